Context: an optimization exercise on an open-source flow, tuned for small area, a short achievable clock period and few clock cycles. The choices shown serve that exercise and are no tape-out recipe. Function was checked by simulation only, so behaviour that the tests miss may differ from the original. Order is by start time. A run may have started before the one above it ended, and the first run may already hold edits. The series may have gaps, and a smaller design here may also do less where the tests do not look.

`config.mk`:
```
export PLATFORM = sky130hd
export DESIGN_NAME = mpt_core
export DESIGN_NICKNAME = mpt_core
export VERILOG_FILES = /design/flow/design.v
export SDC_FILE = /design/flow/constraint.sdc
export NUM_CORES = 4
export LEC_CHECK = 0
export CAP_MARGIN = 20
export CORE_MARGIN = 2
export CORE_UTILIZATION = 40
export SLEW_MARGIN = 20
```
`constraint.sdc`:
```
create_clock -name core_clock -period 12.0 [get_ports {clk}]
set_input_delay 2.4000 -clock core_clock [delete_from_list [all_inputs] [get_ports {clk}]]
set_output_delay 2.4000 -clock core_clock [all_outputs]
set_load 0.01 [all_outputs]
```
`design.v`:
```
module mpt_core (
    input  wire        clk,
    input  wire        rst,         
    input  wire        bus_req,     
    input  wire        bus_we,      
    input  wire [20:0] bus_slot,    
    input  wire [63:0] bus_wdata,
    output reg  [63:0] bus_rdata,   
    output wire        irq
);
    localparam W        = 16;
    localparam DEPTH    = 32;
    localparam AW       = 5;
    localparam S_ID     = 21'h00;
    localparam S_CTRL   = 21'h01;
    localparam S_STATUS = 21'h02;
    localparam S_CMD    = 21'h03;
    localparam S_P      = 21'h04;
    localparam S_MPN    = 21'h05;
    localparam S_LMASK  = 21'h06;
    localparam S_ABASE  = 21'h07;
    localparam S_ALEN   = 21'h08;
    localparam S_CBASE  = 21'h09;
    localparam S_CLEN   = 21'h0A;
    localparam S_BVAL   = 21'h0B;
    localparam S_OPA    = 21'h0C;
    localparam S_OPB    = 21'h0D;
    localparam S_RLO    = 21'h0E;
    localparam S_RHI    = 21'h0F;
    localparam S_PASSES = 21'h10;
    localparam S_EINFO  = 21'h11;
    localparam S_LM0    = 21'h20000;
    localparam OP_NOP   = 8'h00;
    localparam OP_KADD  = 8'h01;
    localparam OP_KSUB  = 8'h02;
    localparam OP_KMUL  = 8'h03;
    localparam OP_KODD  = 8'h04;
    localparam OP_ADDL  = 8'h10;
    localparam OP_SUBL  = 8'h11;
    localparam OP_SQR   = 8'h20;
    localparam OP_RED   = 8'h30;
    localparam OP_RPASS = 8'h31;
    localparam OP_MKMP  = 8'h32;
    localparam OP_CLR   = 8'h40;
    localparam E_ILLEGAL  = 8'd1;
    localparam E_BADOFF   = 8'd2;
    localparam E_BADP     = 8'd3;
    localparam E_LENGTH   = 8'd4;
    localparam E_RANGE    = 8'd5;
    localparam E_OVERLAP  = 8'd6;
    localparam E_CAPACITY = 8'd7;
    localparam ST_IDLE     = 4'd0;
    localparam ST_DECODE   = 4'd1;
    localparam ST_LIN_SCAN = 4'd2;
    localparam ST_LIN_WR   = 4'd3;
    localparam ST_SQR_CLR  = 4'd4;
    localparam ST_SQR_MAC  = 4'd5;
    localparam ST_SQR_TOP  = 4'd6;
    localparam ST_RED_COPY = 4'd7;
    localparam ST_RED_PASS = 4'd8;
    localparam ST_RED_WR   = 4'd9;
    localparam ST_FILL     = 4'd10;
    reg        capchk, ie;
    reg        busy, done, err, ovr, flag_c, flag_z;
    reg [7:0]  ecode;
    reg [15:0] cmd_word;
    reg        cmd_rsvx;      
    reg [31:0] p_reg;
    reg [31:0] abase, alen, cbase, clen;
    reg [W-1:0] bval, opa, opb, rlo, rhi;
    reg [31:0] passes;
    reg [15:0] einfo;
    reg [W-1:0] lm [0:DEPTH-1];    
    reg [W-1:0] sb [0:DEPTH-1];    
    wire [32:0] mpn_full = ({1'b0, p_reg} + 33'd15) >> 4;
    wire [31:0] mpn      = mpn_full[31:0];
    wire [3:0]  p_mod    = p_reg[3:0];
    wire [W-1:0] lmask   = (p_mod == 4'd0) ? {W{1'b1}} : (({{(W-1){1'b0}}, 1'b1} << p_mod) - 1'b1);
    wire [31:0] q_limbs  = {4'd0, p_reg[31:4]};
    wire [63:0] id_value = {32'd32, 16'h4D50, 8'h01, 8'd16};
    wire [7:0] opc  = cmd_word[7:0];
    wire [5:0] imm6 = cmd_word[13:8];
    wire [32:0] a_end  = {1'b0, abase} + {1'b0, alen};
    wire [32:0] c_end  = {1'b0, cbase} + {1'b0, clen};
    wire        a_out  = a_end > DEPTH;
    wire        c_out  = c_end > DEPTH;
    wire        ovl    = ({1'b0, abase} < c_end) && ({1'b0, cbase} < a_end);
    wire        n_zero = (alen == 32'd0);
    wire        m_zero = (clen == 32'd0);
    wire        badp   = (p_reg < 32'd2);
    reg        known;
    reg [7:0]  chk_err;
    always @(*) begin
        case (opc)
            OP_NOP, OP_KADD, OP_KSUB, OP_KMUL, OP_KODD, OP_ADDL, OP_SUBL,
            OP_SQR, OP_RED, OP_RPASS, OP_MKMP, OP_CLR: known = 1'b1;
            default: known = 1'b0;
        endcase
        chk_err = 8'd0;
        if (cmd_rsvx || cmd_word[15:14] != 2'b00 || !known ||
            (opc != OP_KODD && imm6 != 6'd0))
            chk_err = E_ILLEGAL;
        else begin
            case (opc)
                OP_KODD: if (imm6 >= W) chk_err = E_BADOFF;
                OP_ADDL, OP_SUBL: begin
                    if (n_zero)     chk_err = E_LENGTH;
                    else if (a_out) chk_err = E_RANGE;
                end
                OP_SQR: begin
                    if (n_zero)                                        chk_err = E_LENGTH;
                    else if (m_zero || {1'b0, clen} < {alen, 1'b0})    chk_err = E_LENGTH;
                    else if (a_out || c_out)                           chk_err = E_RANGE;
                    else if (ovl)                                      chk_err = E_OVERLAP;
                end
                OP_RED: begin
                    if (badp)                          chk_err = E_BADP;
                    else if (n_zero)                   chk_err = E_LENGTH;
                    else if (m_zero || clen < mpn)     chk_err = E_LENGTH;
                    else if (a_out || c_out)           chk_err = E_RANGE;
                    else if (ovl)                      chk_err = E_OVERLAP;
                end
                OP_RPASS: begin
                    if (badp)                          chk_err = E_BADP;
                    else if (n_zero)                   chk_err = E_LENGTH;
                    else if (m_zero || clen < alen)    chk_err = E_LENGTH;
                    else if (a_out || c_out)           chk_err = E_RANGE;
                    else if (ovl)                      chk_err = E_OVERLAP;
                end
                OP_MKMP: begin
                    if (badp)                          chk_err = E_BADP;
                    else if (m_zero || clen < mpn)     chk_err = E_LENGTH;
                    else if (c_out)                    chk_err = E_RANGE;
                end
                OP_CLR: begin
                    if (m_zero)                        chk_err = E_LENGTH;
                    else if (c_out)                    chk_err = E_RANGE;
                end
                default: chk_err = 8'd0;
            endcase
        end
    end
    reg [3:0]   state;
    reg [AW:0]  ci;           
    reg [AW:0]  cj;           
    reg [W-1:0] carry;        
    reg         acc_nz;       
    reg         acc_hi;       
    reg         acc_lo;       
    reg         red_zero;     
    reg         red_once;     
    wire [AW-1:0] n5  = alen[AW-1:0];
    wire [AW:0]   n6  = alen[AW:0];
    wire [AW:0]   m6  = clen[AW:0];
    wire [AW-1:0] a0  = abase[AW-1:0];
    wire [AW-1:0] c0  = cbase[AW-1:0];
    wire [W-1:0] lin_limb = lm[a0 + ci[AW-1:0]];
    wire [W-1:0] lin_op   = (ci == 0) ? bval : {{(W-1){1'b0}}, carry[0]};
    wire [W:0]   lin_add  = {1'b0, lin_limb} + {1'b0, lin_op};
    wire [W:0]   lin_sub  = {1'b0, lin_limb} - {1'b0, lin_op};
    wire [W:0]   lin_res  = (opc == OP_ADDL) ? lin_add : lin_sub;
    wire [AW-1:0]  sq_cidx = c0 + ci[AW-1:0] + cj[AW-1:0];
    wire [W-1:0]   sq_ai   = lm[a0 + ci[AW-1:0]];
    wire [W-1:0]   sq_aj   = lm[a0 + cj[AW-1:0]];
    wire [2*W-1:0] sq_prod = sq_ai * sq_aj;
    wire [2*W-1:0] sq_sum  = sq_prod + {{W{1'b0}}, lm[sq_cidx]} + {{W{1'b0}}, carry};
    wire [31:0]  ci32     = {{(32-AW-1){1'b0}}, ci};
    wire         idx_lo   = (ci32 + 32'd1) < mpn;       
    wire         idx_top  = (ci32 + 32'd1) == mpn;      
    wire         mpn_fits = (mpn <= {26'd0, n6});
    wire [W-1:0] rc_v     = lm[a0 + ci[AW-1:0]];
    wire [W-1:0] rp_ai    = idx_lo ? sb[ci[AW-1:0]] : (idx_top ? (sb[ci[AW-1:0]] & lmask) : {W{1'b0}});
    wire [32:0]  rp_i0    = {1'b0, ci32} + {1'b0, q_limbs};
    wire [32:0]  rp_i1    = rp_i0 + 33'd1;
    wire [W-1:0] rp_w0    = (rp_i0 < {27'd0, n6}) ? sb[rp_i0[AW-1:0]] : {W{1'b0}};
    wire [W-1:0] rp_w1    = (rp_i1 < {27'd0, n6}) ? sb[rp_i1[AW-1:0]] : {W{1'b0}};
    wire [2*W-1:0] rp_win = {rp_w1, rp_w0} >> p_mod;
    wire [W:0]   rp_sum   = {1'b0, rp_ai} + {1'b0, rp_win[W-1:0]} + {{W{1'b0}}, carry[0]};
    wire [W-1:0] rp_v     = rp_sum[W-1:0];
    wire [W-1:0] cl_v     = (state == ST_RED_COPY) ? rc_v : rp_v;
    wire         cl_hi    = idx_lo ? 1'b0 : (idx_top ? ((cl_v & ~lmask) != {W{1'b0}}) : (cl_v != {W{1'b0}}));
    wire         cl_lo    = idx_lo ? (cl_v == {W{1'b1}}) : (idx_top ? ((cl_v & lmask) == lmask) : 1'b1);
    wire         cl_mp    = idx_lo ? (cl_v == {W{1'b1}}) : (idx_top ? (cl_v == lmask) : (cl_v == {W{1'b0}}));
    wire [W-1:0] mk_v     = idx_lo ? {W{1'b1}} : (idx_top ? lmask : {W{1'b0}});
    wire [W-1:0] rw_v     = (red_zero || ci >= n6) ? {W{1'b0}} : sb[ci[AW-1:0]];
    wire [W-1:0] fill_v   = (opc == OP_MKMP) ? mk_v : {W{1'b0}};
    wire [W:0]     k_add  = {1'b0, opa} + {1'b0, opb};
    wire [W-1:0]   k_sub  = opa - opb;
    wire [2*W-1:0] k_mul  = opa * opb;
    wire [2*W-1:0] k_odd  = {opb, opa} >> imm6[3:0];
    wire host_wr  = bus_req && bus_we;
    wire host_rd  = bus_req && !bus_we;
    wire slot_lm  = (bus_slot >= S_LM0) && (bus_slot < S_LM0 + DEPTH);
    wire slot_reg = (bus_slot <= S_EINFO);
    wire [AW-1:0] slot_idx = bus_slot[AW-1:0];
    reg [63:0] rd_val;
    always @(*) begin
        rd_val = 64'd0;
        if (slot_lm)
            rd_val = {{(64-W){1'b0}}, lm[slot_idx]};
        else begin
            case (bus_slot)
                S_ID:     rd_val = id_value;
                S_CTRL:   rd_val = {62'd0, ie, capchk};
                S_STATUS: rd_val = {48'd0, ecode, 2'b00, flag_z, flag_c, ovr, err, done, busy};
                S_CMD:    rd_val = {48'd0, cmd_word};
                S_P:      rd_val = {32'd0, p_reg};
                S_MPN:    rd_val = {32'd0, mpn};
                S_LMASK:  rd_val = {{(64-W){1'b0}}, lmask};
                S_ABASE:  rd_val = {32'd0, abase};
                S_ALEN:   rd_val = {32'd0, alen};
                S_CBASE:  rd_val = {32'd0, cbase};
                S_CLEN:   rd_val = {32'd0, clen};
                S_BVAL:   rd_val = {{(64-W){1'b0}}, bval};
                S_OPA:    rd_val = {{(64-W){1'b0}}, opa};
                S_OPB:    rd_val = {{(64-W){1'b0}}, opb};
                S_RLO:    rd_val = {{(64-W){1'b0}}, rlo};
                S_RHI:    rd_val = {{(64-W){1'b0}}, rhi};
                S_PASSES: rd_val = {32'd0, passes};
                S_EINFO:  rd_val = {48'd0, einfo};
                default:  rd_val = 64'd0;
            endcase
        end
    end
    assign irq = ie && (done || err);
    reg          lm_we;
    reg [AW-1:0] lm_wa;
    reg [W-1:0]  lm_wd;
    reg          sb_we;
    reg [AW-1:0] sb_wa;
    reg [W-1:0]  sb_wd;
    always @(*) begin
        lm_we = 1'b0; lm_wa = {AW{1'b0}}; lm_wd = {W{1'b0}};
        sb_we = 1'b0; sb_wa = ci[AW-1:0]; sb_wd = {W{1'b0}};
        if (!busy) begin
            if (host_wr && slot_lm) begin
                lm_we = 1'b1; lm_wa = slot_idx; lm_wd = bus_wdata[W-1:0];
            end
        end else begin
            case (state)
                ST_LIN_WR: begin
                    lm_we = 1'b1; lm_wa = a0 + ci[AW-1:0]; lm_wd = lin_res[W-1:0];
                end
                ST_SQR_CLR: begin
                    lm_we = 1'b1; lm_wa = c0 + ci[AW-1:0]; lm_wd = {W{1'b0}};
                end
                ST_SQR_MAC: begin
                    lm_we = 1'b1; lm_wa = sq_cidx; lm_wd = sq_sum[W-1:0];
                end
                ST_SQR_TOP: begin
                    lm_we = 1'b1; lm_wa = c0 + ci[AW-1:0] + n5; lm_wd = carry;
                end
                ST_RED_WR: begin
                    lm_we = 1'b1; lm_wa = c0 + ci[AW-1:0]; lm_wd = rw_v;
                end
                ST_FILL: begin
                    lm_we = 1'b1; lm_wa = c0 + ci[AW-1:0]; lm_wd = fill_v;
                end
                ST_RED_COPY: begin
                    sb_we = 1'b1; sb_wd = rc_v;
                end
                ST_RED_PASS: begin
                    sb_we = 1'b1; sb_wd = rp_v;
                end
                default: ;
            endcase
        end
    end
    always @(posedge clk) begin
        if (lm_we) lm[lm_wa] <= lm_wd;
        if (sb_we) sb[sb_wa] <= sb_wd;
    end
    always @(posedge clk) begin
        if (host_rd)
            bus_rdata <= rd_val;
        if (rst) begin
            capchk   <= 1'b1;  ie     <= 1'b0;
            busy     <= 1'b0;  done   <= 1'b0;  err <= 1'b0;  ovr <= 1'b0;
            flag_c   <= 1'b0;  flag_z <= 1'b0;  ecode <= 8'd0;
            cmd_word <= 16'd0; cmd_rsvx <= 1'b0;
            p_reg    <= 32'd0;
            abase    <= 32'd0; alen <= 32'd0; cbase <= 32'd0; clen <= 32'd0;
            bval     <= {W{1'b0}}; opa <= {W{1'b0}}; opb <= {W{1'b0}};
            rlo      <= {W{1'b0}}; rhi <= {W{1'b0}};
            passes   <= 32'd0; einfo <= 16'd0;
            state    <= ST_IDLE;
            ci <= 0; cj <= 0; carry <= {W{1'b0}};
            acc_nz <= 1'b0; acc_hi <= 1'b0; acc_lo <= 1'b0; red_zero <= 1'b0; red_once <= 1'b0;
        end else begin
            if (host_wr) begin
                if (bus_slot == S_STATUS) begin
                    if (bus_wdata[1]) done <= 1'b0;
                    if (bus_wdata[2]) begin err <= 1'b0; ecode <= 8'd0; end
                    if (bus_wdata[3]) ovr <= 1'b0;
                end else if (busy) begin
                    if (slot_reg || slot_lm) ovr <= 1'b1;
                end else begin
                    case (bus_slot)
                        S_CTRL:  begin capchk <= bus_wdata[0]; ie <= bus_wdata[1]; end
                        S_CMD: begin
                            if (err) ovr <= 1'b1;
                            else begin
                                cmd_word <= bus_wdata[15:0];
                                cmd_rsvx <= (bus_wdata[63:16] != 48'd0);
                                busy  <= 1'b1;
                                done  <= 1'b0;
                                state <= ST_DECODE;
                            end
                        end
                        S_P:     p_reg <= bus_wdata[31:0];
                        S_ABASE: abase <= bus_wdata[31:0];
                        S_ALEN:  alen  <= bus_wdata[31:0];
                        S_CBASE: cbase <= bus_wdata[31:0];
                        S_CLEN:  clen  <= bus_wdata[31:0];
                        S_BVAL:  bval  <= bus_wdata[W-1:0];
                        S_OPA:   opa   <= bus_wdata[W-1:0];
                        S_OPB:   opb   <= bus_wdata[W-1:0];
                        default: ;
                    endcase
                end
            end
            case (state)
                ST_DECODE: begin
                    ci <= 0; cj <= 0; carry <= {W{1'b0}};
                    acc_nz <= 1'b0; acc_hi <= 1'b0; acc_lo <= 1'b1;
                    red_zero <= 1'b0; red_once <= (opc == OP_RPASS);
                    if (chk_err != 8'd0) begin
                        busy <= 1'b0; err <= 1'b1; ecode <= chk_err; einfo <= cmd_word;
                        state <= ST_IDLE;
                    end else begin
                        case (opc)
                            OP_NOP: begin
                                busy <= 1'b0; done <= 1'b1; state <= ST_IDLE;
                            end
                            OP_KADD: begin
                                rlo <= k_add[W-1:0]; rhi <= {{(W-1){1'b0}}, k_add[W]};
                                busy <= 1'b0; done <= 1'b1; state <= ST_IDLE;
                            end
                            OP_KSUB: begin
                                rlo <= k_sub; rhi <= {{(W-1){1'b0}}, (opa < opb)};
                                busy <= 1'b0; done <= 1'b1; state <= ST_IDLE;
                            end
                            OP_KMUL: begin
                                rlo <= k_mul[W-1:0]; rhi <= k_mul[2*W-1:W];
                                busy <= 1'b0; done <= 1'b1; state <= ST_IDLE;
                            end
                            OP_KODD: begin
                                rlo <= k_odd[W-1:0]; rhi <= {W{1'b0}};
                                busy <= 1'b0; done <= 1'b1; state <= ST_IDLE;
                            end
                            OP_ADDL, OP_SUBL: state <= ST_LIN_SCAN;
                            OP_SQR:           state <= ST_SQR_CLR;
                            OP_RED, OP_RPASS: state <= ST_RED_COPY;
                            default:          state <= ST_FILL;    
                        endcase
                    end
                end
                ST_LIN_SCAN: begin
                    carry <= {{(W-1){1'b0}}, lin_res[W]};
                    if (ci == n6 - 1) begin
                        if (lin_res[W] && capchk) begin
                            busy <= 1'b0; err <= 1'b1; ecode <= E_CAPACITY; einfo <= cmd_word;
                            state <= ST_IDLE;
                        end else begin
                            ci <= 0; state <= ST_LIN_WR;
                        end
                    end else
                        ci <= ci + 1'b1;
                end
                ST_LIN_WR: begin
                    carry <= {{(W-1){1'b0}}, lin_res[W]};
                    if (lin_res[W-1:0] != {W{1'b0}}) acc_nz <= 1'b1;
                    if (ci == n6 - 1) begin
                        flag_c <= lin_res[W];
                        flag_z <= !(acc_nz || (lin_res[W-1:0] != {W{1'b0}}));
                        busy <= 1'b0; done <= 1'b1; state <= ST_IDLE;
                    end else
                        ci <= ci + 1'b1;
                end
                ST_SQR_CLR: begin
                    if (ci == m6 - 1) begin
                        ci <= 0; cj <= 0; carry <= {W{1'b0}}; state <= ST_SQR_MAC;
                    end else
                        ci <= ci + 1'b1;
                end
                ST_SQR_MAC: begin
                    carry <= sq_sum[2*W-1:W];
                    if (sq_aj != {W{1'b0}}) acc_nz <= 1'b1;
                    if (cj == n6 - 1) state <= ST_SQR_TOP;
                    else cj <= cj + 1'b1;
                end
                ST_SQR_TOP: begin
                    carry <= {W{1'b0}};
                    cj <= 0;
                    if (ci == n6 - 1) begin
                        flag_c <= 1'b0; flag_z <= !acc_nz;
                        busy <= 1'b0; done <= 1'b1; state <= ST_IDLE;
                    end else begin
                        ci <= ci + 1'b1; state <= ST_SQR_MAC;
                    end
                end
                ST_RED_COPY: begin
                    if (cl_hi) acc_hi <= 1'b1;
                    if (!cl_lo) acc_lo <= 1'b0;
                    if (ci == n6 - 1) begin
                        ci <= 0; carry <= {W{1'b0}};
                        acc_hi <= 1'b0; acc_lo <= 1'b1; acc_nz <= 1'b1;
                        if (red_once || acc_hi || cl_hi || (mpn_fits && acc_lo && cl_lo)) begin
                            passes <= 32'd0; state <= ST_RED_PASS;
                        end
                        else begin
                            passes <= 32'd0; state <= ST_RED_WR;
                        end
                    end else
                        ci <= ci + 1'b1;
                end
                ST_RED_PASS: begin
                    carry <= {{(W-1){1'b0}}, rp_sum[W]};
                    if (cl_hi) acc_hi <= 1'b1;
                    if (!cl_lo) acc_lo <= 1'b0;
                    if (!cl_mp) acc_nz <= 1'b0;
                    if (ci == n6 - 1) begin
                        ci <= 0; carry <= {W{1'b0}};
                        acc_hi <= 1'b0; acc_lo <= 1'b1; acc_nz <= 1'b1;
                        passes <= passes + 32'd1;
                        if (mpn_fits && acc_nz && cl_mp) begin
                            red_zero <= 1'b1; state <= ST_RED_WR;
                        end else if (!red_once && (acc_hi || cl_hi || (mpn_fits && acc_lo && cl_lo)))
                            state <= ST_RED_PASS;
                        else
                            state <= ST_RED_WR;
                    end else
                        ci <= ci + 1'b1;
                end
                ST_RED_WR: begin
                    if (rw_v != {W{1'b0}}) acc_hi <= 1'b1;
                    if (ci == m6 - 1) begin
                        flag_c <= 1'b0; flag_z <= !(acc_hi || (rw_v != {W{1'b0}}));
                        busy <= 1'b0; done <= 1'b1; state <= ST_IDLE;
                    end else
                        ci <= ci + 1'b1;
                end
                ST_FILL: begin
                    if (ci == m6 - 1) begin
                        flag_c <= 1'b0; flag_z <= (opc == OP_CLR);
                        busy <= 1'b0; done <= 1'b1; state <= ST_IDLE;
                    end else
                        ci <= ci + 1'b1;
                end
                default: ;
            endcase
        end
    end
endmodule
```
`run.sh`:
```
#!/bin/bash
# synth_recipe.tcl (not shown) runs the flow's synth.tcl, then flattens the netlist and writes it again
# the make line also repeats each setting of config.mk as NAME=value (left out here)
make -C /OpenROAD-flow-scripts/flow DESIGN_CONFIG=/design/flow/config.mk WORK_HOME=/design/flow/orfs CLKGATE_MAP_FILE= SYNTH_SCRIPT=/design/flow/synth_recipe.tcl finish
```
==> out/metrics.csv, run 1 <==
metric,value,unit
outcome,timing/DRC/antenna clean,
slowest CP cell,fa_4,
Synth top area share,27.7,%
critical path endpoint category,flip-flop,
routability-driven placement congestion ratio,1.03,
initial core utilization,40.2,%
# IOs,154,
clk root buf,clkbuf_16,
die area,290000,sq um
postcts setup bufs,0,
Slew @ Worst Pin,1.32,ns
Finish-stage setup viols,0,
Fin. Hold Viols,0,
H-tree level count,4,
vias in the first global route,90500,
sequential element share of the synthesized area,34.1,%
Max Fclk,93.3,MHz
gr ovfl total,0,
crit path launch type,flip-flop,
GRT Overall Usage,30.7,%
Layout area overhead,10.5,%
final std cells w/o fill,13900,
layout cell share with drive strength beyond 1,18.6,%
iteration count of the initial detailed-routing pass,10,
CTS Sinks,1420,
CP most frequent cell,fa_1,
Worst Hold Class,reg -> reg,
row cnt,196,
Core ar.,285000,sq um
Worst Path Required,12.77,ns
CTS Buf Count,168,
CP arrival,11.49,ns
dpl cells,13600,
"EDFF count, synth",1057,
Routed WL per cell,32.7,microns
skew final,0.0937,ns
setup TNS,0,ns
CP max FO,31,
CP Class,reg -> reg,
port buffer count,122,
Final Cycle Share,89.3,%
cts repair resizes,0,
DP Wirelength,321000,microns
RSZ-0062 raised after global routing,no,
synth unique cells,107,
Starting DRT DRC Count,13200,
Mapped Area,114000,sq um
syn avg cell area,11.3,sq um
"Largest stage delay, worst path",1.16,ns
commonest register cell after synthesis,edfxtp_1,
Final nets,11100,
most frequent cell after synthesis,nand2_1,
clock latency on the worst-skew pair,0.89,ns
"FFs w/ async S/R, synth",0,%
Final Slew Violations,0,
max cap viols,0,
first-pass GRT wire length,653000,microns
hold buffer count at cts,0,
largest net degree at the start of global routing,130,
Vias,92400,
largest registers,"lm: 512 flops, sb: 512 flops, bus_rdata: 33 flops",
die width,539,microns
DR DRC count,0,
Max clock buf depth,4,
vias per cell,6.64,
cells after synthesis,10100,
ranking of synthesized cells by area,"edfxtp_1, mux4_2, fa_1",
Die H,539,microns
clk slew on worst S/H paths,0.06,ns
count of warnings emitted by yosys,1,
final WL,455000,microns
Rel. slew slack,11.7,%
#FFs+latches synth,1420,
Final ANT Viol Nets,0,
leading area contributor after synthesis,edfxtp_1,
initial antenna violation count,28,
synth cell count leaders,"nand2_1, mux4_2, edfxtp_1",
final critical-path required period,10.72,ns
CTS tree,built,
-- cell families after synthesis --
kind of cell / count (synthesis) / share of synthesized area (%)
adders and majority gates: 1021 / 14.0
AOI/OAI and AO/OA: 1768 / 10.2
DFF: 1420 / 34.1
other: 2 / 0.00656
and+or+nand+nor: 2908 / 11.6
buffers and inverters: 1439 / 4.89
muxes: 1339 / 23.4
xor gates and xnor gates: 230 / 1.78
-- stage by stage --
step / utilization (%) / hold WS (ns) / setup slack, ns / area [sq um]
2_1_floorplan: - / 0.414 / 2.41 / 115000
4_1_cts: 44.3 / 0.437 / 1.24 / 126000
5_1_grt: 44.4 / 0.453 / 0.824 / 126000
3_5_place_dp: 42.3 / 0.427 / 1.20 / 121000
6_report: 44.4 / 0.440 / 1.28 / 126000
3_3_place_gp: 42.3 / 0.424 / 1.27 / 121000
-- layer usage --
metal	routed length [microns]	GRT usage, %	up-vias
met1	166000	38.5	46600
met3	50200	7.42	1410
met4	34600	19.7	8
li1	-	-	38000
met2	204000	47.4	6401
met5	55	0	-
-- final timing paths --
| path | slack, ns | end | depth (start not counted) | start |
|---|---|---|---|---|
| worst max-delay path | 1.28 | carry[14] | 28 | ci[0] |
| worst max register to register | 1.28 | carry[14] | 28 | ci[0] |
| worst min register to register | 0.44 | ecode[7] | 2 | ecode[7] |
| worst min-delay path | 0.44 | ecode[7] | 2 | ecode[7] |
-- placed cells by master (no fill, tap or decap), types with 52 or more instances in the layout --
cell	n
o211ai_1	55
a31oi_1	66
a21o_1	114
and3_1	66
nor2_2	52
a21oi_1	595
clkbuf_16	173
buf_4	271
dfxtp_1	358
nand4_1	82
xnor2_1	131
ha_1	582
nand2_1	1374
mux4_2	1068
xor2_1	84
mux2i_1	220
nor3_1	145
a22oi_1	69
o21ai_0	271
nor2_1	453
a222oi_1	72
clkdlybuf4s50_1	116
inv_1	699
and2_1	126
fa_1	429
nand3_1	189
edfxtp_1	1057
nor4_1	82
nor2b_1	64
-- critical path: cells and delay by family (launching register included) --
family | cells | cell delay [ns]
AND/OR/NAND/NOR | 2 | 0.44
XOR/XNOR | 1 | 0.14
multiplexers | 3 | 1.69
adder cells (fa/ha/maj) | 9 | 4.63
AO/OA/AOI/OAI | 8 | 1.73
flip-flops | 1 | 0.56
buffers and inverters | 5 | 1.42
-- cell type report --
class | instances | area (sq um)
flip-flops and latches | 1420 | 39000
fillers | 25900 | 158000
repair buffers | 410 | 3570
clock inverters | 97 | 1190
diodes | 13 | 32.5
inverters | 712 | 2670
well taps | 3762 | 4710
clock buffers | 201 | 4520
multi-input cells | 7299 | 70800
Testbench counts, summed over its fixed seeds: cycles 345,864.
Power of run 1 is not shown: the default activity estimate is doubtful for this run.
==> run 2, diff against run 1 <==
==> design.v (replaced) <==
module mpt_core (
    input  wire        clk,
    input  wire        rst,         
    input  wire        bus_req,     
    input  wire        bus_we,      
    input  wire [20:0] bus_slot,    
    input  wire [63:0] bus_wdata,
    output reg  [63:0] bus_rdata,   
    output wire        irq
);
    localparam W        = 16;
    localparam DEPTH    = 32;
    localparam S_ID     = 21'h00;
    localparam S_CTRL   = 21'h01;
    localparam S_STATUS = 21'h02;
    localparam S_CMD    = 21'h03;
    localparam S_P      = 21'h04;
    localparam S_MPN    = 21'h05;
    localparam S_LMASK  = 21'h06;
    localparam S_ABASE  = 21'h07;
    localparam S_ALEN   = 21'h08;
    localparam S_CBASE  = 21'h09;
    localparam S_CLEN   = 21'h0A;
    localparam S_BVAL   = 21'h0B;
    localparam S_OPA    = 21'h0C;
    localparam S_OPB    = 21'h0D;
    localparam S_RLO    = 21'h0E;
    localparam S_RHI    = 21'h0F;
    localparam S_PASSES = 21'h10;
    localparam S_EINFO  = 21'h11;
    localparam OP_NOP   = 8'h00;
    localparam OP_KADD  = 8'h01;
    localparam OP_KSUB  = 8'h02;
    localparam OP_KMUL  = 8'h03;
    localparam OP_KODD  = 8'h04;
    localparam OP_ADDL  = 8'h10;
    localparam OP_SUBL  = 8'h11;
    localparam OP_SQR   = 8'h20;
    localparam OP_RED   = 8'h30;
    localparam OP_RPASS = 8'h31;
    localparam OP_MKMP  = 8'h32;
    localparam OP_CLR   = 8'h40;
    localparam E_ILLEGAL  = 3'd1;
    localparam E_BADOFF   = 3'd2;
    localparam E_BADP     = 3'd3;
    localparam E_LENGTH   = 3'd4;
    localparam E_RANGE    = 3'd5;
    localparam E_OVERLAP  = 3'd6;
    localparam E_CAPACITY = 3'd7;
    localparam T_KM    = 0;
    localparam T_LIN   = 1;
    localparam T_SQ    = 2;
    localparam T_RP    = 3;
    localparam T_RPF   = 4;
    localparam T_RINC  = 5;
    localparam T_FIN   = 6;
    localparam T_MK1   = 7;
    localparam T_MK2   = 8;
    localparam T_KODD  = 9;
    localparam NT      = 10;
    reg        capchk, ie;
    reg        busy, done, err, ovr, flag_c, flag_z;
    reg [2:0]  ecode;
    reg [15:0] cmd_word;
    reg [31:0] p_reg;
    reg [31:0] abase, alen, cbase, clen;
    reg [W-1:0] bval, opa, opb, rlo, rhi;
    reg [9:0]  passes;            
    reg [15:0] einfo;
    reg [W*DEPTH-1:0] lmv;         
    wire [W-1:0] lm [0:DEPTH-1];
    wire [DEPTH-1:0] nzv;          
    genvar g;
    generate
        for (g = 0; g < DEPTH; g = g + 1) begin : g_lm
            assign lm[g]  = lmv[W*g +: W];
            assign nzv[g] = |lmv[W*g +: W];
        end
    endgenerate
    wire        p_frac   = (p_reg[3:0] != 4'd0);
    wire [31:0] mpn      = {4'd0, p_reg[31:4]} + {31'd0, p_frac};      
    wire [5:0]  mpn6     = p_reg[9:4] + {5'd0, p_frac};               
    wire        mpn_big  = (p_reg[31:10] != 22'd0) || (p_reg[9] && p_reg[8:0] != 9'd0);    
    wire [3:0]  pm       = p_reg[3:0];
    wire [W-1:0] lmask   = (pm == 4'd0) ? {W{1'b1}} : (({{(W-1){1'b0}}, 1'b1} << pm) - 1'b1);
    wire [6:0]  a_end7 = {1'b0, abase[5:0]} + {1'b0, alen[5:0]};
    wire [6:0]  c_end7 = {1'b0, cbase[5:0]} + {1'b0, clen[5:0]};
    wire        a_out  = (abase[31:6] != 26'd0) || (alen[31:6] != 26'd0) || (a_end7 > 7'd32);
    wire        c_out  = (cbase[31:6] != 26'd0) || (clen[31:6] != 26'd0) || (c_end7 > 7'd32);
    wire        n_zero = (alen == 32'd0);
    wire        m_zero = (clen == 32'd0);
    wire        badp   = (p_reg[31:1] == 31'd0);
    wire        c_lt_2a  = {1'b0, clen} < {alen, 1'b0};
    wire        c_lt_mpn = (clen[31:28] == 4'd0) && (p_reg > {clen[27:0], 4'd0});
    wire        a_lt_mpn = (alen[31:28] == 4'd0) && (p_reg > {alen[27:0], 4'd0});
    wire        c_lt_a   = clen < alen;
    wire [5:0]  n6     = alen[5:0];
    wire [4:0]  a0     = abase[4:0];
    wire [4:0]  c0     = cbase[4:0];
    wire [5:0]  a_end6 = abase[5:0] + alen[5:0];
    wire [5:0]  c_end6 = cbase[5:0] + clen[5:0];
    wire        ovl    = ({1'b0, abase[5:0]} < {1'b0, c_end6}) && ({1'b0, cbase[5:0]} < {1'b0, a_end6});
    wire [5:0]  mpn_t  = mpn_big ? 6'd63 : (mpn6 - 6'd1);
    wire [10:0] p_off  = (p_reg[31:11] != 21'd0) ? 11'h7FF : p_reg[10:0];
    wire [4:0]  a0q    = a0 + p_reg[8:4];      
    wire [4:0]  a0p1   = a0 + 5'd1;
    wire host_wr  = bus_req && bus_we;
    wire host_rd  = bus_req && !bus_we;
    wire slot_lm  = (bus_slot[20:5] == 16'h1000);
    wire slot_reg = (bus_slot[20:5] == 16'h0000) && (bus_slot[4:0] <= 5'h11);
    wire [4:0] slot_idx = bus_slot[4:0];
    wire host_lm_we = host_wr && slot_lm && !busy;
    wire cmd_wr     = host_wr && (bus_slot == S_CMD) && !busy;
    wire accept     = cmd_wr && !err;
    wire [15:0] in_word = bus_wdata[15:0];
    wire        in_rsvx = (bus_wdata[63:16] != 48'd0);
    wire [7:0]  in_opc  = in_word[7:0];
    wire [5:0]  in_imm  = in_word[13:8];
    wire [2:0] e_lin  = n_zero ? E_LENGTH : (a_out ? E_RANGE : 3'd0);
    wire [2:0] e_sqr  = (n_zero || m_zero || c_lt_2a) ? E_LENGTH :
                        ((a_out || c_out) ? E_RANGE : (ovl ? E_OVERLAP : 3'd0));
    wire [2:0] e_red  = badp ? E_BADP : ((n_zero || m_zero || c_lt_mpn) ? E_LENGTH :
                        ((a_out || c_out) ? E_RANGE : (ovl ? E_OVERLAP : 3'd0)));
    wire [2:0] e_rps  = badp ? E_BADP : ((n_zero || m_zero || c_lt_a) ? E_LENGTH :
                        ((a_out || c_out) ? E_RANGE : (ovl ? E_OVERLAP : 3'd0)));
    wire [2:0] e_mkmp = badp ? E_BADP : ((m_zero || c_lt_mpn) ? E_LENGTH : (c_out ? E_RANGE : 3'd0));
    wire [2:0] e_clr  = m_zero ? E_LENGTH : (c_out ? E_RANGE : 3'd0);
    reg        known;
    reg [2:0]  chk_err;
    always @(*) begin
        case (in_opc)
            OP_NOP, OP_KADD, OP_KSUB, OP_KMUL, OP_KODD, OP_ADDL, OP_SUBL,
            OP_SQR, OP_RED, OP_RPASS, OP_MKMP, OP_CLR: known = 1'b1;
            default: known = 1'b0;
        endcase
        if (in_rsvx || in_word[15:14] != 2'b00 || !known ||
            (in_opc != OP_KODD && in_imm != 6'd0))
            chk_err = E_ILLEGAL;
        else begin
            case (in_opc)
                OP_KODD:          chk_err = (in_imm >= W) ? E_BADOFF : 3'd0;
                OP_ADDL, OP_SUBL: chk_err = e_lin;
                OP_SQR:           chk_err = e_sqr;
                OP_RED:           chk_err = e_red;
                OP_RPASS:         chk_err = e_rps;
                OP_MKMP:          chk_err = e_mkmp;
                OP_CLR:           chk_err = e_clr;
                default:          chk_err = 3'd0;
            endcase
        end
    end
    wire acc_ok  = accept && (chk_err == 3'd0);
    wire acc_red = acc_ok && (in_opc == OP_RED || in_opc == OP_RPASS);
    reg [NT-1:0] st;          
    reg [4:0]   p0a, p1a;     
    reg         sub_ok_q, sub_vq;
    reg         lwr;          
    reg [5:0]   ci;           
    reg         lv;           
    reg [5:0]   li;
    reg [4:0]   la;
    reg [W-1:0] lrd;
    reg         lcy;
    reg         acc_nz;
    reg [4:0]   sg, si, sj;   
    reg         sfirst, sact;
    reg [W-1:0] pf;           
    reg [W-1:0] ra, bl, bh;
    reg         dl, s1v, s1e, s1k;
    reg [4:0]   s1g;
    reg [48:0]  mps, mpc;     
    reg         s2v, s2e, s2k;
    reg [4:0]   s2g;
    reg [4:0]   s2wa;         
    reg [54:0]  acc;
    reg [5:0]   rp_i;
    reg [7:0]   rp_wi;
    reg         rp_act;
    reg         q_v, q_last, q_lo, q_tp;
    reg [5:0]   q_i;
    reg [4:0]   q_wa;
    reg [W-1:0] q_c0, q_w;
    reg [W-1:0] wl;
    reg         pass1, is_rp;
    reg [5:0]   plen;
    reg         ltop;
    reg [5:0]   tidx;
    reg [10:0]  off;
    reg         cy;
    reg         c0mp, cnz, lmp, lnz, l0ones, l0pm1, uones;
    reg [W-1:0] l0;
    reg [5:0]   nzlo;
    reg         r_v, r_last;
    reg [4:0]   r_wa;
    reg [W-1:0] r_out;
    reg         r_e, r_hib;
    reg         rw_act, rw_fill;
    reg [5:0]   rw_lo, rw_hi;
    wire [4:0] r0a = busy ? p0a : a0;
    wire [4:0] r1a = busy ? p1a : (host_rd ? slot_idx : (in_word[4] ? a0q : a0p1));
    wire [W-1:0] r0d = lm[r0a];
    wire [W-1:0] r1d = lm[r1a];
    wire [5:0] nq_lo = busy ? nzlo : ({1'b0, a0} + 6'd1);
    reg  [DEPTH-1:0] nq_m;
    integer k;
    always @(*) begin
        for (k = 0; k < DEPTH; k = k + 1)
            nq_m[k] = (k >= nq_lo) && (k < a_end6);
    end
    wire anynz = |(nzv & nq_m);
    wire [W-1:0] lin_op   = (li == 6'd0) ? bval : {{(W-1){1'b0}}, lcy};
    wire         lin_add  = (cmd_word[7:0] == OP_ADDL);
    wire [W:0]   lin_res  = lin_add ? ({1'b0, lrd} + {1'b0, lin_op}) : ({1'b0, lrd} - {1'b0, lin_op});
    wire         lin_last = (li == n6 - 6'd1);
    wire [W:0]   sub0     = {1'b0, r0d} - {1'b0, bval};
    wire [W:0]   k_add    = {1'b0, opa} + {1'b0, opb};
    wire [W:0]   k_sub    = {1'b0, opa} - {1'b0, opb};
    wire [2*W-1:0] fs_out = {q_w, wl} >> off[3:0];
    wire [32:0]  sq_b     = {bh, (dl ? {bl, 1'b0} : {1'b0, bl})};
    wire [48:0]  pp [0:15];
    generate
        for (g = 0; g < 16; g = g + 1) begin : g_pp
            assign pp[g] = {16'd0, sq_b & {33{ra[g]}}} << g;
        end
    endgenerate
    function [97:0] csa;
        input [48:0] x, y, z;
        begin
            csa = {((x & y) | (x & z) | (y & z)) << 1, x ^ y ^ z};
        end
    endfunction
    wire [97:0] t1a = csa(pp[0],  pp[1],  pp[2]);
    wire [97:0] t1b = csa(pp[3],  pp[4],  pp[5]);
    wire [97:0] t1c = csa(pp[6],  pp[7],  pp[8]);
    wire [97:0] t1d = csa(pp[9],  pp[10], pp[11]);
    wire [97:0] t1e = csa(pp[12], pp[13], pp[14]);
    wire [97:0] t2a = csa(t1a[48:0],  t1a[97:49], t1b[48:0]);
    wire [97:0] t2b = csa(t1b[97:49], t1c[48:0],  t1c[97:49]);
    wire [97:0] t2c = csa(t1d[48:0],  t1d[97:49], t1e[48:0]);
    wire [97:0] t3a = csa(t2a[48:0],  t2a[97:49], t2b[48:0]);
    wire [97:0] t3b = csa(t2b[97:49], t2c[48:0],  t2c[97:49]);
    wire [97:0] t4a = csa(t3a[48:0],  t3a[97:49], t3b[48:0]);
    wire [97:0] t4b = csa(t3b[97:49], t1e[97:49], pp[15]);
    wire [97:0] t5a = csa(t4a[48:0],  t4a[97:49], t4b[48:0]);
    wire [97:0] t6a = csa(t5a[48:0],  t5a[97:49], t4b[97:49]);
    wire [54:0]  sq_tot   = acc + {6'd0, mps} + {6'd0, mpc};
    wire         s_diag   = (si == sg);
    wire [4:0]   ng       = sg + 5'd1;
    wire [5:0]   ng2p1    = {ng, 1'b1};                  
    wire [5:0]   nilo6    = (ng2p1 > n6) ? (ng2p1 - n6) : 6'd0;    
    wire [4:0]   nsi      = s_diag ? nilo6[4:0] : (si + 5'd1);
    wire [4:0]   nsj      = s_diag ? ({ng[3:0], 1'b0} - nilo6[4:0]) : (sj - 5'd1);
    wire [4:0]   nsg      = s_diag ? ng : sg;
    wire         n_diag   = (nsi == nsg);
    wire [5:0]   npf6     = {nsg, 1'b1} + 6'd2;           
    wire         s_pfok   = ({sg, 1'b1} + 6'd2) < n6;     
    wire [W-1:0] m_c0   = q_lo ? {W{1'b1}} : (q_tp ? lmask : {W{1'b0}});    
    wire [W-1:0] m_cv   = is_rp ? {W{1'b1}} : m_c0;
    wire [W-1:0] pcv    = fs_out[W-1:0] & m_cv;
    wire [W-1:0] pc0m   = q_c0 & m_c0;
    wire [W:0]   pu     = {1'b0, pc0m} + {1'b0, pcv} + {{W{1'b0}}, cy};
    wire [W-1:0] pout   = pu[W-1:0] & m_cv;
    wire         pe     = (!is_rp && q_tp && pm != 4'd0) ? pu[pm] : pu[W];
    wire         phib   = |(fs_out & {{W{1'b1}}, ~lmask});
    wire         d_X    = ltop & (r_hib | anynz);
    wire         d_H    = d_X | r_e;
    wire [11:0]  off_nx = {1'b0, off} + {1'b0, p_off};
    wire [10:0]  off_n  = off_nx[11] ? 11'h7FF : off_nx[10:0];
    function [5:0] nz_from;
        input [4:0] b;
        input [6:0] li;
        input [5:0] len;
        reg   [8:0] s;
        begin
            s = {4'd0, b} + {2'd0, li} + {3'd0, len} + 9'd1;
            nz_from = (s > 9'd32) ? 6'd32 : s[5:0];
        end
    endfunction
    wire [4:0] rs = bus_slot[4:0];
    wire       rz = (bus_slot[20:5] == 16'h0000);
    wire [31:0] rd_lo =
          ({32{rz && rs == 5'h00}} & 32'h4D50_0110)
        | ({32{rz && rs == 5'h01}} & {30'd0, ie, capchk})
        | ({32{rz && rs == 5'h02}} & {21'd0, ecode, 2'b00, flag_z, flag_c, ovr, err, done, busy})
        | ({32{rz && rs == 5'h03}} & {16'd0, cmd_word})
        | ({32{rz && rs == 5'h04}} & p_reg)
        | ({32{rz && rs == 5'h05}} & mpn)
        | ({32{rz && rs == 5'h06}} & {16'd0, lmask})
        | ({32{rz && rs == 5'h07}} & abase)
        | ({32{rz && rs == 5'h08}} & alen)
        | ({32{rz && rs == 5'h09}} & cbase)
        | ({32{rz && rs == 5'h0A}} & clen)
        | ({32{rz && rs == 5'h0B}} & {16'd0, bval})
        | ({32{rz && rs == 5'h0C}} & {16'd0, opa})
        | ({32{rz && rs == 5'h0D}} & {16'd0, opb})
        | ({32{rz && rs == 5'h0E}} & {16'd0, rlo})
        | ({32{rz && rs == 5'h0F}} & {16'd0, rhi})
        | ({32{rz && rs == 5'h10}} & {22'd0, passes})
        | ({32{rz && rs == 5'h11}} & {16'd0, einfo})
        | ({32{slot_lm}} & {16'd0, r1d});
    wire [63:0] rd_val = {26'd0, rz && rs == 5'h00, 5'd0, rd_lo};
    assign irq = ie && (done || err);
    reg          dwe, dw2;
    reg [4:0]    dw_a;
    reg [W-1:0]  dw_lo, dw_hi;
    always @(*) begin
        dwe = 1'b0; dw2 = 1'b0; dw_a = r_wa; dw_lo = r_out; dw_hi = r_out;
        if (st[T_LIN]) begin
            dwe = lv && lwr; dw_a = la; dw_lo = lin_res[W-1:0]; dw_hi = lin_res[W-1:0];
        end
        if (st[T_SQ]) begin
            dwe = s2v && s2e; dw2 = 1'b1; dw_a = s2wa; dw_lo = sq_tot[W-1:0]; dw_hi = sq_tot[2*W-1:W];
        end
        if (st[T_RP]) begin
            dwe = r_v;
        end
        if (st[T_RINC]) begin
            dwe = 1'b1; dw_a = c0; dw_lo = l0 + 1'b1; dw_hi = l0 + 1'b1;
        end
        if (st[T_MK2]) begin
            dwe = 1'b1; dw_a = c0 + mpn6[4:0] - 5'd1; dw_lo = lmask; dw_hi = lmask;
        end
    end
    wire [4:0] dw_b = dw_a + 5'd1;
    wire       dw_sw = dw_a[0];                
    wire       rg_busy = busy && rw_act;
    wire [5:0] c0_mpn  = {1'b0, c0} + mpn6;
    wire [5:0] c0_n    = {1'b0, c0} + n6;
    wire [5:0] rg_lo   = busy ? rw_lo : (in_opc[0] ? c0_n : c0_mpn);
    wire [5:0] rg_hi   = busy ? rw_hi : c_end6;
    wire       rg_on   = rg_busy || acc_red;
    reg  [DEPTH-1:0] rg_m;
    always @(*) begin
        for (k = 0; k < DEPTH; k = k + 1)
            rg_m[k] = (k >= rg_lo) && (k < rg_hi);
    end
    wire acc_subl = acc_ok && (in_opc == OP_SUBL) && sub_vq && sub_ok_q;
    wire [W-1:0] idle_wd = in_word[5] ? {W{1'b0}} : sub0[W-1:0];
    wire [W-1:0] wd_e = host_lm_we ? bus_wdata[W-1:0] :
                        !busy      ? idle_wd :
                        rg_busy    ? {W{rw_fill}} :
                        (dw_sw ? dw_hi : dw_lo);
    wire [W-1:0] wd_o = host_lm_we ? bus_wdata[W-1:0] :
                        !busy      ? idle_wd :
                        rg_busy    ? {W{rw_fill}} :
                        (dw_sw ? dw_lo : dw_hi);
    generate
        for (g = 0; g < DEPTH; g = g + 1) begin : g_lmw
            wire we = (host_lm_we && slot_idx == g) ||
                      (acc_subl && a0 == g) ||
                      (rg_on && rg_m[g]) ||
                      (busy && dwe && (dw_a == g || (dw2 && dw_b == g)));
            always @(posedge clk)
                if (we) lmv[W*g +: W] <= (g % 2 == 0) ? wd_e : wd_o;
        end
    endgenerate
    always @(posedge clk) begin
        if (host_rd)
            bus_rdata <= rd_val;
        sub_ok_q <= !sub0[W];
        sub_vq   <= !busy && !cmd_wr && !(host_wr && (bus_slot == S_ABASE || bus_slot == S_BVAL || slot_lm));
        mps <= t6a[48:0];
        mpc <= t6a[97:49];
        s2v <= s1v; s2e <= s1e; s2k <= s1k; s2g <= s1g;
        s2wa <= c0 + {s1g[3:0], 1'b0};
        s1v <= 1'b0;
        s1k <= 1'b0;
        rw_act <= 1'b0;
        r_v <= 1'b0;
        r_last <= 1'b0;
        if (host_wr) begin
            if (bus_slot == S_STATUS) begin
                if (bus_wdata[1]) done <= 1'b0;
                if (bus_wdata[2]) begin err <= 1'b0; ecode <= 3'd0; end
                if (bus_wdata[3]) ovr <= 1'b0;
            end else if (busy) begin
                if (slot_reg || slot_lm) ovr <= 1'b1;
            end else begin
                case (bus_slot)
                    S_CTRL:  begin capchk <= bus_wdata[0]; ie <= bus_wdata[1]; end
                    S_CMD:   if (err) ovr <= 1'b1;
                    S_P:     p_reg <= bus_wdata[31:0];
                    S_ABASE: abase <= bus_wdata[31:0];
                    S_ALEN:  alen  <= bus_wdata[31:0];
                    S_CBASE: cbase <= bus_wdata[31:0];
                    S_CLEN:  clen  <= bus_wdata[31:0];
                    S_BVAL:  bval  <= bus_wdata[W-1:0];
                    S_OPA:   opa   <= bus_wdata[W-1:0];
                    S_OPB:   opb   <= bus_wdata[W-1:0];
                    default: ;
                endcase
            end
        end
        if (accept) begin
            cmd_word <= in_word;
            done     <= 1'b0;
            if (chk_err != 3'd0) begin
                err <= 1'b1; ecode <= chk_err; einfo <= in_word;
            end else begin
                case (in_opc)
                    OP_NOP: done <= 1'b1;
                    OP_KADD: begin
                        rlo <= k_add[W-1:0]; rhi <= {{(W-1){1'b0}}, k_add[W]};
                        done <= 1'b1;
                    end
                    OP_KSUB: begin
                        rlo <= k_sub[W-1:0]; rhi <= {{(W-1){1'b0}}, k_sub[W]};
                        done <= 1'b1;
                    end
                    OP_KODD: begin
                        busy <= 1'b1; st <= (1 << T_KODD);
                        q_w <= opb; wl <= opa; off <= {7'd0, in_imm[3:0]};
                    end
                    OP_KMUL: begin
                        busy <= 1'b1; st <= (1 << T_KM);
                        ra <= opa; bl <= opb; bh <= {W{1'b0}}; dl <= 1'b0;
                        s1k <= 1'b1;
                        acc <= 55'd0;
                    end
                    OP_ADDL, OP_SUBL: begin
                        ci <= 6'd0; lv <= 1'b0; lwr <= 1'b0; lcy <= 1'b0; acc_nz <= 1'b0; p0a <= a0;
                        if (in_opc == OP_SUBL && sub_vq && sub_ok_q) begin
                            flag_c <= 1'b0;
                            flag_z <= (sub0[W-1:0] == {W{1'b0}}) && !anynz;
                            done   <= 1'b1;
                        end else begin
                            busy <= 1'b1; st <= (1 << T_LIN);
                        end
                    end
                    OP_SQR: begin
                        busy <= 1'b1; st <= (1 << T_SQ);
                        flag_c <= 1'b0;
                        flag_z <= (r0d == {W{1'b0}}) && !anynz;
                        pf <= (n6 != 6'd1) ? r1d : {W{1'b0}};
                        sg <= 5'd0; si <= 5'd0; sj <= 5'd0;
                        sfirst <= 1'b1; sact <= 1'b1;
                        p0a <= a0; p1a <= a0 + 5'd3;
                        acc <= 55'd0;
                        rw_act <= 1'b1; rw_fill <= 1'b0;
                        rw_lo <= {1'b0, c0} + {n6[4:0], 1'b0}; rw_hi <= c_end6;
                    end
                    OP_RED, OP_RPASS: begin
                        busy <= 1'b1; st <= (1 << T_RP);
                        is_rp <= (in_opc == OP_RPASS);
                        pass1 <= 1'b1;
                        plen <= (in_opc == OP_RPASS) ? n6 : mpn6;
                        ltop <= (in_opc == OP_RPASS) ? !a_lt_mpn : 1'b1;
                        tidx <= mpn_t;
                        off <= p_off;
                        wl  <= (p_off[10:4] < {1'b0, n6}) ? r1d : {W{1'b0}};
                        rp_i <= 6'd0; rp_act <= 1'b1;
                        rp_wi <= {1'b0, p_off[10:4]} + 8'd1;
                        p0a <= a0; p1a <= a0q + 5'd1;
                        q_v <= 1'b0;
                        cy <= 1'b0;
                        c0mp <= 1'b1; cnz <= 1'b0; lmp <= 1'b1; lnz <= 1'b0; uones <= 1'b1;
                        nzlo <= nz_from(a0, p_off[10:4], mpn6);
                    end
                    OP_MKMP: begin
                        busy <= 1'b1; st <= (1 << T_MK1);
                        rw_act <= 1'b1; rw_fill <= 1'b1;
                        rw_lo <= {1'b0, c0}; rw_hi <= {1'b0, c0} + mpn6 - 6'd1;
                    end
                    default: begin    
                        busy <= 1'b1; st <= (1 << T_FIN);
                        rw_act <= 1'b1; rw_fill <= 1'b0;
                        rw_lo <= {1'b0, c0}; rw_hi <= c_end6;
                    end
                endcase
            end
        end
        if (st[T_KODD]) begin
            rlo <= fs_out[W-1:0]; rhi <= {W{1'b0}};
            busy <= 1'b0; done <= 1'b1; st <= {NT{1'b0}};
        end
        if (st[T_KM] && s2k) begin
            rlo <= sq_tot[W-1:0]; rhi <= sq_tot[2*W-1:W];
            busy <= 1'b0; done <= 1'b1; st <= {NT{1'b0}};
        end
        if (st[T_LIN]) begin
            lv <= (ci < n6);
            if (ci < n6) begin
                lrd <= r0d; li <= ci; la <= p0a;
                ci <= ci + 6'd1; p0a <= p0a + 5'd1;
            end
            if (lv) begin
                lcy <= lin_res[W];
                if (lwr && lin_res[W-1:0] != {W{1'b0}}) acc_nz <= 1'b1;
                if (lin_last) begin
                    if (!lwr) begin
                        if (lin_res[W] && capchk) begin
                            busy <= 1'b0; err <= 1'b1; ecode <= E_CAPACITY; einfo <= cmd_word;
                            st <= {NT{1'b0}};
                        end else begin
                            lwr <= 1'b1; ci <= 6'd0; p0a <= a0; lv <= 1'b0; lcy <= 1'b0;
                        end
                    end else begin
                        flag_c <= lin_res[W];
                        flag_z <= !(acc_nz || (lin_res[W-1:0] != {W{1'b0}}));
                        busy <= 1'b0; done <= 1'b1; st <= {NT{1'b0}};
                    end
                end
            end
        end
        if (st[T_SQ]) begin
            if (sact) begin
                ra <= r0d;
                bl <= s_diag ? r0d : r1d;
                bh <= sfirst ? pf : bl;
                dl <= !s_diag;
                s1v <= 1'b1; s1e <= s_diag; s1g <= sg;
                if (s_diag) begin
                    pf <= s_pfok ? r1d : {W{1'b0}};
                    if (ng == n6[4:0]) sact <= 1'b0;
                end
                sg <= nsg; si <= nsi; sj <= nsj;
                sfirst <= s_diag;
                p0a <= a0 + nsi;
                p1a <= n_diag ? (a0 + npf6[4:0]) : (a0 + nsj);
            end
            if (s2v) begin
                if (s2e) begin
                    acc <= {32'd0, sq_tot[54:32]};
                    if (s2g == n6[4:0] - 5'd1) begin
                        busy <= 1'b0; done <= 1'b1; st <= {NT{1'b0}};
                    end
                end else
                    acc <= sq_tot;
            end
        end
        if (st[T_RP]) begin
            q_v <= rp_act;
            if (rp_act) begin
                q_c0  <= (pass1 && !(rp_i < n6)) ? {W{1'b0}} : r0d;
                q_w   <= (rp_wi < {2'b0, n6}) ? r1d : {W{1'b0}};
                q_i   <= rp_i;
                q_lo  <= (rp_i < tidx);
                q_tp  <= (rp_i == tidx);
                q_last <= (rp_i == plen - 6'd1);
                q_wa  <= c0 + rp_i[4:0];
                rp_i  <= rp_i + 6'd1;
                rp_wi <= rp_wi + 8'd1;
                p0a   <= p0a + 5'd1;
                p1a   <= p1a + 5'd1;
                if (rp_i == plen - 6'd1) rp_act <= 1'b0;
            end
            if (q_v) begin
                wl <= q_w;
                cy <= pu[W];
                if (pc0m != m_c0) c0mp <= 1'b0;
                if (pcv != {W{1'b0}}) cnz <= 1'b1;
                if (pout != m_c0) lmp <= 1'b0;
                if (pout != {W{1'b0}}) lnz <= 1'b1;
                if (q_i == 6'd0) begin
                    l0 <= pout; l0ones <= (pout == m_c0); l0pm1 <= (pout == m_c0 - 1'b1);
                end else if (pout != m_c0)
                    uones <= 1'b0;
                r_v <= 1'b1; r_last <= q_last; r_wa <= q_wa; r_out <= pout;
                r_e <= pe; r_hib <= phib;
            end
            if (r_last) begin
                if (pass1 && !is_rp && !(cnz || d_X || (c0mp && ltop))) begin
                    passes <= 10'd0;
                    flag_c <= 1'b0; flag_z <= !lnz;
                    busy <= 1'b0; done <= 1'b1; st <= {NT{1'b0}};
                end else begin
                    passes <= pass1 ? 10'd1 : passes + 10'd1;
                    if ((lmp && ltop) && (is_rp || !d_H)) begin
                        rw_act <= 1'b1; rw_fill <= 1'b0;
                        rw_lo <= {1'b0, c0}; rw_hi <= {1'b0, c0} + plen;
                        flag_c <= 1'b0; flag_z <= 1'b1;
                        st <= (1 << T_FIN);
                    end else if (is_rp || !d_H) begin
                        flag_c <= 1'b0; flag_z <= !lnz;
                        busy <= 1'b0; done <= 1'b1; st <= {NT{1'b0}};
                    end else if (!d_X && !l0ones) begin
                        st <= (1 << T_RINC);
                    end else begin
                        off <= off_n;
                        p1a <= a0 + off_n[8:4];
                        cy  <= r_e;
                        st <= (1 << T_RPF);
                    end
                end
            end
        end
        if (st[T_RPF]) begin
            wl  <= (off[10:4] < {1'b0, n6}) ? r1d : {W{1'b0}};
            rp_wi <= {1'b0, off[10:4]} + 8'd1;
            p1a <= p1a + 5'd1;
            p0a <= c0;
            rp_i <= 6'd0; rp_act <= 1'b1;
            pass1 <= 1'b0;
            c0mp <= 1'b1; cnz <= 1'b0; lmp <= 1'b1; lnz <= 1'b0; uones <= 1'b1;
            nzlo <= nz_from(a0, off[10:4], plen);
            st <= (1 << T_RP);
        end
        if (st[T_RINC]) begin
            passes <= passes + 10'd1;
            flag_c <= 1'b0;
            if (uones && l0pm1) begin
                rw_act <= 1'b1; rw_fill <= 1'b0;
                rw_lo <= {1'b0, c0}; rw_hi <= {1'b0, c0} + plen;
                flag_z <= 1'b1;
                st <= (1 << T_FIN);
            end else begin
                flag_z <= 1'b0;
                busy <= 1'b0; done <= 1'b1; st <= {NT{1'b0}};
            end
        end
        if (st[T_MK1]) st <= (1 << T_MK2);
        if (st[T_MK2]) begin
            rw_act <= 1'b1; rw_fill <= 1'b0;
            rw_lo <= {1'b0, c0} + mpn6; rw_hi <= c_end6;
            flag_c <= 1'b0; flag_z <= 1'b0;
            st <= (1 << T_FIN);
        end
        if (st[T_FIN]) begin
            if (cmd_word[7:0] == OP_CLR) begin
                flag_c <= 1'b0; flag_z <= 1'b1;
            end
            busy <= 1'b0; done <= 1'b1; st <= {NT{1'b0}};
        end
        if (rst) begin
            capchk   <= 1'b1;  ie     <= 1'b0;
            busy     <= 1'b0;  done   <= 1'b0;  err <= 1'b0;  ovr <= 1'b0;
            flag_c   <= 1'b0;  flag_z <= 1'b0;  ecode <= 3'd0;
            cmd_word <= 16'd0;
            p_reg    <= 32'd0;
            abase    <= 32'd0; alen <= 32'd0; cbase <= 32'd0; clen <= 32'd0;
            bval     <= {W{1'b0}}; opa <= {W{1'b0}}; opb <= {W{1'b0}};
            rlo      <= {W{1'b0}}; rhi <= {W{1'b0}};
            passes   <= 10'd0; einfo <= 16'd0;
            st       <= {NT{1'b0}};
        end
    end
endmodule
--- a/config.mk
+++ b/config.mk
@@ -9,3 +9,4 @@
 export CORE_MARGIN = 2
 export CORE_UTILIZATION = 40
+export SETUP_SLACK_MARGIN = 5
 export SLEW_MARGIN = 20
==> out/metrics.csv, run 2 <==
metric,value,unit
cells after synthesis,10500,
Max clock buf depth,3,
Fin Hold WS,0.340,ns
synth cell count leaders,"nand2_1, a21oi_1, edfxtp_1",
Worst Path Required,12.75,ns
Core ar.,238000,sq um
Max Fclk,138,MHz
Seq. cell area,33100,sq um
final critical-path required period,7.23,ns
slowest CP cell,a21oi_2,
H-tree level count,4,
DR DRC count,0,
CTS tree,built,
Final nets,11700,
die width,493,microns
count of warnings emitted by yosys,1,
"Largest stage delay, worst path",0.97,ns
multi-input logic area,58700,sq um
Mapped Area,95600,sq um
"EDFF count, synth",671,
Filler cells,22600,
die area,243000,sq um
ranking of synthesized cells by area,"edfxtp_1, dfxtp_1, fa_1",
Reg2Reg Setup Slack,4.90,ns
CP top delay family,compound AO/OA/AOI/OAI gates,
leading area contributor after synthesis,edfxtp_1,
WP buf/inv,4,
most frequent cells in the layout,"nand2_1, a21oi_1, edfxtp_1, inv_1, dfxtp_1",
"Most flops, register",lmv,
Die H,493,microns
setup TNS,0,ns
Synth top area share,21.1,%
max cap viols,0,
GR Layer Usage met3,30.3,%
CTS Buf Count,158,
CP arrival,7.98,ns
most frequent cell after synthesis,nand2_1,
Rel. slew slack,7.11,%
RSZ-0062 raised after global routing,yes,
reg2reg start,abase[3],
DP Wirelength,476000,microns
CP most frequent cell,nand4_1,
row cnt,179,
WP depth,15,
Largest register FFs,512,
crit-path cells,clkdlybuf4s50_1 > nand2b_1 > inv_2 > buf_6 > o311ai_2 > and2_1 > a21oi_2 > and3_2 > buf_4 > a22oi_1 > and3_1 > nand4_1 > o22a_1 > nand2_1 > nand4_1,
commonest register cell after synthesis,edfxtp_1,
GRT met2 Usage,62.6,%
Final ANT Viol Nets,0,
outcome,timing/DRC/antenna clean,
CP max FO,42,
sequential element share of the synthesized area,34.6,%
layout cell share with drive strength beyond 1,9.75,%
worst r2r dst,lmv[239],
Worst Hold Class,reg -> reg,
port buffer count,122,
# IOs,154,
#FFs+latches synth,1318,
Slew @ Worst Pin,1.39,ns
initial core utilization,40.2,%
busiest layer in global routing,met1,
largest registers,"lmv: 512 flops, acc: 55 flops, mps: 48 flops",
vias in the first global route,91400,
routability-driven placement congestion ratio,1.24,
vias per cell,7.13,
clk root buf,clkbuf_16,
CP Class,in -> reg,
first-pass GRT wire length,814000,microns
Final Cycle Share,60.2,%
Fin. Hold Viols,0,
clock latency on the worst-skew pair,0.90,ns
critical path endpoint category,flip-flop,
Final Slew Violations,0,
Finish-stage setup viols,0,
gr ovfl total,0,
clk slew on worst S/H paths,0.07,ns
Reg2Reg Depth,24,
"commonest non-fill, non-tap cell in the layout",nand2_1,
final WL,619000,microns
Critical path origin,bus_we,
iteration count of the initial detailed-routing pass,12,
met1 Use GR,63.1,%
synth unique cells,108,
Vias,99900,
CTS Sinks,1318,
syn avg cell area,9.10,sq um
Layout area overhead,14.0,%
Routed WL per cell,44.1,microns
initial antenna violation count,124,
crit path launch type,primary input,
GRT Overall Usage,49.2,%
"FFs w/ async S/R, synth",0,%
Setup crit end,bus_rdata[11],
largest net degree at the start of global routing,90,
Starting DRT DRC Count,20000,
skew final,0.0750,ns
[run 2: cell types whose count changed after synthesis, moves of 104 or more]
| cell | previous run | this run |
|---|---|---|
| mux4_2 | 1068 | 8 |
| nor2_1 | 527 | 639 |
| edfxtp_1 | 1057 | 671 |
| a21oi_1 | 596 | 778 |
| nor4_1 | 84 | 208 |
| a22oi_1 | 69 | 274 |
| nand2_1 | 1376 | 1220 |
| ha_1 | 587 | 483 |
| and2_1 | 127 | 420 |
| o21ai_0 | 273 | 445 |
| dfxtp_1 | 363 | 647 |
[run 2: cell type report]
| class | instances | area share (%) |
|---|---|---|
| clock buffer | 196 | 3.93 |
| inverter | 679 | 2.34 |
| clock inverter | 99 | 1.17 |
| timing repair buffer | 570 | 4.50 |
| tap | 3167 | 3.63 |
| antenna | 91 | 0.209 |
| multi-input combinational | 7902 | 53.8 |
| sequential | 1318 | 30.4 |
[run 2: worst reg2reg max path: stages (launching register included)]
cell       delay [ns]
dfxtp_1          0.31
buf_4            0.23
nand2b_1         0.36
o21ai_4          0.19
buf_4            0.48
buf_6            0.48
nand2_1          0.17
buf_4            0.29
o22ai_1          0.74
a211oi_1         0.17
o21ai_0          0.23
o22ai_2          0.15
buf_4            0.21
inv_1            0.14
ha_1             0.30
a21oi_1          0.23
a211oi_1         0.10
o2111a_1         0.30
a2111oi_4        0.45
nand2b_1         0.16
a21oi_1          0.07
xor2_1           0.14
a21boi_0         0.27
o22ai_1          0.16
or2_4            0.42
[run 2: how the worst min path moves through the flow]
stage	startpoint	to	slack (ns)	cells past startpoint
after global routing	s1k	s2k	0.35	0
final	s1k	s2k	0.34	0
after global placement	s1v	s2v	0.31	0
after detailed placement	s1k	s2k	0.33	0
after floorplan	s1k	s2k	0.31	0
after CTS	s1k	s2k	0.34	0
[run 2: layer usage]
layer / share of wire (%) / routed length (microns)
met1: 38 / 235000
met3: 18 / 114000
met4: 6.2 / 38200
met2: 37 / 227000
met5: 0.75 / 4630
[run 2: cells by family (layout without fill, tap and decap cells)]
family	after synthesis	count (layout)	synth area share [%]
DFF	1318	1318	34.6
muxes	218	218	2.44
other	1	122	0.00392
AOI/OAI and AO/OA	2813	2813	19.7
adders and majority gates	997	997	17.1
and+or+nand+nor	3534	3534	17.9
buffers and inverters	1321	1544	5.42
xor gates and xnor gates	309	309	2.84
[run 2: timing repair]
item / in CTS / in global routing
hold buffers: 0 / 0
setup buffers: 29 / 5
pin swaps: 12 / 6
gates resized for setup: 52 / 47
setup endpoints to repair: 722 / 640
[run 2: metrics by stage]
stage / instance area (sq um) / utilization [%] / worst slack (ns) / cells
CTS: 108000 / 45.6 / 5.02 / 13900
global route: 109000 / 45.8 / 4.90 / 14000
finish: 109000 / 45.8 / 4.77 / 14000
floorplan: 95700 / - / 5.14 / 10500
detailed placement: 102000 / 43.0 / 3.32 / 13600
global placement: 102000 / 43.0 / 3.25 / 13600
Testbench counts for the RTL of run 2, summed over its fixed seeds: cycles 90,912.
Power of run 2 is not shown: the default activity estimate is doubtful for this run.
==> run 3, diff against run 2 <==
==> design.v (replaced) <==
module mpt_core (
    input  wire        clk,
    input  wire        rst,         
    input  wire        bus_req,     
    input  wire        bus_we,      
    input  wire [20:0] bus_slot,    
    input  wire [63:0] bus_wdata,
    output reg  [63:0] bus_rdata,   
    output wire        irq
);
    localparam W        = 16;
    localparam DEPTH    = 32;
    localparam S_ID     = 21'h00;
    localparam S_CTRL   = 21'h01;
    localparam S_STATUS = 21'h02;
    localparam S_CMD    = 21'h03;
    localparam S_P      = 21'h04;
    localparam S_MPN    = 21'h05;
    localparam S_LMASK  = 21'h06;
    localparam S_ABASE  = 21'h07;
    localparam S_ALEN   = 21'h08;
    localparam S_CBASE  = 21'h09;
    localparam S_CLEN   = 21'h0A;
    localparam S_BVAL   = 21'h0B;
    localparam S_OPA    = 21'h0C;
    localparam S_OPB    = 21'h0D;
    localparam S_RLO    = 21'h0E;
    localparam S_RHI    = 21'h0F;
    localparam S_PASSES = 21'h10;
    localparam S_EINFO  = 21'h11;
    localparam OP_NOP   = 8'h00;
    localparam OP_KADD  = 8'h01;
    localparam OP_KSUB  = 8'h02;
    localparam OP_KMUL  = 8'h03;
    localparam OP_KODD  = 8'h04;
    localparam OP_ADDL  = 8'h10;
    localparam OP_SUBL  = 8'h11;
    localparam OP_SQR   = 8'h20;
    localparam OP_RED   = 8'h30;
    localparam OP_RPASS = 8'h31;
    localparam OP_MKMP  = 8'h32;
    localparam OP_CLR   = 8'h40;
    localparam E_ILLEGAL  = 3'd1;
    localparam E_BADOFF   = 3'd2;
    localparam E_BADP     = 3'd3;
    localparam E_LENGTH   = 3'd4;
    localparam E_RANGE    = 3'd5;
    localparam E_OVERLAP  = 3'd6;
    localparam E_CAPACITY = 3'd7;
    localparam T_KAS   = 0;      
    localparam T_KODD  = 1;
    localparam T_KM0   = 2;
    localparam T_KM    = 3;
    localparam T_LIN0  = 4;
    localparam T_LIN   = 5;
    localparam T_SQ    = 6;
    localparam T_RPF   = 7;
    localparam T_RP    = 8;
    localparam T_RINC  = 9;
    localparam T_MK0   = 10;
    localparam T_MK1   = 11;
    localparam T_MK2   = 12;
    localparam T_CLR0  = 13;
    localparam T_FIN   = 14;
    localparam T_ERR   = 15;
    localparam NT      = 16;
    reg        capchk, ie;
    reg        busy, done, err, ovr, flag_c, flag_z;
    reg [2:0]  ecode;
    reg [15:0] cmd_word;
    reg        cmd_rsvx;          
    reg [31:0] p_reg;
    reg [31:0] abase, alen, cbase, clen;
    reg [W-1:0] bval, opa, opb, rlo, rhi;
    reg [9:0]  passes;            
    reg [15:0] einfo;
    reg [W*DEPTH-1:0] lmv;         
    wire [W-1:0] lm [0:DEPTH-1];
    wire [DEPTH-1:0] nzv;          
    genvar g;
    generate
        for (g = 0; g < DEPTH; g = g + 1) begin : g_lm
            assign lm[g]  = lmv[W*g +: W];
            assign nzv[g] = |lmv[W*g +: W];
        end
    endgenerate
    wire        p_frac   = (p_reg[3:0] != 4'd0);
    wire [31:0] mpn      = {4'd0, p_reg[31:4]} + {31'd0, p_frac};      
    wire [5:0]  mpn6     = p_reg[9:4] + {5'd0, p_frac};               
    wire        mpn_big  = (p_reg[31:10] != 22'd0) || (p_reg[9] && p_reg[8:0] != 9'd0);    
    wire [3:0]  pm       = p_reg[3:0];
    wire [W-1:0] lmask   = (pm == 4'd0) ? {W{1'b1}} : (({{(W-1){1'b0}}, 1'b1} << pm) - 1'b1);
    wire [6:0]  a_end7 = {1'b0, abase[5:0]} + {1'b0, alen[5:0]};
    wire [6:0]  c_end7 = {1'b0, cbase[5:0]} + {1'b0, clen[5:0]};
    wire        a_out  = (abase[31:6] != 26'd0) || (alen[31:6] != 26'd0) || (a_end7 > 7'd32);
    wire        c_out  = (cbase[31:6] != 26'd0) || (clen[31:6] != 26'd0) || (c_end7 > 7'd32);
    wire        n_zero = (alen == 32'd0);
    wire        m_zero = (clen == 32'd0);
    wire        badp   = (p_reg[31:1] == 31'd0);
    wire        c_lt_2a  = {1'b0, clen} < {alen, 1'b0};
    wire        c_lt_mpn = (clen[31:28] == 4'd0) && (p_reg > {clen[27:0], 4'd0});
    wire        a_lt_mpn = (alen[31:28] == 4'd0) && (p_reg > {alen[27:0], 4'd0});
    wire        c_lt_a   = clen < alen;
    wire [5:0]  n6     = alen[5:0];
    wire [4:0]  a0     = abase[4:0];
    wire [4:0]  c0     = cbase[4:0];
    wire [5:0]  a_end6 = a_end7[5:0];
    wire [5:0]  c_end6 = c_end7[5:0];
    wire        ovl    = ({1'b0, abase[5:0]} < c_end7) && ({1'b0, cbase[5:0]} < a_end7);
    wire [5:0]  mpn_t  = mpn_big ? 6'd63 : (mpn6 - 6'd1);
    wire [10:0] p_off  = (p_reg[31:11] != 21'd0) ? 11'h7FF : p_reg[10:0];
    wire [4:0]  a0q    = a0 + p_reg[8:4];      
    wire [2:0] e_lin  = n_zero ? E_LENGTH : (a_out ? E_RANGE : 3'd0);
    wire [2:0] e_sqr  = (n_zero || m_zero || c_lt_2a) ? E_LENGTH :
                        ((a_out || c_out) ? E_RANGE : (ovl ? E_OVERLAP : 3'd0));
    wire [2:0] e_red  = badp ? E_BADP : ((n_zero || m_zero || c_lt_mpn) ? E_LENGTH :
                        ((a_out || c_out) ? E_RANGE : (ovl ? E_OVERLAP : 3'd0)));
    wire [2:0] e_rps  = badp ? E_BADP : ((n_zero || m_zero || c_lt_a) ? E_LENGTH :
                        ((a_out || c_out) ? E_RANGE : (ovl ? E_OVERLAP : 3'd0)));
    wire [2:0] e_mkmp = badp ? E_BADP : ((m_zero || c_lt_mpn) ? E_LENGTH : (c_out ? E_RANGE : 3'd0));
    wire [2:0] e_clr  = m_zero ? E_LENGTH : (c_out ? E_RANGE : 3'd0);
    wire host_wr  = bus_req && bus_we;
    wire host_rd  = bus_req && !bus_we;
    wire slot_lm  = (bus_slot[20:5] == 16'h1000);
    wire rz       = (bus_slot[20:5] == 16'h0000);
    wire [4:0] rs = bus_slot[4:0];
    wire slot_reg = rz && (rs <= 5'h11);
    wire [4:0] slot_idx = bus_slot[4:0];
    wire host_lm_we = host_wr && slot_lm && !busy;
    wire cmd_wr     = host_wr && rz && (rs == 5'h03) && !busy;
    wire accept     = cmd_wr && !err;
    wire [15:0] in_word = bus_wdata[15:0];
    wire [7:0]  in_opc  = in_word[7:0];
    wire [5:0]  in_imm  = in_word[13:8];
    wire        w_hz    = (bus_wdata[63:14] == 50'd0);
    wire        w_iz    = (in_imm == 6'd0);
    wire        o_nop   = (in_opc == OP_NOP);
    wire        o_kadd  = (in_opc == OP_KADD);
    wire        o_ksub  = (in_opc == OP_KSUB);
    wire        o_kmul  = (in_opc == OP_KMUL);
    wire        o_kodd  = (in_opc == OP_KODD);
    wire        o_addl  = (in_opc == OP_ADDL);
    wire        o_subl  = (in_opc == OP_SUBL);
    wire        o_sqr   = (in_opc == OP_SQR);
    wire        o_red   = (in_opc == OP_RED);
    wire        o_rps   = (in_opc == OP_RPASS);
    wire        o_mkmp  = (in_opc == OP_MKMP);
    wire        o_clr   = (in_opc == OP_CLR);
    wire        o_known = o_nop || o_kadd || o_ksub || o_kmul || o_kodd || o_addl || o_subl ||
                          o_sqr || o_red || o_rps || o_mkmp || o_clr;
    wire        w_legal = w_hz && o_known && (o_kodd || w_iz);
    wire k_nop  = w_legal && o_nop;
    wire k_kas  = w_legal && (o_kadd || o_ksub || (o_kodd && !in_imm[5] && !in_imm[4]));
    wire k_kmul = w_legal && o_kmul;
    wire k_lin  = w_legal && (o_addl || o_subl) && (e_lin == 3'd0);
    wire k_sqr  = w_legal && o_sqr  && (e_sqr  == 3'd0);
    wire k_red  = w_legal && ((o_red && e_red == 3'd0) || (o_rps && e_rps == 3'd0));
    wire k_mkmp = w_legal && o_mkmp && (e_mkmp == 3'd0);
    wire k_clr  = w_legal && o_clr  && (e_clr  == 3'd0);
    wire k_ok   = k_nop || k_kas || k_kmul || k_lin || k_sqr || k_red || k_mkmp || k_clr;
    wire [7:0] c_opc = cmd_word[7:0];
    reg  [2:0] chk_err;
    always @(*) begin
        if (cmd_rsvx || cmd_word[15:14] != 2'b00 ||
            !(c_opc == OP_NOP || c_opc == OP_KADD || c_opc == OP_KSUB || c_opc == OP_KMUL ||
              c_opc == OP_KODD || c_opc == OP_ADDL || c_opc == OP_SUBL || c_opc == OP_SQR ||
              c_opc == OP_RED || c_opc == OP_RPASS || c_opc == OP_MKMP || c_opc == OP_CLR) ||
            (c_opc != OP_KODD && cmd_word[13:8] != 6'd0))
                                   chk_err = E_ILLEGAL;
        else if (c_opc == OP_KODD) chk_err = E_BADOFF;
        else if (c_opc == OP_ADDL || c_opc == OP_SUBL) chk_err = e_lin;
        else if (c_opc == OP_SQR)  chk_err = e_sqr;
        else if (c_opc == OP_RED)  chk_err = e_red;
        else if (c_opc == OP_RPASS) chk_err = e_rps;
        else if (c_opc == OP_MKMP) chk_err = e_mkmp;
        else                       chk_err = e_clr;
    end
    reg [NT-1:0] st;          
    reg [4:0]   p0a, p1a;     
    reg         sub_ok_q, sub_vq;
    reg [W-1:0] sub_d_q;
    reg         lwr;          
    reg [5:0]   ci;           
    reg         lv;           
    reg [5:0]   li;
    reg [4:0]   la;
    reg [W-1:0] lrd;
    reg         lcy;
    reg         lfin;         
    reg         acc_nz;
    reg [4:0]   sg, si, sj, silo;    
    reg [4:0]   gp, gp1;             
    reg         sact;
    reg [W-1:0] ra, bl, bh;
    reg         dl, s1v, s1e, s1k;
    reg [4:0]   s1g;
    reg [48:0]  mps, mpc;     
    reg         s2v, s2e, s2k;
    reg [4:0]   s2g;
    reg [4:0]   s2wa;         
    reg         s2last;
    reg [54:0]  acc;
    reg [5:0]   rp_i;
    reg [7:0]   rp_wi;
    reg         rp_act;
    reg         q_v, q_last, q_lo, q_tp, q_first;
    reg [4:0]   q_wa;
    reg [W-1:0] q_c0, q_w;
    reg [W-1:0] wl;
    reg         pass1, is_rp;
    reg [5:0]   plen;
    reg         ltop;
    reg [5:0]   tidx;
    reg [10:0]  off;
    reg         cy;
    reg         c0mp, cnz, lmp, lnz, l0ones, l0pm1, uones;
    reg [W-1:0] l0;
    reg [5:0]   nzlo;
    reg         r_v, r_last;
    reg [4:0]   r_wa;
    reg [W-1:0] r_out;
    reg         r_e, r_hib;
    reg [4:0]   mk_a;         
    reg [W-1:0] lm_q;         
    reg [16:1]  pmsel;        
    reg         rw_act, rw_fill;
    reg [5:0]   rw_lo, rw_hi;
    wire [4:0] r0a = busy ? p0a : a0;
    wire [4:0] r1a = !busy ? (a0 + 5'd1) : ((st[T_RPF] && pass1) ? a0q : p1a);
    wire [W-1:0] r0d = lm[r0a];
    wire [W-1:0] r1d = lm[r1a];
    wire [W-1:0] hrd = lm[slot_idx];
    wire [5:0] nq_lo = busy ? nzlo : ({1'b0, a0} + 6'd1);
    reg  [DEPTH-1:0] nq_m;
    integer k;
    always @(*) begin
        for (k = 0; k < DEPTH; k = k + 1)
            nq_m[k] = (k >= nq_lo) && (k < a_end6);
    end
    wire anynz = |(nzv & nq_m);
    wire [W-1:0] lin_op   = (li == 6'd0) ? bval : {{(W-1){1'b0}}, lcy};
    wire         lin_add  = (cmd_word[7:0] == OP_ADDL);
    wire [W:0]   lin_res  = lin_add ? ({1'b0, lrd} + {1'b0, lin_op}) : ({1'b0, lrd} - {1'b0, lin_op});
    wire         lin_last = (li == n6 - 6'd1);
    wire [W:0]   sub0     = {1'b0, r0d} - {1'b0, bval};
    wire [W:0]   k_add    = {1'b0, opa} + {1'b0, opb};
    wire [W:0]   k_sub    = {1'b0, opa} - {1'b0, opb};
    wire [2*W-1:0] fs_out = {q_w, wl} >> off[3:0];
    wire [32:0]  sq_b     = {bh, (dl ? {bl, 1'b0} : {1'b0, bl})};
    wire [48:0]  pp [0:15];
    generate
        for (g = 0; g < 16; g = g + 1) begin : g_pp
            assign pp[g] = {16'd0, sq_b & {33{ra[g]}}} << g;
        end
    endgenerate
    function [97:0] csa;
        input [48:0] x, y, z;
        begin
            csa = {((x & y) | (x & z) | (y & z)) << 1, x ^ y ^ z};
        end
    endfunction
    wire [97:0] t1a = csa(pp[0],  pp[1],  pp[2]);
    wire [97:0] t1b = csa(pp[3],  pp[4],  pp[5]);
    wire [97:0] t1c = csa(pp[6],  pp[7],  pp[8]);
    wire [97:0] t1d = csa(pp[9],  pp[10], pp[11]);
    wire [97:0] t1e = csa(pp[12], pp[13], pp[14]);
    wire [97:0] t2a = csa(t1a[48:0],  t1a[97:49], t1b[48:0]);
    wire [97:0] t2b = csa(t1b[97:49], t1c[48:0],  t1c[97:49]);
    wire [97:0] t2c = csa(t1d[48:0],  t1d[97:49], t1e[48:0]);
    wire [97:0] t3a = csa(t2a[48:0],  t2a[97:49], t2b[48:0]);
    wire [97:0] t3b = csa(t2b[97:49], t2c[48:0],  t2c[97:49]);
    wire [97:0] t4a = csa(t3a[48:0],  t3a[97:49], t3b[48:0]);
    wire [97:0] t4b = csa(t3b[97:49], t1e[97:49], pp[15]);
    wire [97:0] t5a = csa(t4a[48:0],  t4a[97:49], t4b[48:0]);
    wire [97:0] t6a = csa(t5a[48:0],  t5a[97:49], t4b[97:49]);
    wire [54:0]  s2_x     = acc ^ {6'd0, mps} ^ {6'd0, mpc};
    wire [54:0]  s2_y     = ((acc & {6'd0, mps}) | (acc & {6'd0, mpc}) | ({6'd0, mps} & {6'd0, mpc})) << 1;
    wire [54:0]  sq_tot   = s2_x + s2_y;
    wire         s_diag   = (si == sg);
    wire         s_end    = (si == silo);
    wire         s_hiok   = ({1'b0, sj} < n6);
    wire [4:0]   ng       = sg + 5'd1;
    wire [5:0]   ng2p1    = {ng, 1'b1};                  
    wire [5:0]   nilo6    = (ng2p1 > n6) ? (ng2p1 - n6) : 6'd0;    
    wire [W-1:0] m_c0   = q_lo ? {W{1'b1}} : (q_tp ? lm_q : {W{1'b0}});    
    wire [W-1:0] m_cv   = is_rp ? {W{1'b1}} : m_c0;
    wire [W-1:0] pcv    = fs_out[W-1:0] & m_cv;
    wire [W-1:0] pc0m   = q_c0 & m_c0;
    wire [W:0]   pu     = {1'b0, pc0m} + {1'b0, pcv} + {{W{1'b0}}, cy};
    wire [W-1:0] pout   = pu[W-1:0] & m_cv;
    wire         pe     = (!is_rp && q_tp) ? |(pu[W:1] & pmsel) : pu[W];
    wire         phib   = |(fs_out & {{W{1'b1}}, ~lm_q});
    function sum_eq;
        input [W-1:0] x, y, kk, msk;
        input         cin;
        reg   [W-1:0] t, c;
        begin
            t = x ^ y ^ kk;
            c = {((x[W-2:0] & y[W-2:0]) | ((x[W-2:0] | y[W-2:0]) & ~kk[W-2:0])), cin};
            sum_eq = &((t ~^ c) | ~msk);
        end
    endfunction
    wire         eq_mp  = sum_eq(pc0m, pcv, m_c0, m_cv, cy);             
    wire         eq_mp1 = sum_eq(pc0m, pcv, m_c0 - 1'b1, m_cv, cy);      
    wire         eq_z   = sum_eq(pc0m, pcv, {W{1'b0}}, m_cv, cy);        
    wire         d_X    = ltop & (r_hib | anynz);
    wire         d_H    = d_X | r_e;
    wire [11:0]  off_nx = {1'b0, off} + {1'b0, p_off};
    wire [10:0]  off_n  = off_nx[11] ? 11'h7FF : off_nx[10:0];
    function [5:0] nz_from;
        input [4:0] b;
        input [6:0] li;
        input [5:0] len;
        reg   [8:0] s;
        begin
            s = {4'd0, b} + {2'd0, li} + {3'd0, len} + 9'd1;
            nz_from = (s > 9'd32) ? 6'd32 : s[5:0];
        end
    endfunction
    wire [31:0] rd_reg =
          ({32{rs == 5'h00}} & 32'h4D50_0110)
        | ({32{rs == 5'h01}} & {30'd0, ie, capchk})
        | ({32{rs == 5'h02}} & {21'd0, ecode, 2'b00, flag_z, flag_c, ovr, err, done, busy})
        | ({32{rs == 5'h03}} & {16'd0, cmd_word})
        | ({32{rs == 5'h04}} & p_reg)
        | ({32{rs == 5'h05}} & mpn)
        | ({32{rs == 5'h06}} & {16'd0, lmask})
        | ({32{rs == 5'h07}} & abase)
        | ({32{rs == 5'h08}} & alen)
        | ({32{rs == 5'h09}} & cbase)
        | ({32{rs == 5'h0A}} & clen)
        | ({32{rs == 5'h0B}} & {16'd0, bval})
        | ({32{rs == 5'h0C}} & {16'd0, opa})
        | ({32{rs == 5'h0D}} & {16'd0, opb})
        | ({32{rs == 5'h0E}} & {16'd0, rlo})
        | ({32{rs == 5'h0F}} & {16'd0, rhi})
        | ({32{rs == 5'h10}} & {22'd0, passes})
        | ({32{rs == 5'h11}} & {16'd0, einfo});
    wire [31:0] rd_lo  = ({32{rz}} & rd_reg) | ({32{slot_lm}} & {16'd0, hrd});
    wire [63:0] rd_val = {26'd0, rz && rs == 5'h00, 5'd0, rd_lo};
    assign irq = ie && (done || err);
    reg          dwe, dw2;
    reg [4:0]    dw_a;
    reg [W-1:0]  dw_lo, dw_hi;
    always @(*) begin
        dwe = 1'b0; dw2 = 1'b0; dw_a = r_wa; dw_lo = r_out; dw_hi = r_out;
        if (st[T_LIN]) begin
            dwe = lv && lwr; dw_a = la; dw_lo = lin_res[W-1:0]; dw_hi = lin_res[W-1:0];
        end
        if (st[T_SQ]) begin
            dwe = s2v && s2e; dw2 = 1'b1; dw_a = s2wa; dw_lo = sq_tot[W-1:0]; dw_hi = sq_tot[2*W-1:W];
        end
        if (st[T_RP]) begin
            dwe = r_v;
        end
        if (st[T_RINC]) begin
            dwe = 1'b1; dw_a = c0; dw_lo = l0 + 1'b1; dw_hi = l0 + 1'b1;
        end
        if (st[T_MK2]) begin
            dwe = 1'b1; dw_a = mk_a; dw_lo = lm_q; dw_hi = lm_q;
        end
    end
    wire [4:0] dw_b = dw_a + 5'd1;
    wire       dw_sw = dw_a[0];                
    wire       rg_on = busy && rw_act;
    reg  [DEPTH-1:0] rg_m;
    always @(*) begin
        for (k = 0; k < DEPTH; k = k + 1)
            rg_m[k] = (k >= rw_lo) && (k < rw_hi);
    end
    wire acc_subl = accept && k_lin && o_subl && sub_vq && sub_ok_q;
    wire [W-1:0] wd_e = host_lm_we ? bus_wdata[W-1:0] :
                        !busy      ? sub_d_q :
                        rg_on      ? {W{rw_fill}} :
                        (dw_sw ? dw_hi : dw_lo);
    wire [W-1:0] wd_o = host_lm_we ? bus_wdata[W-1:0] :
                        !busy      ? sub_d_q :
                        rg_on      ? {W{rw_fill}} :
                        (dw_sw ? dw_lo : dw_hi);
    generate
        for (g = 0; g < DEPTH; g = g + 1) begin : g_lmw
            wire we = (host_lm_we && slot_idx == g) ||
                      (acc_subl && a0 == g) ||
                      (rg_on && rg_m[g]) ||
                      (busy && dwe && (dw_a == g || (dw2 && dw_b == g)));
            always @(posedge clk)
                if (we) lmv[W*g +: W] <= (g % 2 == 0) ? wd_e : wd_o;
        end
    endgenerate
    always @(posedge clk) begin
        if (host_rd)
            bus_rdata <= rd_val;
        sub_ok_q <= !sub0[W];
        sub_d_q  <= sub0[W-1:0];
        sub_vq   <= !busy && !cmd_wr && !(host_wr && (bus_slot == S_ABASE || bus_slot == S_BVAL || slot_lm));
        mps <= t6a[48:0];
        mpc <= t6a[97:49];
        s2v <= s1v; s2e <= s1e; s2k <= s1k; s2g <= s1g;
        s2wa <= c0 + {s1g[3:0], 1'b0};
        s2last <= (s1g == n6[4:0] - 5'd1);
        s1v <= 1'b0;
        s1k <= 1'b0;
        rw_act <= 1'b0;
        r_v <= 1'b0;
        r_last <= 1'b0;
        if (!busy) begin
            ra <= r0d; bl <= r0d; bh <= (n6 != 6'd1) ? r1d : {W{1'b0}}; dl <= 1'b0;
            s1e <= 1'b1; s1g <= 5'd0;
            acc_nz <= (r0d != {W{1'b0}});
            sg <= 5'd1; si <= 5'd1; sj <= 5'd2;
            silo <= (n6 < 6'd3) ? (5'd3 - n6[4:0]) : 5'd0;
            sact <= (n6 != 6'd1);
            p0a <= a0 + 5'd1; p1a <= a0 + 5'd2;
            gp <= a0 + 5'd2; gp1 <= a0 + 5'd3;
            acc <= 55'd0;
            off <= p_off; pass1 <= 1'b1; cy <= 1'b0; q_v <= 1'b0; rp_act <= 1'b0;
            tidx <= mpn_t;
            lm_q <= lmask;
            pmsel <= (pm == 4'd0) ? 16'h8000 : (16'd1 << (pm - 4'd1));
            rw_fill <= 1'b0;
            rw_lo <= {1'b0, c0} + (in_opc[4] ? (in_opc[0] ? n6 : mpn6) : {n6[4:0], 1'b0});
            rw_hi <= c_end6;
        end
        if (host_wr) begin
            if (bus_slot == S_STATUS) begin
                if (bus_wdata[1]) done <= 1'b0;
                if (bus_wdata[2]) begin err <= 1'b0; ecode <= 3'd0; end
                if (bus_wdata[3]) ovr <= 1'b0;
            end else if (busy) begin
                if (slot_reg || slot_lm) ovr <= 1'b1;
            end else begin
                case (bus_slot)
                    S_CTRL:  begin capchk <= bus_wdata[0]; ie <= bus_wdata[1]; end
                    S_CMD:   if (err) ovr <= 1'b1;
                    S_P:     p_reg <= bus_wdata[31:0];
                    S_ABASE: abase <= bus_wdata[31:0];
                    S_ALEN:  alen  <= bus_wdata[31:0];
                    S_CBASE: cbase <= bus_wdata[31:0];
                    S_CLEN:  clen  <= bus_wdata[31:0];
                    S_BVAL:  bval  <= bus_wdata[W-1:0];
                    S_OPA:   opa   <= bus_wdata[W-1:0];
                    S_OPB:   opb   <= bus_wdata[W-1:0];
                    default: ;
                endcase
            end
        end
        if (accept) begin
            cmd_word <= in_word;
            cmd_rsvx <= (bus_wdata[63:16] != 48'd0);
            done     <= 1'b0;
            if (!k_ok) begin
                busy <= 1'b1; st <= (1 << T_ERR);
            end
            if (k_nop) done <= 1'b1;
            if (k_kas) begin busy <= 1'b1; st <= (1 << T_KAS); end
            if (k_kmul) begin busy <= 1'b1; st <= (1 << T_KM0); end
            if (k_lin) begin
                if (o_subl && sub_vq && sub_ok_q) begin
                    flag_c <= 1'b0;
                    flag_z <= (sub_d_q == {W{1'b0}}) && !anynz;
                    done   <= 1'b1;
                end else begin
                    busy <= 1'b1; st <= (1 << T_LIN0);
                end
            end
            if (k_sqr) begin
                busy <= 1'b1; st <= (1 << T_SQ);
                s1v <= 1'b1; rw_act <= 1'b1;
            end
            if (k_red) begin
                busy <= 1'b1; st <= (1 << T_RPF);
                rw_act <= 1'b1;
            end
            if (k_mkmp) begin busy <= 1'b1; st <= (1 << T_MK0); end
            if (k_clr) begin busy <= 1'b1; st <= (1 << T_CLR0); end
        end
        if (st[T_KAS]) begin
            if (cmd_word[2:0] == 3'd4) begin
                q_w <= opb; wl <= opa; off <= {7'd0, cmd_word[11:8]};
                st <= (1 << T_KODD);
            end else begin
                if (cmd_word[1]) begin
                    rlo <= k_sub[W-1:0]; rhi <= {{(W-1){1'b0}}, k_sub[W]};
                end else begin
                    rlo <= k_add[W-1:0]; rhi <= {{(W-1){1'b0}}, k_add[W]};
                end
                busy <= 1'b0; done <= 1'b1; st <= {NT{1'b0}};
            end
        end
        if (st[T_KODD]) begin
            rlo <= fs_out[W-1:0]; rhi <= {W{1'b0}};
            busy <= 1'b0; done <= 1'b1; st <= {NT{1'b0}};
        end
        if (st[T_KM0]) begin
            ra <= opa; bl <= opb; bh <= {W{1'b0}}; dl <= 1'b0;
            s1k <= 1'b1; acc <= 55'd0;
            st <= (1 << T_KM);
        end
        if (st[T_KM] && s2k) begin
            rlo <= sq_tot[W-1:0]; rhi <= sq_tot[2*W-1:W];
            busy <= 1'b0; done <= 1'b1; st <= {NT{1'b0}};
        end
        if (st[T_LIN0]) begin
            p0a <= a0; ci <= 6'd0; lv <= 1'b0; lwr <= 1'b0; lcy <= 1'b0; lfin <= 1'b0;
            st <= (1 << T_LIN);
        end
        if (st[T_LIN]) begin
            lv <= (ci < n6);
            if (ci < n6) begin
                lrd <= r0d; li <= ci; la <= p0a;
                ci <= ci + 6'd1; p0a <= p0a + 5'd1;
            end
            lfin <= lv && lin_last;
            if (lv) begin
                lcy <= lin_res[W];
                if (lwr && lin_res[W-1:0] != {W{1'b0}}) acc_nz <= 1'b1;
            end
            if (lfin) begin
                if (!lwr) begin
                    if (lcy && capchk) begin
                        busy <= 1'b0; err <= 1'b1; ecode <= E_CAPACITY; einfo <= cmd_word;
                        st <= {NT{1'b0}};
                    end else begin
                        lwr <= 1'b1; ci <= 6'd0; p0a <= a0; lv <= 1'b0; lcy <= 1'b0;
                        acc_nz <= 1'b0;
                    end
                end else begin
                    flag_c <= lcy;
                    flag_z <= !acc_nz;
                    busy <= 1'b0; done <= 1'b1; st <= {NT{1'b0}};
                end
            end
        end
        if (st[T_SQ]) begin
            if (sact) begin
                if (s_diag && r0d != {W{1'b0}}) acc_nz <= 1'b1;
                ra <= r0d;
                bh <= s_hiok ? r1d : {W{1'b0}};
                bl <= s_diag ? r0d : bh;
                dl <= !s_diag;
                s1v <= 1'b1; s1e <= s_end; s1g <= sg;
                if (s_end) begin
                    if (ng == n6[4:0]) sact <= 1'b0;
                    sg <= ng; si <= ng; sj <= ng + 5'd1;
                    silo <= nilo6[4:0];
                    p0a <= gp; p1a <= gp1;
                    gp <= gp1; gp1 <= gp1 + 5'd1;
                end else begin
                    si <= si - 5'd1; sj <= sj + 5'd1;
                    p0a <= p0a - 5'd1; p1a <= p1a + 5'd1;
                end
            end
            if (s2v) begin
                if (s2e) begin
                    acc <= {32'd0, sq_tot[54:32]};
                    if (s2last) begin
                        flag_c <= 1'b0; flag_z <= !acc_nz;
                        busy <= 1'b0; done <= 1'b1; st <= {NT{1'b0}};
                    end
                end else
                    acc <= sq_tot;
            end
        end
        if (st[T_RPF]) begin
            wl  <= (off[10:4] < {1'b0, n6}) ? r1d : {W{1'b0}};
            rp_wi <= {1'b0, off[10:4]} + 8'd1;
            p1a <= (pass1 ? a0q : p1a) + 5'd1;
            p0a <= pass1 ? a0 : c0;
            rp_i <= 6'd0; rp_act <= 1'b1;
            c0mp <= 1'b1; cnz <= 1'b0; lmp <= 1'b1; lnz <= 1'b0; uones <= 1'b1;
            nzlo <= nz_from(a0, off[10:4], mpn6);
            if (pass1) begin
                is_rp <= cmd_word[0];
                plen  <= cmd_word[0] ? n6 : mpn6;
                ltop  <= cmd_word[0] ? !a_lt_mpn : 1'b1;
            end
            st <= (1 << T_RP);
        end
        if (st[T_RP]) begin
            q_v <= rp_act;
            if (rp_act) begin
                q_c0  <= (pass1 && !(rp_i < n6)) ? {W{1'b0}} : r0d;
                q_w   <= (rp_wi < {2'b0, n6}) ? r1d : {W{1'b0}};
                q_first <= (rp_i == 6'd0);
                q_lo  <= (rp_i < tidx);
                q_tp  <= (rp_i == tidx);
                q_last <= (rp_i == plen - 6'd1);
                q_wa  <= c0 + rp_i[4:0];
                rp_i  <= rp_i + 6'd1;
                rp_wi <= rp_wi + 8'd1;
                p0a   <= p0a + 5'd1;
                p1a   <= p1a + 5'd1;
                if (rp_i == plen - 6'd1) rp_act <= 1'b0;
            end
            if (q_v) begin
                wl <= q_w;
                cy <= pu[W];
                if (pc0m != m_c0) c0mp <= 1'b0;
                if (pcv != {W{1'b0}}) cnz <= 1'b1;
                if (!eq_mp) lmp <= 1'b0;
                if (!eq_z) lnz <= 1'b1;
                if (q_first) begin
                    l0 <= pout; l0ones <= eq_mp; l0pm1 <= eq_mp1;
                end else if (!eq_mp)
                    uones <= 1'b0;
                r_v <= 1'b1; r_last <= q_last; r_wa <= q_wa; r_out <= pout;
                r_e <= pe; r_hib <= phib;
            end
            if (r_last) begin
                if (pass1 && !is_rp && !(cnz || d_X || (c0mp && ltop))) begin
                    passes <= 10'd0;
                    flag_c <= 1'b0; flag_z <= !lnz;
                    busy <= 1'b0; done <= 1'b1; st <= {NT{1'b0}};
                end else begin
                    passes <= pass1 ? 10'd1 : passes + 10'd1;
                    if ((lmp && ltop) && (is_rp || !d_H)) begin
                        rw_act <= 1'b1; rw_fill <= 1'b0;
                        rw_lo <= {1'b0, c0}; rw_hi <= {1'b0, c0} + plen;
                        flag_c <= 1'b0; flag_z <= 1'b1;
                        st <= (1 << T_FIN);
                    end else if (is_rp || !d_H) begin
                        flag_c <= 1'b0; flag_z <= !lnz;
                        busy <= 1'b0; done <= 1'b1; st <= {NT{1'b0}};
                    end else if (!d_X && !l0ones) begin
                        st <= (1 << T_RINC);
                    end else begin
                        off <= off_n;
                        p1a <= a0 + off_n[8:4];
                        cy  <= r_e;
                        pass1 <= 1'b0;
                        st <= (1 << T_RPF);
                    end
                end
            end
        end
        if (st[T_RINC]) begin
            passes <= passes + 10'd1;
            flag_c <= 1'b0;
            if (uones && l0pm1) begin
                rw_act <= 1'b1; rw_fill <= 1'b0;
                rw_lo <= {1'b0, c0}; rw_hi <= {1'b0, c0} + plen;
                flag_z <= 1'b1;
                st <= (1 << T_FIN);
            end else begin
                flag_z <= 1'b0;
                busy <= 1'b0; done <= 1'b1; st <= {NT{1'b0}};
            end
        end
        if (st[T_MK0]) begin
            mk_a <= c0 + mpn6[4:0] - 5'd1;
            rw_act <= 1'b1; rw_fill <= 1'b1;
            rw_lo <= {1'b0, c0}; rw_hi <= {1'b0, c0} + mpn6 - 6'd1;
            st <= (1 << T_MK1);
        end
        if (st[T_MK1]) st <= (1 << T_MK2);
        if (st[T_MK2]) begin
            rw_act <= 1'b1; rw_fill <= 1'b0;
            rw_lo <= {1'b0, c0} + mpn6; rw_hi <= c_end6;
            flag_c <= 1'b0; flag_z <= 1'b0;
            st <= (1 << T_FIN);
        end
        if (st[T_CLR0]) begin
            rw_act <= 1'b1; rw_fill <= 1'b0;
            rw_lo <= {1'b0, c0}; rw_hi <= c_end6;
            flag_c <= 1'b0; flag_z <= 1'b1;
            st <= (1 << T_FIN);
        end
        if (st[T_ERR]) begin
            err <= 1'b1; ecode <= chk_err; einfo <= cmd_word;
            busy <= 1'b0; st <= {NT{1'b0}};
        end
        if (st[T_FIN]) begin
            busy <= 1'b0; done <= 1'b1; st <= {NT{1'b0}};
        end
        if (rst) begin
            capchk   <= 1'b1;  ie     <= 1'b0;
            busy     <= 1'b0;  done   <= 1'b0;  err <= 1'b0;  ovr <= 1'b0;
            flag_c   <= 1'b0;  flag_z <= 1'b0;  ecode <= 3'd0;
            cmd_word <= 16'd0;
            p_reg    <= 32'd0;
            abase    <= 32'd0; alen <= 32'd0; cbase <= 32'd0; clen <= 32'd0;
            bval     <= {W{1'b0}}; opa <= {W{1'b0}}; opb <= {W{1'b0}};
            rlo      <= {W{1'b0}}; rhi <= {W{1'b0}};
            passes   <= 10'd0; einfo <= 16'd0;
            st       <= {NT{1'b0}};
        end
    end
endmodule
--- a/config.mk
+++ b/config.mk
@@ -6,7 +6,7 @@
 export NUM_CORES = 4
 export LEC_CHECK = 0
-export CAP_MARGIN = 20
+export CAP_MARGIN = 35
 export CORE_MARGIN = 2
 export CORE_UTILIZATION = 40
 export SETUP_SLACK_MARGIN = 5
-export SLEW_MARGIN = 20
+export SLEW_MARGIN = 35
==> out/metrics.csv, run 3 <==
metric,value,unit
sequential element share of the synthesized area,34.8,%
outcome,timing/DRC/antenna clean,
most frequent cells in the layout,"nand2_1, a21oi_1, inv_1, edfxtp_1, dfxtp_1",
"FFs w/ async S/R, synth",0,%
cells after synthesis,10700,
DP Wirelength,493000,microns
CP arrival,7.95,ns
slowest CP cell,dfxtp_1,
Fin Hold WS,0.326,ns
Worst Path Required,12.81,ns
"EDFF count, synth",699,
Max clock buf depth,3,
Finished Cell Area,112000,sq um
"Cell Area, Placed",106000,sq um
gr ovfl total,0,
clock latency on the worst-skew pair,0.91,ns
"Most flops, register",lmv,
initial core utilization,40.2,%
Finish-stage setup viols,0,
die area,251000,sq um
CTS Buf Count,161,
max cap viols,0,
Worst Hold Class,reg -> reg,
Die H,501,microns
iteration count of the initial detailed-routing pass,10,
count of warnings emitted by yosys,1,
die width,501,microns
#FFs+latches synth,1368,
commonest register cell after synthesis,edfxtp_1,
routability-driven placement congestion ratio,1.16,
crit-path cells,nand3b_2 > nand2_2 > buf_4 > and3_2 > buf_4 > a22o_1 > a221oi_1 > nand3_1 > nor2_1 > a31oi_2 > buf_4 > ha_1 > nor2b_1 > o21ai_0 > a21boi_0 > o21ai_0 > nand2_1 > a21o_1 > nand2_1 > a21oi_1 > o41ai_1 > o2111ai_1 > a21oi_1 > xnor2_1,
synth unique cells,120,
RSZ-0062 raised after global routing,yes,
"commonest non-fill, non-tap cell in the layout",nand2_1,
initial antenna violation count,110,
Core ar.,246000,sq um
leading area contributor after synthesis,edfxtp_1,
vias per cell,7.27,
Synth top area share,21.3,%
largest net degree at the start of global routing,87,
Final Slew Violations,0,
skew final,0.0474,ns
Final Cycle Share,59.5,%
DR DRC count,0,
WP buf/inv,3,
CP most frequent cell,buf_4,
port buffer count,122,
syn avg cell area,9.21,sq um
CP Class,reg -> reg,
CTS tree,built,
critical path endpoint category,flip-flop,
CP max FO,15,
vias in the first global route,95800,
Largest register FFs,512,
hold buffer count at cts,0,
Final nets,11900,
synth cell count leaders,"nand2_1, a21oi_1, inv_1",
CP top delay family,compound AO/OA/AOI/OAI gates,
most frequent cell after synthesis,nand2_1,
Max Fclk,140,MHz
Layout area overhead,13.8,%
first-pass GRT wire length,867000,microns
"Largest stage delay, worst path",0.79,ns
crit path launch type,flip-flop,
largest registers,"lmv: 512 flops, acc: 55 flops, mps: 48 flops",
clk slew on worst S/H paths,0.07,ns
# IOs,154,
Rel. slew slack,22.1,%
row cnt,182,
final WL,657000,microns
setup TNS,0,ns
Vias,104000,
ranking of synthesized cells by area,"edfxtp_1, dfxtp_1, fa_1",
Starting DRT DRC Count,17500,
Mapped Area,98800,sq um
final critical-path required period,7.14,ns
CTS Sinks,1368,
clk root buf,clkbuf_16,
Final ANT Viol Nets,0,
Fin. Hold Viols,0,
Routed WL per cell,46.0,microns
H-tree level count,4,
Slew @ Worst Pin,1.16,ns
layout cell share with drive strength beyond 1,10.3,%
GRT Overall Usage,51.0,%
run 3: area by class of cell:
cell class,instances,area [sq um]
antenna,90,225
clock buffer,209,4490
timing repair buffer,586,4840
sequential,1368,34400
fill,23300,133000
inverter,718,2700
clock inverter,91,1020
multi-input combinational,7992,60700
tap,3220,4030
run 3: final timing paths:
| kind | from | to | slack, ns | cells after the start |
|---|---|---|---|---|
| hold reg to reg | s1v | s2v | 0.33 | 0 |
| hold / removal | s1v | s2v | 0.33 | 0 |
| setup reg to reg | p0a[1] | sub_d_q[15] | 4.86 | 24 |
| setup / recovery | p0a[1] | sub_d_q[15] | 4.86 | 24 |
run 3: per-layer routing:
layer	up-vias	track usage, %	routed length, microns
li1	39400	-	-
met1	51900	60.0	233000
met4	58	39.8	65400
met3	2827	25.0	97200
met2	9466	70.0	260000
met5	-	2.16	1110
run 3: through the flow:
step / std cells / utilization, % / setup WS, ns
6_report: 14300 / 45.7 / 4.86
5_1_grt: 14200 / 45.7 / 4.98
4_1_cts: 14200 / 45.5 / 5.09
3_5_place_dp: 13900 / 43.3 / 4.19
3_3_place_gp: 13800 / 42.9 / 3.86
2_1_floorplan: 10800 / - / 5.51
run 3: repair_timing:
action | in CTS | in global routing
setup buffers | 0 | 3
setup endpoints to repair | 0 | 38
gates resized for setup | 0 | 5
run 3: kinds of logic (layout without fill, tap and decap cells):
logic type	after synthesis	in the layout	share of synthesized area, %
other	2	122	0.00760
XOR/XNOR	335	335	3.00
adder cells (fa/ha/maj)	1006	1006	16.8
flip-flops	1368	1368	34.8
AND/OR/NAND/NOR	3486	3486	17.4
AO/OA/AOI/OAI	2961	2961	20.5
buffers and inverters	1400	1604	5.63
multiplexers	172	172	1.87
run 3: worst register-to-register path: cells and delay by family, from the launching register on:
kind / cells / cell delay [ns]
fa+ha+maj: 1 / 0.30
xor+xnor: 1 / 0.13
buf+inv: 3 / 1.32
simple gates: 8 / 1.79
compound gates: 11 / 2.69
flops: 1 / 0.79
Testbench counts for the RTL of run 3, summed over its fixed seeds: cycles 90,933.
Power of run 3 is not shown: the default activity estimate is doubtful for this run.
==> run 4, diff against run 3 <==
--- a/design.v
+++ b/design.v
@@ -185,5 +185,4 @@
     reg [5:0]   li;
     reg [4:0]   la;
-    reg [W-1:0] lrd;
     reg         lcy;
     reg         lfin;         
@@ -192,5 +191,5 @@
     reg [4:0]   gp, gp1;             
     reg         sact;
-    reg [W-1:0] ra, bl, bh;
+    reg [W-1:0] ra, bl, bh;   
     reg         dl, s1v, s1e, s1k;
     reg [4:0]   s1g;
@@ -206,5 +205,5 @@
     reg         q_v, q_last, q_lo, q_tp, q_first;
     reg [4:0]   q_wa;
-    reg [W-1:0] q_c0, q_w;
+    reg [W-1:0] q_w;
     reg [W-1:0] wl;
     reg         pass1, is_rp;
@@ -217,18 +216,12 @@
     reg [W-1:0] l0;
     reg [5:0]   nzlo;
-    reg         r_v, r_last;
-    reg [4:0]   r_wa;
-    reg [W-1:0] r_out;
-    reg         r_e, r_hib;
     reg [4:0]   mk_a;         
-    reg [W-1:0] lm_q;         
-    reg [16:1]  pmsel;        
     reg         rw_act, rw_fill;
     reg [5:0]   rw_lo, rw_hi;
     wire [4:0] r0a = busy ? p0a : a0;
-    wire [4:0] r1a = !busy ? (a0 + 5'd1) : ((st[T_RPF] && pass1) ? a0q : p1a);
+    wire [4:0] r1a = busy ? p1a : (host_rd ? slot_idx : (in_word[4] ? a0q : (a0 + 5'd1)));
     wire [W-1:0] r0d = lm[r0a];
     wire [W-1:0] r1d = lm[r1a];
-    wire [W-1:0] hrd = lm[slot_idx];
+    wire [W-1:0] hrd = r1d;
     wire [5:0] nq_lo = busy ? nzlo : ({1'b0, a0} + 6'd1);
     reg  [DEPTH-1:0] nq_m;
@@ -241,5 +234,5 @@
     wire [W-1:0] lin_op   = (li == 6'd0) ? bval : {{(W-1){1'b0}}, lcy};
     wire         lin_add  = (cmd_word[7:0] == OP_ADDL);
-    wire [W:0]   lin_res  = lin_add ? ({1'b0, lrd} + {1'b0, lin_op}) : ({1'b0, lrd} - {1'b0, lin_op});
+    wire [W:0]   lin_res  = lin_add ? ({1'b0, ra} + {1'b0, lin_op}) : ({1'b0, ra} - {1'b0, lin_op});
     wire         lin_last = (li == n6 - 6'd1);
     wire [W:0]   sub0     = {1'b0, r0d} - {1'b0, bval};
@@ -283,12 +276,12 @@
     wire [5:0]   ng2p1    = {ng, 1'b1};                  
     wire [5:0]   nilo6    = (ng2p1 > n6) ? (ng2p1 - n6) : 6'd0;    
-    wire [W-1:0] m_c0   = q_lo ? {W{1'b1}} : (q_tp ? lm_q : {W{1'b0}});    
+    wire [W-1:0] m_c0   = q_lo ? {W{1'b1}} : (q_tp ? lmask : {W{1'b0}});    
     wire [W-1:0] m_cv   = is_rp ? {W{1'b1}} : m_c0;
     wire [W-1:0] pcv    = fs_out[W-1:0] & m_cv;
-    wire [W-1:0] pc0m   = q_c0 & m_c0;
+    wire [W-1:0] pc0m   = ra & m_c0;
     wire [W:0]   pu     = {1'b0, pc0m} + {1'b0, pcv} + {{W{1'b0}}, cy};
     wire [W-1:0] pout   = pu[W-1:0] & m_cv;
-    wire         pe     = (!is_rp && q_tp) ? |(pu[W:1] & pmsel) : pu[W];
-    wire         phib   = |(fs_out & {{W{1'b1}}, ~lm_q});
+    wire         pe     = (!is_rp && q_tp && pm != 4'd0) ? pu[pm] : pu[W];
+    wire         phib   = |(fs_out & {{W{1'b1}}, ~lmask});
     function sum_eq;
         input [W-1:0] x, y, kk, msk;
@@ -304,6 +297,11 @@
     wire         eq_mp1 = sum_eq(pc0m, pcv, m_c0 - 1'b1, m_cv, cy);      
     wire         eq_z   = sum_eq(pc0m, pcv, {W{1'b0}}, m_cv, cy);        
-    wire         d_X    = ltop & (r_hib | anynz);
-    wire         d_H    = d_X | r_e;
+    wire         f_lmp  = lmp & eq_mp & ltop;
+    wire         f_lnz  = lnz | !eq_z;
+    wire         f_cnz  = cnz | (pcv != {W{1'b0}});
+    wire         f_c0mp = c0mp & (pc0m == m_c0) & ltop;
+    wire         f_X    = ltop & (phib | anynz);
+    wire         f_H    = f_X | pe;
+    wire         f_l0on = q_first ? eq_mp : l0ones;
     wire [11:0]  off_nx = {1'b0, off} + {1'b0, p_off};
     wire [10:0]  off_n  = off_nx[11] ? 11'h7FF : off_nx[10:0];
@@ -344,5 +342,5 @@
     reg [W-1:0]  dw_lo, dw_hi;
     always @(*) begin
-        dwe = 1'b0; dw2 = 1'b0; dw_a = r_wa; dw_lo = r_out; dw_hi = r_out;
+        dwe = 1'b0; dw2 = 1'b0; dw_a = q_wa; dw_lo = pout; dw_hi = pout;
         if (st[T_LIN]) begin
             dwe = lv && lwr; dw_a = la; dw_lo = lin_res[W-1:0]; dw_hi = lin_res[W-1:0];
@@ -352,5 +350,5 @@
         end
         if (st[T_RP]) begin
-            dwe = r_v;
+            dwe = q_v;
         end
         if (st[T_RINC]) begin
@@ -358,5 +356,5 @@
         end
         if (st[T_MK2]) begin
-            dwe = 1'b1; dw_a = mk_a; dw_lo = lm_q; dw_hi = lm_q;
+            dwe = 1'b1; dw_a = mk_a; dw_lo = lmask; dw_hi = lmask;
         end
     end
@@ -402,6 +400,4 @@
         s1k <= 1'b0;
         rw_act <= 1'b0;
-        r_v <= 1'b0;
-        r_last <= 1'b0;
         if (!busy) begin
             ra <= r0d; bl <= r0d; bh <= (n6 != 6'd1) ? r1d : {W{1'b0}}; dl <= 1'b0;
@@ -411,11 +407,18 @@
             silo <= (n6 < 6'd3) ? (5'd3 - n6[4:0]) : 5'd0;
             sact <= (n6 != 6'd1);
-            p0a <= a0 + 5'd1; p1a <= a0 + 5'd2;
+            p0a <= in_opc[4] ? a0 : (a0 + 5'd1);
+            p1a <= in_opc[4] ? (a0q + 5'd1) : (a0 + 5'd2);
             gp <= a0 + 5'd2; gp1 <= a0 + 5'd3;
             acc <= 55'd0;
-            off <= p_off; pass1 <= 1'b1; cy <= 1'b0; q_v <= 1'b0; rp_act <= 1'b0;
+            off <= p_off; pass1 <= 1'b1; cy <= 1'b0; q_v <= 1'b0;
+            wl  <= (p_off[10:4] < {1'b0, n6}) ? r1d : {W{1'b0}};
+            rp_wi <= {1'b0, p_off[10:4]} + 8'd1;
+            rp_i <= 6'd0; rp_act <= 1'b1;
+            c0mp <= 1'b1; cnz <= 1'b0; lmp <= 1'b1; lnz <= 1'b0; uones <= 1'b1;
+            nzlo <= nz_from(a0, p_off[10:4], mpn6);
+            is_rp <= in_opc[0];
+            plen  <= in_opc[0] ? n6 : mpn6;
+            ltop  <= in_opc[0] ? !a_lt_mpn : 1'b1;
             tidx <= mpn_t;
-            lm_q <= lmask;
-            pmsel <= (pm == 4'd0) ? 16'h8000 : (16'd1 << (pm - 4'd1));
             rw_fill <= 1'b0;
             rw_lo <= {1'b0, c0} + (in_opc[4] ? (in_opc[0] ? n6 : mpn6) : {n6[4:0], 1'b0});
@@ -469,5 +472,5 @@
             end
             if (k_red) begin
-                busy <= 1'b1; st <= (1 << T_RPF);
+                busy <= 1'b1; st <= (1 << T_RP);
                 rw_act <= 1'b1;
             end
@@ -508,5 +511,5 @@
             lv <= (ci < n6);
             if (ci < n6) begin
-                lrd <= r0d; li <= ci; la <= p0a;
+                ra <= r0d; li <= ci; la <= p0a;
                 ci <= ci + 6'd1; p0a <= p0a + 5'd1;
             end
@@ -565,14 +568,9 @@
             wl  <= (off[10:4] < {1'b0, n6}) ? r1d : {W{1'b0}};
             rp_wi <= {1'b0, off[10:4]} + 8'd1;
-            p1a <= (pass1 ? a0q : p1a) + 5'd1;
-            p0a <= pass1 ? a0 : c0;
+            p1a <= p1a + 5'd1;
+            p0a <= c0;
             rp_i <= 6'd0; rp_act <= 1'b1;
             c0mp <= 1'b1; cnz <= 1'b0; lmp <= 1'b1; lnz <= 1'b0; uones <= 1'b1;
             nzlo <= nz_from(a0, off[10:4], mpn6);
-            if (pass1) begin
-                is_rp <= cmd_word[0];
-                plen  <= cmd_word[0] ? n6 : mpn6;
-                ltop  <= cmd_word[0] ? !a_lt_mpn : 1'b1;
-            end
             st <= (1 << T_RP);
         end
@@ -580,5 +578,5 @@
             q_v <= rp_act;
             if (rp_act) begin
-                q_c0  <= (pass1 && !(rp_i < n6)) ? {W{1'b0}} : r0d;
+                ra  <= (pass1 && !(rp_i < n6)) ? {W{1'b0}} : r0d;
                 q_w   <= (rp_wi < {2'b0, n6}) ? r1d : {W{1'b0}};
                 q_first <= (rp_i == 6'd0);
@@ -604,28 +602,26 @@
                 end else if (!eq_mp)
                     uones <= 1'b0;
-                r_v <= 1'b1; r_last <= q_last; r_wa <= q_wa; r_out <= pout;
-                r_e <= pe; r_hib <= phib;
             end
-            if (r_last) begin
-                if (pass1 && !is_rp && !(cnz || d_X || (c0mp && ltop))) begin
+            if (q_v && q_last) begin
+                if (pass1 && !is_rp && !(f_cnz || f_X || f_c0mp)) begin
                     passes <= 10'd0;
-                    flag_c <= 1'b0; flag_z <= !lnz;
+                    flag_c <= 1'b0; flag_z <= !f_lnz;
                     busy <= 1'b0; done <= 1'b1; st <= {NT{1'b0}};
                 end else begin
                     passes <= pass1 ? 10'd1 : passes + 10'd1;
-                    if ((lmp && ltop) && (is_rp || !d_H)) begin
+                    if (f_lmp && (is_rp || !f_H)) begin
                         rw_act <= 1'b1; rw_fill <= 1'b0;
                         rw_lo <= {1'b0, c0}; rw_hi <= {1'b0, c0} + plen;
                         flag_c <= 1'b0; flag_z <= 1'b1;
                         st <= (1 << T_FIN);
-                    end else if (is_rp || !d_H) begin
-                        flag_c <= 1'b0; flag_z <= !lnz;
+                    end else if (is_rp || !f_H) begin
+                        flag_c <= 1'b0; flag_z <= !f_lnz;
                         busy <= 1'b0; done <= 1'b1; st <= {NT{1'b0}};
-                    end else if (!d_X && !l0ones) begin
+                    end else if (!f_X && !f_l0on) begin
                         st <= (1 << T_RINC);
                     end else begin
                         off <= off_n;
                         p1a <= a0 + off_n[8:4];
-                        cy  <= r_e;
+                        cy  <= pe;
                         pass1 <= 1'b0;
                         st <= (1 << T_RPF);
--- a/config.mk
+++ b/config.mk
@@ -6,7 +6,7 @@
 export NUM_CORES = 4
 export LEC_CHECK = 0
-export CAP_MARGIN = 35
+export CAP_MARGIN = 30
 export CORE_MARGIN = 2
 export CORE_UTILIZATION = 40
 export SETUP_SLACK_MARGIN = 5
-export SLEW_MARGIN = 35
+export SLEW_MARGIN = 30
==> out/metrics.csv, run 4 <==
metric,value,unit
outcome,timing/DRC/antenna clean,
CP Class,in -> reg,
"worst slack, placed",3.31,ns
Finish-stage setup viols,0,
Worst Path Required,12.43,ns
Largest register FFs,512,
CTS Buf Count,153,
Core ar.,233000,sq um
clk slew on worst S/H paths,0.06,ns
Max Fclk,142,MHz
vias per cell,6.85,
Reg2Reg Setup Slack,5.08,ns
GR Layer Usage met3,14.9,%
WP buf/inv,2,
Final Cycle Share,58.7,%
die area,239000,sq um
Fin. Hold Viols,0,
Synth top area share,19.6,%
sequential element share of the synthesized area,33.8,%
Layout area overhead,13.9,%
most frequent cells in the layout,"nand2_1, a21oi_1, inv_1, dfxtp_1, edfxtp_1",
syn avg cell area,9.11,sq um
Routed WL per cell,41.4,microns
# IOs,154,
initial antenna violation count,62,
Filler cells,22300,
Final Slew Violations,0,
GRT met2 Usage,66.5,%
Starting DRT DRC Count,15000,
critical path endpoint category,flip-flop,
gr ovfl total,0,
synth unique cells,105,
slowest CP cell,o21ai_4,
largest registers,"lmv: 512 flops, acc: 55 flops, mps: 48 flops",
leading area contributor after synthesis,edfxtp_1,
DR DRC count,0,
initial core utilization,40.3,%
Worst Hold Class,reg -> reg,
GRT Overall Usage,46.5,%
#FFs+latches synth,1279,
"EDFF count, synth",612,
most frequent cell after synthesis,nand2_1,
"commonest non-fill, non-tap cell in the layout",nand2_1,
clk root buf,clkbuf_16,
port buffer count,122,
skew final,0.0575,ns
DP Wirelength,422000,microns
vias in the first global route,87400,
met1 Use GR,59.2,%
max cap viols,0,
RSZ-0062 raised after global routing,yes,
setup ws final,4.96,ns
Final nets,11500,
routability-driven placement congestion ratio,1.13,
clock latency on the worst-skew pair,0.85,ns
busiest layer in global routing,met2,
final WL,567000,microns
Vias,93700,
commonest register cell after synthesis,dfxtp_1,
die width,488,microns
layout cell share with drive strength beyond 1,9.92,%
setup TNS,0,ns
largest net degree at the start of global routing,224,
CP max FO,16,
Final ANT Viol Nets,0,
CTS tree,built,
CP top delay family,simple AND/OR/NAND/NOR gates,
crit path launch type,primary input,
CP most frequent cell,nor3_1,
iteration count of the initial detailed-routing pass,9,
Max clock buf depth,3,
first-pass GRT wire length,761000,microns
H-tree level count,4,
row cnt,177,
CP arrival,7.47,ns
Slew @ Worst Pin,1.21,ns
Mapped Area,93900,sq um
"Largest stage delay, worst path",0.94,ns
crit-path cells,clkdlybuf4s50_1 > nor4_4 > nand4_1 > nor3_1 > inv_1 > or4_1 > a21o_1 > nor3_1 > and2_1 > nand3_1 > o21ai_4,
"FFs w/ async S/R, synth",0,%
Rel. slew slack,18.9,%
"Most flops, register",lmv,
synth cell count leaders,"nand2_1, a21oi_1, inv_1",
CTS Sinks,1279,
Die H,488,microns
cells after synthesis,10300,
final critical-path required period,7.04,ns
ranking of synthesized cells by area,"edfxtp_1, dfxtp_1, fa_1",
count of warnings emitted by yosys,1,
run 4: worst paths after layout:
check | cells after the start | to | startpoint
max | 11 | lmv[394] | bus_wdata[28]
min | 0 | s2k | s1k
max reg2reg | 24 | sub_d_q[15] | abase[1]
min reg2reg | 0 | s2k | s1k
run 4: through the flow:
step           cell area (sq um)  hold slack (ns)  std cells  util (%)
3_5_place_dp              101000            0.319      13300      43.2
4_1_cts                   106000            0.330      13600      45.7
3_3_place_gp              100000            0.312      13300      43.1
6_report                  107000            0.330      13700      45.9
5_1_grt                   107000            0.332      13700      45.9
2_1_floorplan              94000            0.310      10300         -
run 4: per-layer routing:
layer	vias to the layer above	wire, microns
met1	47000	213000
met4	40	50500
met2	7315	232000
li1	37400	-
met5	-	272
met3	1900	71000
run 4: area by class of cell:
type	count	area, sq um	share of cell area (%)
antenna	34	85.1	0.0795
clock buffer	199	4260	3.99
clock inverter	82	1020	0.958
inverter	722	2720	2.55
multi-input combinational	7701	58500	54.7
sequential	1279	31800	29.7
tap	3132	3920	3.66
timing repair buffer	533	4650	4.34
run 4: kinds of logic after synthesis:
logic type,share of synthesized area [%]
compound gates,19.6
xor+xnor,3.20
fa+ha+maj,18.0
buf+inv,5.59
flops,33.8
mux,2.12
other cells,0.00399
simple gates,17.7
run 4: timing repair:
item | in CTS | in global routing
resized for setup | 28 | 44
pin swaps | 7 | 9
endpoints found under the setup margin | 376 | 249
setup buffers | 20 | 18
hold buffers | 0 | 0
run 4: worst register-to-register path: stages (launching register included):
cell and delay [ns]:
dfxtp_1 0.30, buf_4 0.40, or3b_2 0.56, nand2_1 0.08, buf_4 0.30, nand2_1 0.46, nor2_4 0.47, buf_4 0.41
a22o_1 0.27, a221oi_1 0.05, nand3_1 0.18, nor4_2 0.09, a31oi_4 0.46, ha_1 0.38, o21ai_0 0.14, a21boi_0 0.18
o21ai_0 0.22, a21boi_0 0.14, o21ai_0 0.21, a21boi_0 0.16, o21ai_0 0.34, a2111oi_0 0.18, o21a_1 0.22, o21a_1 0.20
o311ai_0 0.37
Testbench counts for the RTL of run 4, summed over its fixed seeds: cycles 86,158.
Power of run 4 is not shown: the default activity estimate is doubtful for this run.
==> run 5, diff against run 4 <==
--- a/config.mk
+++ b/config.mk
@@ -8,5 +8,5 @@
 export CAP_MARGIN = 30
 export CORE_MARGIN = 2
-export CORE_UTILIZATION = 40
+export CORE_UTILIZATION = 55
 export SETUP_SLACK_MARGIN = 5
 export SLEW_MARGIN = 30
==> out/metrics.csv, run 5 <==
metric,value,unit
hold_sp,s1k,
Starting DRT DRC Count,20500,
row cnt,151,
Worst Path Required,12.74,ns
clk slew on worst S/H paths,0.07,ns
critical path endpoint category,flip-flop,
die width,417,microns
worst r2r dst,sub_d_q[15],
most frequent cells in the layout,"nand2_1, a21oi_1, inv_1, dfxtp_1, edfxtp_1",
"Largest stage delay, worst path",0.68,ns
reg2reg start,abase[4],
Final Slew Violations,0,
CP arrival,7.97,ns
CTS tree,built,
Rel. slew slack,14.5,%
gr ovfl total,0,
"EDFF count, synth",612,
commonest register cell after synthesis,dfxtp_1,
WHS Endpoint,s2k,
CP most frequent cell,o21ai_0,
CP Class,reg -> reg,
CP top delay family,compound AO/OA/AOI/OAI gates,
Largest register FFs,512,
Die H,417,microns
synth unique cells,105,
Reg2Reg Depth,22,
vias per cell,7.77,
CTS Buf Count,144,
skew final,0.0461,ns
Finish-stage setup viols,0,
setup TNS,0,ns
Mapped Area,93900,sq um
Critical path origin,abase[4],
port buffer count,122,
DR DRC count,0,
"FFs w/ async S/R, synth",0,%
vias in the first global route,93900,
Layout area overhead,12.1,%
Reg2Reg Setup Slack,4.77,ns
sequential element share of the synthesized area,33.8,%
final WL,532000,microns
first-pass GRT wire length,723000,microns
Hold Path Cell Cnt,0,
H-tree level count,4,
clk root buf,clkbuf_16,
crit path launch type,flip-flop,
most frequent cell after synthesis,nand2_1,
cells after synthesis,10300,
"commonest non-fill, non-tap cell in the layout",nand2_1,
clock latency on the worst-skew pair,0.87,ns
Final ANT Viol Nets,0,
layout cell share with drive strength beyond 1,9.26,%
# IOs,154,
syn avg cell area,9.11,sq um
outcome,timing/DRC/antenna clean,
slowest CP cell,nor2_4,
routability-driven placement congestion ratio,1.18,
CTS Sinks,1279,
DP Wirelength,392000,microns
Core ar.,169000,sq um
Synth top area share,19.6,%
die area,174000,sq um
final critical-path required period,7.23,ns
max cap viols,0,
"Most flops, register",lmv,
count of warnings emitted by yosys,1,
initial antenna violation count,72,
Max Fclk,138,MHz
largest net degree at the start of global routing,95,
GRT Overall Usage,59.4,%
Routed WL per cell,41.8,microns
ranking of synthesized cells by area,"edfxtp_1, dfxtp_1, fa_1",
hold buffer count at cts,0,
initial core utilization,55.4,%
Max clock buf depth,3,
Fin. Hold Viols,0,
crit-path cells,buf_4 > mux2_2 > buf_6 > nand2_1 > nor2_4 > a22oi_1 > nand3_1 > nor4_1 > a31oi_1 > buf_4 > ha_1 > o21ai_0 > a21boi_0 > o21ai_0 > a21boi_0 > o21ai_0 > a21boi_0 > o21ai_0 > a2111oi_0 > o21a_1 > o21a_1 > o311ai_0,
Vias,99000,
Slew @ Worst Pin,1.27,ns
RSZ-0062 raised after global routing,no,
CP max FO,31,
largest registers,"lmv: 512 flops, acc: 55 flops, mps: 48 flops",
leading area contributor after synthesis,edfxtp_1,
WP buf/inv,3,
iteration count of the initial detailed-routing pass,22,
Final Cycle Share,60.2,%
Final nets,11500,
Worst Hold Class,reg -> reg,
#FFs+latches synth,1279,
synth cell count leaders,"nand2_1, a21oi_1, inv_1",
## run 5: cell count changes in the layout (fill, tap and decap cells not counted), moves of 8 or more
cell       delta
clkinv_2      -8
dfxtp_2       -8
buf_4        -51
nor2_1        +8
clkbuf_16    -10
diode_2      +21
nor2_4       -13
## run 5: stage by stage
stage / util [%] / instances / worst slack, ns / instance area (sq um) / hold WS, ns
4_1_cts: 61.5 / 12600 / 4.99 / 104000 / 0.333
6_report: 62.1 / 12700 / 4.77 / 105000 / 0.337
2_1_floorplan: - / 10300 / 5.91 / 94000 / 0.310
3_3_place_gp: 58.2 / 12400 / 3.68 / 98600 / 0.311
3_5_place_dp: 58.5 / 12400 / 3.97 / 99200 / 0.318
5_1_grt: 62.1 / 12700 / 4.99 / 105000 / 0.340
## run 5: worst max-delay path by stage
stage,end,cells past startpoint
CTS,rw_lo[2],24
global placement,bus_rdata[8],13
floorplan,off[1],27
finish,sub_d_q[15],22
global route,rw_hi[4],27
detailed placement,bus_rdata[8],13
## run 5: timing repair
item / in CTS / in global routing
setup buffers: 8 / 21
endpoints found under the setup margin: 123 / 277
pin swaps: 5 / 13
gates cloned: 1 / 0
resized for setup: 16 / 37
## run 5: final cells by class
cell class | count | area (sq um)
fillers | 13200 | 64200
clock inverters | 77 | 988
multi-input cells | 7702 | 58500
inverters | 722 | 2720
flip-flops and latches | 1279 | 31800
well taps | 2218 | 2780
repair buffers | 493 | 4450
diodes | 55 | 138
clock buffers | 186 | 4000
## run 5: cell families after synthesis
kind of cell	share of synthesized area (%)
AND/OR/NAND/NOR	17.7
AO/OA/AOI/OAI	19.6
buffers and inverters	5.59
flip-flops	33.8
adder cells (fa/ha/maj)	18.0
XOR/XNOR	3.20
multiplexers	2.12
other	0.00399
## run 5: metal layers
layer  vias up  wire, microns  global-route usage, %
li1      37300              -                      -
met1     46700         170000                   67.7
met2     11000         203000                   79.6
met3      3779          95600                   32.5
met4        73          62200                   51.1
met5         -           1310                   4.53
Power of run 5 is not shown: the default activity estimate is doubtful for this run.
==> run 6, diff against run 5 <==
--- a/design.v
+++ b/design.v
@@ -391,5 +391,5 @@
         sub_ok_q <= !sub0[W];
         sub_d_q  <= sub0[W-1:0];
-        sub_vq   <= !busy && !cmd_wr && !(host_wr && (bus_slot == S_ABASE || bus_slot == S_BVAL || slot_lm));
+        sub_vq   <= !rst && !busy && !cmd_wr && !(host_wr && (bus_slot == S_ABASE || bus_slot == S_BVAL || slot_lm));
         mps <= t6a[48:0];
         mpc <= t6a[97:49];
--- a/config.mk
+++ b/config.mk
@@ -8,5 +8,5 @@
 export CAP_MARGIN = 30
 export CORE_MARGIN = 2
-export CORE_UTILIZATION = 55
+export CORE_UTILIZATION = 47
 export SETUP_SLACK_MARGIN = 5
 export SLEW_MARGIN = 30
==> out/metrics.csv, run 6 <==
metric,value,unit
outcome,timing/DRC/antenna clean,
Routed WL per cell,40.3,microns
CTS tree,built,
skew final,0.0650,ns
vias per cell,7.20,
final critical-path required period,7.11,ns
Final nets,11500,
clock latency on the worst-skew pair,0.91,ns
"FFs w/ async S/R, synth",0,%
"worst slack, placed",3.50,ns
CP arrival,7.66,ns
Die H,453,microns
sequential element share of the synthesized area,33.5,%
clk slew on worst S/H paths,0.06,ns
Fin. Hold Viols,0,
critical path endpoint category,flip-flop,
multi-input logic area,58800,sq um
synth cell count leaders,"nand2_1, a21oi_1, inv_1",
RSZ-0062 raised after global routing,no,
final WL,533000,microns
#FFs+latches synth,1279,
Reg2Reg Setup Slack,4.89,ns
met3 wire len,78400,microns
setup TNS,0,ns
DP Wirelength,401000,microns
most frequent cells in the layout,"nand2_1, inv_1, a21oi_1, dfxtp_1, edfxtp_1",
routability-driven placement congestion ratio,1.11,
setup ws final,4.89,ns
Filler cells,17800,
Finish-stage setup viols,0,
Met2 Wirelength,216000,microns
commonest register cell after synthesis,dfxtp_1,
leading area contributor after synthesis,edfxtp_1,
Final ANT Viol Nets,0,
CP top delay family,simple AND/OR/NAND/NOR gates,
vias in the first global route,89700,
Hold Path Cell Cnt,0,
first-pass GRT wire length,725000,microns
max cap viols,0,
Starting DRT DRC Count,17400,
slowest CP cell,nand2_1,
layout cell share with drive strength beyond 1,9.25,%
Core ar.,200000,sq um
clk root buf,clkbuf_16,
gr ovfl total,0,
iteration count of the initial detailed-routing pass,11,
Final Cycle Share,59.2,%
"Most flops, register",lmv,
H-tree level count,4,
most frequent cell after synthesis,nand2_1,
"EDFF count, synth",612,
CTS Sinks,1279,
hold_sp,s1k,
Reg2Reg Depth,18,
Largest register FFs,512,
synth unique cells,109,
count of warnings emitted by yosys,1,
Rel. slew slack,19.0,%
Max clock buf depth,3,
"commonest non-fill, non-tap cell in the layout",nand2_1,
initial antenna violation count,72,
# IOs,154,
hold buffer count at cts,0,
Worst Hold Class,reg -> reg,
port buffer count,122,
largest registers,"lmv: 512 flops, acc: 55 flops, mps: 48 flops",
reg2reg start,cmd_word[2],
largest net degree at the start of global routing,111,
Slew @ Worst Pin,1.20,ns
die width,453,microns
Vias,95300,
initial core utilization,47.3,%
Max Used Layer,met5,
"Largest stage delay, worst path",0.83,ns
crit-path cells,or4_1 > nor3_2 > nand2_1 > o21ai_0 > inv_1 > fa_1 > nor2b_1 > o21ai_0 > a21boi_0 > o21ai_0 > a21boi_0 > o21ai_0 > nand2b_1 > xor2_1 > a211oi_1 > nor3_1 > o21ai_0 > nand2_1,
Worst Path Required,12.55,ns
Seq. cell area,31800,sq um
GRT Overall Usage,50.9,%
cells after synthesis,10400,
die area,205000,sq um
ranking of synthesized cells by area,"edfxtp_1, dfxtp_1, fa_1",
CP max FO,16,
DR DRC count,0,
syn avg cell area,9.09,sq um
WP buf/inv,1,
Layout area overhead,12.0,%
Max Fclk,141,MHz
CP most frequent cell,o21ai_0,
crit path launch type,flip-flop,
Metal-1 WL,182000,microns
CTS Buf Count,152,
Mapped Area,94600,sq um
fin util,53.0,%
worst r2r dst,lmv[88],
CP Class,reg -> reg,
Final Slew Violations,0,
Synth top area share,19.4,%
WHS Endpoint,s2k,
row cnt,164,
==> run 6: changes by cell type after synthesis, sizes merged, moves of 21 or more <==
cell | previous run | this run
a21o | 147 | 123
a21oi | 794 | 732
a221oi | 187 | 124
a22o | 186 | 122
a22oi | 285 | 413
and2 | 414 | 391
mux2 | 32 | 53
mux2i | 98 | 142
nor2 | 545 | 616
nor2b | 103 | 74
==> run 6: cell families after synthesis <==
logic type / Yosys count / share of synthesized area (%)
buf+inv: 1380 / 5.74
other cells: 1 / 0.00396
flops: 1279 / 33.5
simple gates: 3461 / 17.7
xor+xnor: 329 / 3.07
mux: 221 / 2.79
compound gates: 2707 / 19.3
fa+ha+maj: 1030 / 17.9
==> run 6: cell type report <==
| class | count | area share [%] |
|---|---|---|
| multi-input combinational | 7779 | 55.5 |
| sequential | 1279 | 30.0 |
| clock buffer | 202 | 4.17 |
| timing repair buffer | 460 | 3.58 |
| tap | 2656 | 3.14 |
| inverter | 731 | 2.59 |
| clock inverter | 80 | 0.946 |
| antenna | 45 | 0.106 |
==> run 6: per-stage QoR <==
step	hold slack, ns	instances	instance area (sq um)
CTS	0.326	13200	105000
floorplan	0.310	10400	94700
global route	0.335	13200	106000
global placement	0.312	12900	99600
finish	0.327	13200	106000
detailed placement	0.312	12900	99800
==> run 6: layer usage <==
metal	vias to the layer above	GRT usage (%)
li1	37600	-
met1	46500	60.6
met2	8647	72.5
met3	2432	20.6
met4	48	40.3
met5	-	0.140
==> run 6: repair_timing <==
item / 4_1_cts / 5_1_grt
gates resized for setup: 11 / 20
hold endpoints to repair: 0 / 0
setup buffers: 4 / 0
setup endpoints to repair: 235 / 258
pin swaps: 3 / 0
==> run 6: worst max-delay path by stage <==
| stage | from | to | slack [ns] | cells past startpoint |
|---|---|---|---|---|
| floorplan | bus_wdata[1] | lmv[16] | 5.51 | 11 |
| detailed placement | p_reg[0] | off[5] | 3.50 | 21 |
| CTS | bus_wdata[23] | lmv[118] | 4.93 | 11 |
| global route | p_reg[0] | off[5] | 5.00 | 22 |
| finish | cmd_word[2] | lmv[88] | 4.89 | 18 |
| global placement | p_reg[0] | off[4] | 3.78 | 21 |
Testbench counts for the RTL of run 6, summed over its fixed seeds: cycles 86,158.
Power of run 6 is not shown: the default activity estimate is doubtful for this run.
==> run 7, diff against run 6 <==
--- a/config.mk
+++ b/config.mk
@@ -8,5 +8,5 @@
 export CAP_MARGIN = 30
 export CORE_MARGIN = 2
-export CORE_UTILIZATION = 47
+export CORE_UTILIZATION = 40
 export SETUP_SLACK_MARGIN = 5
 export SLEW_MARGIN = 30
==> out/metrics.csv, run 7 <==
metric,value,unit
outcome,timing/DRC/antenna clean,
vias per cell,6.88,
crit path launch type,primary input,
Layout area overhead,13.1,%
Worst Hold Class,reg -> reg,
count of warnings emitted by yosys,1,
Final Cycle Share,60.2,%
Slew @ Worst Pin,1.12,ns
Mapped Area,94600,sq um
Max Fclk,138,MHz
gr ovfl total,0,
commonest register cell after synthesis,dfxtp_1,
most frequent cell after synthesis,nand2_1,
Rel. slew slack,24.4,%
CP most frequent cell,nand3_1,
slowest CP cell,nand3_1,
initial core utilization,40.2,%
CP arrival,7.74,ns
CTS Buf Count,155,
"EDFF count, synth",612,
Final nets,11600,
Max Used Layer,met5,
met3 wire len,82200,microns
syn avg cell area,9.09,sq um
DR DRC count,0,
Starting DRT DRC Count,15000,
die width,490,microns
CP Class,in -> reg,
CP max FO,16,
"Largest stage delay, worst path",0.86,ns
vias in the first global route,89100,
#FFs+latches synth,1279,
"FFs w/ async S/R, synth",0,%
port buffer count,122,
final critical-path required period,7.23,ns
cells after synthesis,10400,
iteration count of the initial detailed-routing pass,8,
setup TNS,0,ns
DP Wirelength,449000,microns
layout cell share with drive strength beyond 1,9.42,%
die area,240000,sq um
Finish-stage setup viols,0,
first-pass GRT wire length,782000,microns
sequential element share of the synthesized area,33.5,%
WP buf/inv,2,
clk root buf,clkbuf_16,
Vias,94700,
Synth top area share,19.4,%
clock latency on the worst-skew pair,0.89,ns
# IOs,154,
skew final,0.0582,ns
Die H,490,microns
max cap viols,0,
Core ar.,235000,sq um
row cnt,178,
GRT Overall Usage,47.3,%
most frequent cells in the layout,"nand2_1, inv_1, a21oi_1, dfxtp_1, edfxtp_1",
CP top delay family,simple AND/OR/NAND/NOR gates,
Max clock buf depth,3,
Routed WL per cell,42.7,microns
leading area contributor after synthesis,edfxtp_1,
final WL,587000,microns
largest registers,"lmv: 512 flops, acc: 55 flops, mps: 48 flops",
clk slew on worst S/H paths,0.07,ns
CTS tree,built,
initial antenna violation count,97,
RSZ-0062 raised after global routing,yes,
routability-driven placement congestion ratio,1.13,
H-tree level count,4,
"Most flops, register",lmv,
ranking of synthesized cells by area,"edfxtp_1, dfxtp_1, fa_1",
critical path endpoint category,flip-flop,
synth cell count leaders,"nand2_1, a21oi_1, inv_1",
Worst Path Required,12.52,ns
Fin. Hold Viols,0,
crit-path cells,clkdlybuf4s50_1 > nor4_2 > nand4_1 > nor3_2 > nand3_1 > or2_2 > or3_1 > nor2_2 > buf_4 > nand3_1 > o21ai_4,
Largest register FFs,512,
Final Slew Violations,0,
largest net degree at the start of global routing,195,
Metal-1 WL,216000,microns
Final ANT Viol Nets,0,
CTS Sinks,1279,
Met2 Wirelength,238000,microns
synth unique cells,109,
"commonest non-fill, non-tap cell in the layout",nand2_1,
-- run 7: layout make-up --
cell class | count | area [sq um]
diodes | 40 | 100
well taps | 3150 | 3940
flip-flops and latches | 1279 | 31800
multi-input cells | 7779 | 58800
clock inverters | 81 | 1070
repair buffers | 497 | 4240
inverters | 731 | 2750
fillers | 22700 | 128000
clock buffers | 203 | 4340
-- run 7: per-stage QoR --
| stage | std cells | utilization, % | cell area, sq um | hold slack [ns] | worst slack (ns) |
|---|---|---|---|---|---|
| floorplan | 10400 | - | 94700 | 0.310 | 5.51 |
| global placement | 13400 | 42.8 | 101000 | 0.313 | 3.62 |
| global route | 13700 | 45.4 | 107000 | 0.330 | 4.88 |
| detailed placement | 13400 | 42.9 | 101000 | 0.313 | 3.60 |
| finish | 13800 | 45.5 | 107000 | 0.334 | 4.77 |
| CTS | 13700 | 45.3 | 106000 | 0.331 | 4.96 |
-- run 7: logic make-up after synthesis --
kind of cell | share of synthesized area (%)
other | 0.00396
AOI/OAI and AO/OA | 19.3
adders and majority gates | 17.9
muxes | 2.79
DFF | 33.5
and+or+nand+nor | 17.7
xor gates and xnor gates | 3.07
buffers and inverters | 5.74
-- run 7: final timing paths --
| path | from | endpoint | slack, ns | cells past startpoint |
|---|---|---|---|---|
| setup reg to reg | p_reg[1] | rw_hi[3] | 5.06 | 23 |
| hold reg to reg | s1v | s2v | 0.33 | 0 |
| setup / recovery | bus_wdata[16] | lmv[130] | 4.77 | 11 |
| hold / removal | s1v | s2v | 0.33 | 0 |
-- run 7: repair_timing --
item	CTS	global route
resized for setup	8	32
pin swaps	2	10
setup buffers	2	6
endpoints found under the setup margin	397	381
hold buffers	0	0
-- run 7: metal layers --
metal / vias to the layer above / track usage [%]
met4: 58 / 31.8
met5: - / 1.29
li1: 37700 / -
met2: 7609 / 67.3
met3: 1896 / 19.3
met1: 47500 / 58.2
Power of run 7 is not shown: the default activity estimate is doubtful for this run.

[what the ideal ports hide]
Ports are ideal in the flow. The routed layouts listed here were re-timed in OpenROAD. Step 1, drivers: a clkbuf_16 drives clk and a buf_2 each remaining input, both assumed. Step 2 moves the port delays by t, midway between the first and last clock arrival at a register: inputs arrive t later, outputs are due t later. That takes back most of the time a late clock gives input paths. Slacks: ideal / step 1 / step 2; pairs: ideal / step 1.
run	shift t [ns]	setup slack, ns	slew at the worst register clock pin (ns)
run 1	0.938	1.282 / 1.282 / 1.282	0.07 / 0.07
run 2	0.953	4.771 / 4.719 / 3.766	0.07 / 0.07
run 3	0.988	4.858 / 4.858 / 4.024	0.08 / 0.08
run 4	0.917	4.955 / 5.031 / 4.114	0.07 / 0.07
run 5	0.941	4.771 / 4.771 / 4.324	0.07 / 0.07
run 6	0.982	4.891 / 4.891 / 4.041	0.07 / 0.07
run 7	0.971	4.773 / 4.864 / 3.892	0.08 / 0.08
After both steps setup and hold are still met in every run listed. The setup slack of run 2, which loses most, moves by -0.052 ns with the drivers and by -1.005 ns with both steps.
